Context: an optimization exercise on an open-source flow, tuned for small area, a short achievable clock period and few clock cycles. The choices shown serve that exercise and are no tape-out recipe. RTL that was checked went through simulation tests only; none was proved equivalent to the original. The runs stand in the order in which they began. Some may have run side by side, so a run need not build on the results above it, and the first need not be the original design. Not every run is shown, and edits may drop behaviour that the tests do not exercise. No functional check of the RTL was part of run 2. Power is estimated from default activity; no workload was simulated.

[flow/run.sh]
#!/bin/bash
# synth_recipe.tcl (not shown) runs the flow's synth.tcl, then flattens the netlist and writes it again
# the make line also repeats each setting of config.mk as NAME=value (left out here)
make -C /OpenROAD-flow-scripts/flow DESIGN_CONFIG=/design/flow/config.mk WORK_HOME=/design/flow/orfs CLKGATE_MAP_FILE= SYNTH_SCRIPT=/design/flow/synth_recipe.tcl finish
[flow/config.mk]
export PLATFORM = sky130hd
export DESIGN_NAME = wcb_frame_rx
export DESIGN_NICKNAME = wcb_frame_rx
export VERILOG_FILES = /design/flow/design.v
export SDC_FILE = /design/flow/constraint.sdc
export NUM_CORES = 4
export LEC_CHECK = 0
export CAP_MARGIN = 20
export CORE_MARGIN = 2
export CORE_UTILIZATION = 40
export PLACE_DENSITY = 0.6
export SLEW_MARGIN = 20
[flow/constraint.sdc]
create_clock -name core_clock -period 15.0 [get_ports {clk}]
set_input_delay 3.0000 -clock core_clock [delete_from_list [all_inputs] [get_ports {clk}]]
set_output_delay 3.0000 -clock core_clock [all_outputs]
set_load 0.01 [all_outputs]
[flow/design.v]
module wcb_frame_rx (
  input  wire        clk,
  input  wire        rst_n,
  input  wire        in_valid,
  output wire        in_ready,
  input  wire [31:0] in_data,
  input  wire [2:0]  in_count,    
  input  wire        in_last,     
  input  wire        timeout,
  output reg         res_valid,
  input  wire        res_ready,
  output reg  [1:0]  res_status,  
  output reg  [7:0]  res_head,
  output reg  [7:0]  res_ver,
  output reg  [7:0]  res_addr,
  output reg  [7:0]  res_func,
  output reg  [15:0] res_start,
  output reg  [15:0] res_dlen,
  output reg  [15:0] res_crc,     
  output wire [15:0] res_calc     
);
  localparam [1:0] ST_OK       = 2'd0;
  localparam [1:0] ST_TRAILER  = 2'd1;
  localparam [1:0] ST_OVERRUN  = 2'd2;
  localparam [1:0] ST_CHECKSUM = 2'd3;
  localparam [7:0] TAIL = 8'h0D;
  function automatic [7:0] table_hi(input [7:0] idx);
    case (idx)
      8'h00: table_hi = 8'h00;
      8'h01: table_hi = 8'hC1;
      8'h02: table_hi = 8'h81;
      8'h03: table_hi = 8'h40;
      8'h04: table_hi = 8'h01;
      8'h05: table_hi = 8'hC0;
      8'h06: table_hi = 8'h80;
      8'h07: table_hi = 8'h41;
      8'h08: table_hi = 8'h01;
      8'h09: table_hi = 8'hC0;
      8'h0A: table_hi = 8'h80;
      8'h0B: table_hi = 8'h41;
      8'h0C: table_hi = 8'h00;
      8'h0D: table_hi = 8'hC1;
      8'h0E: table_hi = 8'h81;
      8'h0F: table_hi = 8'h40;
      8'h10: table_hi = 8'h01;
      8'h11: table_hi = 8'hC0;
      8'h12: table_hi = 8'h80;
      8'h13: table_hi = 8'h41;
      8'h14: table_hi = 8'h00;
      8'h15: table_hi = 8'hC1;
      8'h16: table_hi = 8'h81;
      8'h17: table_hi = 8'h40;
      8'h18: table_hi = 8'h00;
      8'h19: table_hi = 8'hC1;
      8'h1A: table_hi = 8'h81;
      8'h1B: table_hi = 8'h40;
      8'h1C: table_hi = 8'h01;
      8'h1D: table_hi = 8'hC0;
      8'h1E: table_hi = 8'h80;
      8'h1F: table_hi = 8'h41;
      8'h20: table_hi = 8'h01;
      8'h21: table_hi = 8'hC0;
      8'h22: table_hi = 8'h80;
      8'h23: table_hi = 8'h41;
      8'h24: table_hi = 8'h00;
      8'h25: table_hi = 8'hC1;
      8'h26: table_hi = 8'h81;
      8'h27: table_hi = 8'h40;
      8'h28: table_hi = 8'h00;
      8'h29: table_hi = 8'hC1;
      8'h2A: table_hi = 8'h81;
      8'h2B: table_hi = 8'h40;
      8'h2C: table_hi = 8'h01;
      8'h2D: table_hi = 8'hC0;
      8'h2E: table_hi = 8'h80;
      8'h2F: table_hi = 8'h41;
      8'h30: table_hi = 8'h00;
      8'h31: table_hi = 8'hC1;
      8'h32: table_hi = 8'h81;
      8'h33: table_hi = 8'h40;
      8'h34: table_hi = 8'h01;
      8'h35: table_hi = 8'hC0;
      8'h36: table_hi = 8'h80;
      8'h37: table_hi = 8'h41;
      8'h38: table_hi = 8'h01;
      8'h39: table_hi = 8'hC0;
      8'h3A: table_hi = 8'h80;
      8'h3B: table_hi = 8'h41;
      8'h3C: table_hi = 8'h00;
      8'h3D: table_hi = 8'hC1;
      8'h3E: table_hi = 8'h81;
      8'h3F: table_hi = 8'h40;
      8'h40: table_hi = 8'h01;
      8'h41: table_hi = 8'hC0;
      8'h42: table_hi = 8'h80;
      8'h43: table_hi = 8'h41;
      8'h44: table_hi = 8'h00;
      8'h45: table_hi = 8'hC1;
      8'h46: table_hi = 8'h81;
      8'h47: table_hi = 8'h40;
      8'h48: table_hi = 8'h00;
      8'h49: table_hi = 8'hC1;
      8'h4A: table_hi = 8'h81;
      8'h4B: table_hi = 8'h40;
      8'h4C: table_hi = 8'h01;
      8'h4D: table_hi = 8'hC0;
      8'h4E: table_hi = 8'h80;
      8'h4F: table_hi = 8'h41;
      8'h50: table_hi = 8'h00;
      8'h51: table_hi = 8'hC1;
      8'h52: table_hi = 8'h81;
      8'h53: table_hi = 8'h40;
      8'h54: table_hi = 8'h01;
      8'h55: table_hi = 8'hC0;
      8'h56: table_hi = 8'h80;
      8'h57: table_hi = 8'h41;
      8'h58: table_hi = 8'h01;
      8'h59: table_hi = 8'hC0;
      8'h5A: table_hi = 8'h80;
      8'h5B: table_hi = 8'h41;
      8'h5C: table_hi = 8'h00;
      8'h5D: table_hi = 8'hC1;
      8'h5E: table_hi = 8'h81;
      8'h5F: table_hi = 8'h40;
      8'h60: table_hi = 8'h00;
      8'h61: table_hi = 8'hC1;
      8'h62: table_hi = 8'h81;
      8'h63: table_hi = 8'h40;
      8'h64: table_hi = 8'h01;
      8'h65: table_hi = 8'hC0;
      8'h66: table_hi = 8'h80;
      8'h67: table_hi = 8'h41;
      8'h68: table_hi = 8'h01;
      8'h69: table_hi = 8'hC0;
      8'h6A: table_hi = 8'h80;
      8'h6B: table_hi = 8'h41;
      8'h6C: table_hi = 8'h00;
      8'h6D: table_hi = 8'hC1;
      8'h6E: table_hi = 8'h81;
      8'h6F: table_hi = 8'h40;
      8'h70: table_hi = 8'h01;
      8'h71: table_hi = 8'hC0;
      8'h72: table_hi = 8'h80;
      8'h73: table_hi = 8'h41;
      8'h74: table_hi = 8'h00;
      8'h75: table_hi = 8'hC1;
      8'h76: table_hi = 8'h81;
      8'h77: table_hi = 8'h40;
      8'h78: table_hi = 8'h00;
      8'h79: table_hi = 8'hC1;
      8'h7A: table_hi = 8'h81;
      8'h7B: table_hi = 8'h40;
      8'h7C: table_hi = 8'h01;
      8'h7D: table_hi = 8'hC0;
      8'h7E: table_hi = 8'h80;
      8'h7F: table_hi = 8'h41;
      8'h80: table_hi = 8'h01;
      8'h81: table_hi = 8'hC0;
      8'h82: table_hi = 8'h80;
      8'h83: table_hi = 8'h41;
      8'h84: table_hi = 8'h00;
      8'h85: table_hi = 8'hC1;
      8'h86: table_hi = 8'h81;
      8'h87: table_hi = 8'h40;
      8'h88: table_hi = 8'h00;
      8'h89: table_hi = 8'hC1;
      8'h8A: table_hi = 8'h81;
      8'h8B: table_hi = 8'h40;
      8'h8C: table_hi = 8'h01;
      8'h8D: table_hi = 8'hC0;
      8'h8E: table_hi = 8'h80;
      8'h8F: table_hi = 8'h41;
      8'h90: table_hi = 8'h00;
      8'h91: table_hi = 8'hC1;
      8'h92: table_hi = 8'h81;
      8'h93: table_hi = 8'h40;
      8'h94: table_hi = 8'h01;
      8'h95: table_hi = 8'hC0;
      8'h96: table_hi = 8'h80;
      8'h97: table_hi = 8'h41;
      8'h98: table_hi = 8'h01;
      8'h99: table_hi = 8'hC0;
      8'h9A: table_hi = 8'h80;
      8'h9B: table_hi = 8'h41;
      8'h9C: table_hi = 8'h00;
      8'h9D: table_hi = 8'hC1;
      8'h9E: table_hi = 8'h81;
      8'h9F: table_hi = 8'h40;
      8'hA0: table_hi = 8'h00;
      8'hA1: table_hi = 8'hC1;
      8'hA2: table_hi = 8'h81;
      8'hA3: table_hi = 8'h40;
      8'hA4: table_hi = 8'h01;
      8'hA5: table_hi = 8'hC0;
      8'hA6: table_hi = 8'h80;
      8'hA7: table_hi = 8'h41;
      8'hA8: table_hi = 8'h01;
      8'hA9: table_hi = 8'hC0;
      8'hAA: table_hi = 8'h80;
      8'hAB: table_hi = 8'h41;
      8'hAC: table_hi = 8'h00;
      8'hAD: table_hi = 8'hC1;
      8'hAE: table_hi = 8'h81;
      8'hAF: table_hi = 8'h40;
      8'hB0: table_hi = 8'h01;
      8'hB1: table_hi = 8'hC0;
      8'hB2: table_hi = 8'h80;
      8'hB3: table_hi = 8'h41;
      8'hB4: table_hi = 8'h00;
      8'hB5: table_hi = 8'hC1;
      8'hB6: table_hi = 8'h81;
      8'hB7: table_hi = 8'h40;
      8'hB8: table_hi = 8'h00;
      8'hB9: table_hi = 8'hC1;
      8'hBA: table_hi = 8'h81;
      8'hBB: table_hi = 8'h40;
      8'hBC: table_hi = 8'h01;
      8'hBD: table_hi = 8'hC0;
      8'hBE: table_hi = 8'h80;
      8'hBF: table_hi = 8'h41;
      8'hC0: table_hi = 8'h00;
      8'hC1: table_hi = 8'hC1;
      8'hC2: table_hi = 8'h81;
      8'hC3: table_hi = 8'h40;
      8'hC4: table_hi = 8'h01;
      8'hC5: table_hi = 8'hC0;
      8'hC6: table_hi = 8'h80;
      8'hC7: table_hi = 8'h41;
      8'hC8: table_hi = 8'h01;
      8'hC9: table_hi = 8'hC0;
      8'hCA: table_hi = 8'h80;
      8'hCB: table_hi = 8'h41;
      8'hCC: table_hi = 8'h00;
      8'hCD: table_hi = 8'hC1;
      8'hCE: table_hi = 8'h81;
      8'hCF: table_hi = 8'h40;
      8'hD0: table_hi = 8'h01;
      8'hD1: table_hi = 8'hC0;
      8'hD2: table_hi = 8'h80;
      8'hD3: table_hi = 8'h41;
      8'hD4: table_hi = 8'h00;
      8'hD5: table_hi = 8'hC1;
      8'hD6: table_hi = 8'h81;
      8'hD7: table_hi = 8'h40;
      8'hD8: table_hi = 8'h00;
      8'hD9: table_hi = 8'hC1;
      8'hDA: table_hi = 8'h81;
      8'hDB: table_hi = 8'h40;
      8'hDC: table_hi = 8'h01;
      8'hDD: table_hi = 8'hC0;
      8'hDE: table_hi = 8'h80;
      8'hDF: table_hi = 8'h41;
      8'hE0: table_hi = 8'h01;
      8'hE1: table_hi = 8'hC0;
      8'hE2: table_hi = 8'h80;
      8'hE3: table_hi = 8'h41;
      8'hE4: table_hi = 8'h00;
      8'hE5: table_hi = 8'hC1;
      8'hE6: table_hi = 8'h81;
      8'hE7: table_hi = 8'h40;
      8'hE8: table_hi = 8'h00;
      8'hE9: table_hi = 8'hC1;
      8'hEA: table_hi = 8'h81;
      8'hEB: table_hi = 8'h40;
      8'hEC: table_hi = 8'h01;
      8'hED: table_hi = 8'hC0;
      8'hEE: table_hi = 8'h80;
      8'hEF: table_hi = 8'h41;
      8'hF0: table_hi = 8'h00;
      8'hF1: table_hi = 8'hC1;
      8'hF2: table_hi = 8'h81;
      8'hF3: table_hi = 8'h40;
      8'hF4: table_hi = 8'h01;
      8'hF5: table_hi = 8'hC0;
      8'hF6: table_hi = 8'h80;
      8'hF7: table_hi = 8'h41;
      8'hF8: table_hi = 8'h01;
      8'hF9: table_hi = 8'hC0;
      8'hFA: table_hi = 8'h80;
      8'hFB: table_hi = 8'h41;
      8'hFC: table_hi = 8'h00;
      8'hFD: table_hi = 8'hC1;
      8'hFE: table_hi = 8'h81;
      8'hFF: table_hi = 8'h40;
      default: table_hi = 8'h00;
    endcase
  endfunction
  function automatic [7:0] table_lo(input [7:0] idx);
    case (idx)
      8'h00: table_lo = 8'h00;
      8'h01: table_lo = 8'hC0;
      8'h02: table_lo = 8'hC1;
      8'h03: table_lo = 8'h01;
      8'h04: table_lo = 8'hC3;
      8'h05: table_lo = 8'h03;
      8'h06: table_lo = 8'h02;
      8'h07: table_lo = 8'hC2;
      8'h08: table_lo = 8'hC6;
      8'h09: table_lo = 8'h06;
      8'h0A: table_lo = 8'h07;
      8'h0B: table_lo = 8'hC7;
      8'h0C: table_lo = 8'h05;
      8'h0D: table_lo = 8'hC5;
      8'h0E: table_lo = 8'hC4;
      8'h0F: table_lo = 8'h04;
      8'h10: table_lo = 8'hCC;
      8'h11: table_lo = 8'h0C;
      8'h12: table_lo = 8'h0D;
      8'h13: table_lo = 8'hCD;
      8'h14: table_lo = 8'h0F;
      8'h15: table_lo = 8'hCF;
      8'h16: table_lo = 8'hCE;
      8'h17: table_lo = 8'h0E;
      8'h18: table_lo = 8'h0A;
      8'h19: table_lo = 8'hCA;
      8'h1A: table_lo = 8'hCB;
      8'h1B: table_lo = 8'h0B;
      8'h1C: table_lo = 8'hC9;
      8'h1D: table_lo = 8'h09;
      8'h1E: table_lo = 8'h08;
      8'h1F: table_lo = 8'hC8;
      8'h20: table_lo = 8'hD8;
      8'h21: table_lo = 8'h18;
      8'h22: table_lo = 8'h19;
      8'h23: table_lo = 8'hD9;
      8'h24: table_lo = 8'h1B;
      8'h25: table_lo = 8'hDB;
      8'h26: table_lo = 8'hDA;
      8'h27: table_lo = 8'h1A;
      8'h28: table_lo = 8'h1E;
      8'h29: table_lo = 8'hDE;
      8'h2A: table_lo = 8'hDF;
      8'h2B: table_lo = 8'h1F;
      8'h2C: table_lo = 8'hDD;
      8'h2D: table_lo = 8'h1D;
      8'h2E: table_lo = 8'h1C;
      8'h2F: table_lo = 8'hDC;
      8'h30: table_lo = 8'h14;
      8'h31: table_lo = 8'hD4;
      8'h32: table_lo = 8'hD5;
      8'h33: table_lo = 8'h15;
      8'h34: table_lo = 8'hD7;
      8'h35: table_lo = 8'h17;
      8'h36: table_lo = 8'h16;
      8'h37: table_lo = 8'hD6;
      8'h38: table_lo = 8'hD2;
      8'h39: table_lo = 8'h12;
      8'h3A: table_lo = 8'h13;
      8'h3B: table_lo = 8'hD3;
      8'h3C: table_lo = 8'h11;
      8'h3D: table_lo = 8'hD1;
      8'h3E: table_lo = 8'hD0;
      8'h3F: table_lo = 8'h10;
      8'h40: table_lo = 8'hF0;
      8'h41: table_lo = 8'h30;
      8'h42: table_lo = 8'h31;
      8'h43: table_lo = 8'hF1;
      8'h44: table_lo = 8'h33;
      8'h45: table_lo = 8'hF3;
      8'h46: table_lo = 8'hF2;
      8'h47: table_lo = 8'h32;
      8'h48: table_lo = 8'h36;
      8'h49: table_lo = 8'hF6;
      8'h4A: table_lo = 8'hF7;
      8'h4B: table_lo = 8'h37;
      8'h4C: table_lo = 8'hF5;
      8'h4D: table_lo = 8'h35;
      8'h4E: table_lo = 8'h34;
      8'h4F: table_lo = 8'hF4;
      8'h50: table_lo = 8'h3C;
      8'h51: table_lo = 8'hFC;
      8'h52: table_lo = 8'hFD;
      8'h53: table_lo = 8'h3D;
      8'h54: table_lo = 8'hFF;
      8'h55: table_lo = 8'h3F;
      8'h56: table_lo = 8'h3E;
      8'h57: table_lo = 8'hFE;
      8'h58: table_lo = 8'hFA;
      8'h59: table_lo = 8'h3A;
      8'h5A: table_lo = 8'h3B;
      8'h5B: table_lo = 8'hFB;
      8'h5C: table_lo = 8'h39;
      8'h5D: table_lo = 8'hF9;
      8'h5E: table_lo = 8'hF8;
      8'h5F: table_lo = 8'h38;
      8'h60: table_lo = 8'h28;
      8'h61: table_lo = 8'hE8;
      8'h62: table_lo = 8'hE9;
      8'h63: table_lo = 8'h29;
      8'h64: table_lo = 8'hEB;
      8'h65: table_lo = 8'h2B;
      8'h66: table_lo = 8'h2A;
      8'h67: table_lo = 8'hEA;
      8'h68: table_lo = 8'hEE;
      8'h69: table_lo = 8'h2E;
      8'h6A: table_lo = 8'h2F;
      8'h6B: table_lo = 8'hEF;
      8'h6C: table_lo = 8'h2D;
      8'h6D: table_lo = 8'hED;
      8'h6E: table_lo = 8'hEC;
      8'h6F: table_lo = 8'h2C;
      8'h70: table_lo = 8'hE4;
      8'h71: table_lo = 8'h24;
      8'h72: table_lo = 8'h25;
      8'h73: table_lo = 8'hE5;
      8'h74: table_lo = 8'h27;
      8'h75: table_lo = 8'hE7;
      8'h76: table_lo = 8'hE6;
      8'h77: table_lo = 8'h26;
      8'h78: table_lo = 8'h22;
      8'h79: table_lo = 8'hE2;
      8'h7A: table_lo = 8'hE3;
      8'h7B: table_lo = 8'h23;
      8'h7C: table_lo = 8'hE1;
      8'h7D: table_lo = 8'h21;
      8'h7E: table_lo = 8'h20;
      8'h7F: table_lo = 8'hE0;
      8'h80: table_lo = 8'hA0;
      8'h81: table_lo = 8'h60;
      8'h82: table_lo = 8'h61;
      8'h83: table_lo = 8'hA1;
      8'h84: table_lo = 8'h63;
      8'h85: table_lo = 8'hA3;
      8'h86: table_lo = 8'hA2;
      8'h87: table_lo = 8'h62;
      8'h88: table_lo = 8'h66;
      8'h89: table_lo = 8'hA6;
      8'h8A: table_lo = 8'hA7;
      8'h8B: table_lo = 8'h67;
      8'h8C: table_lo = 8'hA5;
      8'h8D: table_lo = 8'h65;
      8'h8E: table_lo = 8'h64;
      8'h8F: table_lo = 8'hA4;
      8'h90: table_lo = 8'h6C;
      8'h91: table_lo = 8'hAC;
      8'h92: table_lo = 8'hAD;
      8'h93: table_lo = 8'h6D;
      8'h94: table_lo = 8'hAF;
      8'h95: table_lo = 8'h6F;
      8'h96: table_lo = 8'h6E;
      8'h97: table_lo = 8'hAE;
      8'h98: table_lo = 8'hAA;
      8'h99: table_lo = 8'h6A;
      8'h9A: table_lo = 8'h6B;
      8'h9B: table_lo = 8'hAB;
      8'h9C: table_lo = 8'h69;
      8'h9D: table_lo = 8'hA9;
      8'h9E: table_lo = 8'hA8;
      8'h9F: table_lo = 8'h68;
      8'hA0: table_lo = 8'h78;
      8'hA1: table_lo = 8'hB8;
      8'hA2: table_lo = 8'hB9;
      8'hA3: table_lo = 8'h79;
      8'hA4: table_lo = 8'hBB;
      8'hA5: table_lo = 8'h7B;
      8'hA6: table_lo = 8'h7A;
      8'hA7: table_lo = 8'hBA;
      8'hA8: table_lo = 8'hBE;
      8'hA9: table_lo = 8'h7E;
      8'hAA: table_lo = 8'h7F;
      8'hAB: table_lo = 8'hBF;
      8'hAC: table_lo = 8'h7D;
      8'hAD: table_lo = 8'hBD;
      8'hAE: table_lo = 8'hBC;
      8'hAF: table_lo = 8'h7C;
      8'hB0: table_lo = 8'hB4;
      8'hB1: table_lo = 8'h74;
      8'hB2: table_lo = 8'h75;
      8'hB3: table_lo = 8'hB5;
      8'hB4: table_lo = 8'h77;
      8'hB5: table_lo = 8'hB7;
      8'hB6: table_lo = 8'hB6;
      8'hB7: table_lo = 8'h76;
      8'hB8: table_lo = 8'h72;
      8'hB9: table_lo = 8'hB2;
      8'hBA: table_lo = 8'hB3;
      8'hBB: table_lo = 8'h73;
      8'hBC: table_lo = 8'hB1;
      8'hBD: table_lo = 8'h71;
      8'hBE: table_lo = 8'h70;
      8'hBF: table_lo = 8'hB0;
      8'hC0: table_lo = 8'h50;
      8'hC1: table_lo = 8'h90;
      8'hC2: table_lo = 8'h91;
      8'hC3: table_lo = 8'h51;
      8'hC4: table_lo = 8'h93;
      8'hC5: table_lo = 8'h53;
      8'hC6: table_lo = 8'h52;
      8'hC7: table_lo = 8'h92;
      8'hC8: table_lo = 8'h96;
      8'hC9: table_lo = 8'h56;
      8'hCA: table_lo = 8'h57;
      8'hCB: table_lo = 8'h97;
      8'hCC: table_lo = 8'h55;
      8'hCD: table_lo = 8'h95;
      8'hCE: table_lo = 8'h94;
      8'hCF: table_lo = 8'h54;
      8'hD0: table_lo = 8'h9C;
      8'hD1: table_lo = 8'h5C;
      8'hD2: table_lo = 8'h5D;
      8'hD3: table_lo = 8'h9D;
      8'hD4: table_lo = 8'h5F;
      8'hD5: table_lo = 8'h9F;
      8'hD6: table_lo = 8'h9E;
      8'hD7: table_lo = 8'h5E;
      8'hD8: table_lo = 8'h5A;
      8'hD9: table_lo = 8'h9A;
      8'hDA: table_lo = 8'h9B;
      8'hDB: table_lo = 8'h5B;
      8'hDC: table_lo = 8'h99;
      8'hDD: table_lo = 8'h59;
      8'hDE: table_lo = 8'h58;
      8'hDF: table_lo = 8'h98;
      8'hE0: table_lo = 8'h88;
      8'hE1: table_lo = 8'h48;
      8'hE2: table_lo = 8'h49;
      8'hE3: table_lo = 8'h89;
      8'hE4: table_lo = 8'h4B;
      8'hE5: table_lo = 8'h8B;
      8'hE6: table_lo = 8'h8A;
      8'hE7: table_lo = 8'h4A;
      8'hE8: table_lo = 8'h4E;
      8'hE9: table_lo = 8'h8E;
      8'hEA: table_lo = 8'h8F;
      8'hEB: table_lo = 8'h4F;
      8'hEC: table_lo = 8'h8D;
      8'hED: table_lo = 8'h4D;
      8'hEE: table_lo = 8'h4C;
      8'hEF: table_lo = 8'h8C;
      8'hF0: table_lo = 8'h44;
      8'hF1: table_lo = 8'h84;
      8'hF2: table_lo = 8'h85;
      8'hF3: table_lo = 8'h45;
      8'hF4: table_lo = 8'h87;
      8'hF5: table_lo = 8'h47;
      8'hF6: table_lo = 8'h46;
      8'hF7: table_lo = 8'h86;
      8'hF8: table_lo = 8'h82;
      8'hF9: table_lo = 8'h42;
      8'hFA: table_lo = 8'h43;
      8'hFB: table_lo = 8'h83;
      8'hFC: table_lo = 8'h41;
      8'hFD: table_lo = 8'h81;
      8'hFE: table_lo = 8'h80;
      8'hFF: table_lo = 8'h40;
      default: table_lo = 8'h00;
    endcase
  endfunction
  reg [16:0] pos;        
  reg [16:0] exp_len;    
  reg [7:0]  crc_hi;     
  reg [7:0]  crc_lo;
  reg        dropping;   
  assign in_ready = !res_valid;
  assign res_calc = {crc_lo, crc_hi};
  wire accept = in_valid && in_ready;
  reg [16:0] n_pos;
  reg [16:0] n_exp;
  reg [7:0]  n_crc_hi, n_crc_lo;
  reg [7:0]  n_head, n_ver, n_addr, n_func;
  reg [15:0] n_start, n_dlen, n_crc;
  reg        n_done;
  reg [1:0]  n_status;
  reg [7:0]  b;
  reg [7:0]  idx;
  integer    i;
  always @* begin
    n_pos    = pos;
    n_exp    = exp_len;
    n_crc_hi = crc_hi;
    n_crc_lo = crc_lo;
    n_head   = res_head;
    n_ver    = res_ver;
    n_addr   = res_addr;
    n_func   = res_func;
    n_start  = res_start;
    n_dlen   = res_dlen;
    n_crc    = res_crc;
    n_done   = 1'b0;
    n_status = ST_OK;
    b        = 8'h00;
    idx      = 8'h00;
    for (i = 0; i < 4; i = i + 1) begin
      if (i < in_count && !n_done) begin
        b = in_data[8*i +: 8];
        if (n_pos == 17'd0) begin
          n_crc_hi = 8'hFF;
          n_crc_lo = 8'hFF;
        end
        case (n_pos)
          17'd0: n_head         = b;
          17'd1: n_ver          = b;
          17'd2: n_addr         = b;
          17'd3: n_func         = b;
          17'd4: n_start[15:8]  = b;
          17'd5: n_start[7:0]   = b;
          17'd6: n_dlen[15:8]   = b;
          17'd7: begin
            n_dlen[7:0] = b;
            n_exp       = {1'b0, n_dlen[15:8], b} + 17'd11;
          end
          default: ;
        endcase
        if (n_pos < 17'd8 || n_pos < n_exp - 17'd3) begin
          idx      = n_crc_hi ^ b;
          n_crc_hi = n_crc_lo ^ table_hi(idx);
          n_crc_lo = table_lo(idx);
        end
        if (n_pos >= 17'd8) begin
          if (n_pos == n_exp - 17'd3) n_crc[15:8] = b;
          if (n_pos == n_exp - 17'd2) n_crc[7:0]  = b;
          if (n_pos == n_exp - 17'd1) begin
            n_done = 1'b1;
            if (i + 1 < in_count || !in_last)
              n_status = ST_OVERRUN;
            else if (b != TAIL)
              n_status = ST_TRAILER;
            else if ({n_crc_lo, n_crc_hi} != n_crc)
              n_status = ST_CHECKSUM;
            else
              n_status = ST_OK;
          end
        end
        n_pos = n_pos + 17'd1;
      end
    end
  end
  always @(posedge clk) begin
    if (!rst_n) begin
      pos       <= 17'd0;
      res_valid <= 1'b0;
      dropping  <= 1'b0;
    end else begin
      if (res_valid && res_ready)
        res_valid <= 1'b0;
      if (accept) begin
        if (dropping) begin
          if (in_last) dropping <= 1'b0;
        end else begin
          exp_len   <= n_exp;
          crc_hi    <= n_crc_hi;
          crc_lo    <= n_crc_lo;
          res_head  <= n_head;
          res_ver   <= n_ver;
          res_addr  <= n_addr;
          res_func  <= n_func;
          res_start <= n_start;
          res_dlen  <= n_dlen;
          res_crc   <= n_crc;
          if (n_done) begin
            pos        <= 17'd0;
            res_valid  <= 1'b1;
            res_status <= n_status;
            dropping   <= !in_last;
          end else begin
            pos <= n_pos;
          end
        end
      end else if (timeout && !dropping) begin
        pos <= 17'd0;
      end
    end
  end
endmodule
==> results of run 1 <==
-- per-layer routing --
layer	part of all wire, %	up-vias	GRT usage, %
met5	0.033	-	0
met2	42	2105	59.0
li1	-	13900	-
met4	7.1	8	23.0
met3	11	495	8.60
met1	39	14900	50.6
-- registers in the layout, summed over array words and instances (netlist names) --
| signal | count |
|---|---|
| res_crc | 16 |
| crc_lo | 8 |
| res_ver | 8 |
| res_addr | 8 |
| crc_hi | 8 |
| res_valid | 1 |
| res_head | 8 |
| pos | 17 |
| res_status | 2 |
| exp_len | 17 |
| res_start | 16 |
| res_func | 8 |
| res_dlen | 16 |
| dropping | 1 |
-- report_power, final --
part / leakage (nW) / total [mW] / internal [mW] / switching [mW]
sequential: 1.23 / 0.633 / 0.533 / 0.100
clock: 0.287 / 0.449 / 0.249 / 0.200
combinational: 10.9 / 4.10 / 1.66 / 2.43
-- what timing repair did --
item / CTS / global route
hold endpoints to repair: 0 / 0
endpoints found under the setup margin: 0 / 2
resized for setup: 0 / 21
-- final cells by class --
class                      instances  area, µm²  area share, %
sequential                       134       3830           12.3
tap                              873       1090           3.51
clock buffer                      17        425           1.37
inverter                          96        360           1.16
multi-input combinational       3331      22200           71.1
timing repair buffer             368       3110           9.99
clock inverter                    15        168          0.538
-- metrics by stage --
step	power (mW)	setup WS, ns	hold WS [ns]
final	5.18	0.588	0.493
after global routing	5.42	0.00144	0.516
after CTS	5.05	0.339	0.492
after detailed placement	4.57	-0.173	0.482
after global placement	4.61	-0.0776	0.470
after floorplan	3.38	0.0808	0.453
-- synthesized netlist by cell type, drive strengths merged, types with 88 or more instances --
cell	n	area share [%]
a21oi	246	4.5
buf	94	1.9
clkbuf	163	2.2
edfxtp	115	13
ha	107	4.9
inv	89	1.2
mux2i	255	9.5
nand2	464	6.4
nand3	127	2.3
nor2	407	5.7
nor3	88	1.7
o21ai	277	5.1
xnor2	329	11
xor2	166	5.3
-- final timing paths --
kind / start / end / slack [ns] / depth (start not counted)
worst max-delay path: in_count[2] / res_status[0] / 0.59 / 46
worst min-delay path: res_valid / res_valid / 0.49 / 2
worst min register to register: res_valid / res_valid / 0.49 / 2
worst max register to register: pos[1] / res_status[0] / 2.30 / 53
-- critical path: cells and delay by family --
kind                       cells  cell delay, ns
and+or+nand+nor               24            5.99
buffers and inverters          6            1.78
muxes                          6            1.77
AOI/OAI and AO/OA              5            0.98
adders and majority gates      2            0.55
xor gates and xnor gates       3            0.48
-- cell families (layout without fill, tap and decap cells) --
group / count (synthesis) / after routing / share of synthesized area, %
AOI/OAI and AO/OA: 877 / 877 / 19.9
xor gates and xnor gates: 501 / 501 / 16.6
adders and majority gates: 107 / 107 / 4.90
buffers and inverters: 353 / 496 / 5.51
and+or+nand+nor: 1538 / 1538 / 27.4
muxes: 308 / 308 / 11.7
DFF: 134 / 134 / 14.0
==> results.cfg, run 1 <==
[timing]
clock_skew_ns = 0.0161
fmax_mhz = 69.4
final.period_utilization_pct = 96.1
finalCriticalPeriod_ns = 14.41
hold_viol_final = 0
slew_headroom_pct = 19.9
setup_viol = 0
slew_violations = 0
rsz0062_at_grt = no
fin_tns_setup_ns = 0
worst_slew_pin_slew_ns = 1.19

[detailed_routing]
wirelength_um = 142000
first_pass_iters = 8
num_vias = 31500
first_iter_violations = 4494
drc = 0
avgRoutedWirePerCell_um = 29.3
via_per_inst = 6.51
ant_nets = 0

[grt]
grt_usage_pct = 39.0
grt_pass1_wl_um = 202000
grt_max_degree = 62
grt_pass1_vias = 28600
grt_remaining_overflow = 0
antenna_found_initial = 6

[cells_and_area]
layout_commonest_cell = nand2_1
fillers = 6891
mostFrequentLayoutCells = 463 x nand2_1, 401 x nor2_1, 323 x xnor2_1
area.growth.synth_to_final_pct = 13.9
antennaDiodeCount = 0
final_util_pct = 46.2
stdcell_area_um2 = 31100
nNetsFinal = 4096
finish.cell_count_without_fillers = 4834
drive_gt1_share_pct = 10.9

[clock_network]
max-clock-path-buffers = 2
cts_sinks = 134
clk_pin_slew_ns = 0.08
cts_setup_buffers = 0
htree_levels = 4
clk_latency_ns = 0.48
cts_tree = done
root_buffer = clkbuf_16
numCtsBuffers = 17
ctsHoldBuffers = 0

[placement]
place_congestion = 1.09
place_hpwl_um = 114000
placedInstanceArea_um2 = 30500
port_buffers = 140
place_inst = 4802

[worst_setup_path]
worst_ep_required_time_ns = 15.21
critical-path-max-stage-delay_ns = 0.63
path_class = input pin to register
cp-end-kind = register
worstPathMaxFanout = 38
worstPathArrival_ns = 14.62
crit_path_start_kind = input pin
cp_slowest_cell = or4_1

[power_and_ir_drop]
peakVddDrop_mv = 0.381
p_leak_nw = 12.4
cellPowerDensity_nw_per_um2 = 166

[yosys]
syn_nets = 3966
synth.yosys.seq_area_share_pct = 14.0
async_flop_share_pct = 0
syn_area_per_cell_um2 = 7.16
synth.distinct_cells = 115
ys.flop_type = edfxtp_1
netlist_area_um2 = 27300
syn_inst = 3818
synth_warnings = 1
ys_seq_elements = 134
synth_edf_count = 115

[floorplanning]
fp.dieArea_um2 = 70500
rows = 95
io_pins = 141
start_util_pct = 40.6
dieHeight_um = 265
fp.dieW_um = 265
core_area_um2 = 67400

[status]
status = complete, no violations

[run]
max-cap-violations = 0

[hold_path]
hp-class = register to register
Testbench counts, summed over its fixed seeds: cycles 8,010.
==> run 2, diff against run 1 <==
==> flow/design.v (replaced) <==
module wcb_frame_rx (
  input  wire        clk,
  input  wire        rst_n,
  input  wire        in_valid,
  output wire        in_ready,
  input  wire [31:0] in_data,
  input  wire [2:0]  in_count,
  input  wire        in_last,
  input  wire        timeout,
  output reg         res_valid,
  input  wire        res_ready,
  output reg  [1:0]  res_status,
  output reg  [7:0]  res_head,
  output reg  [7:0]  res_ver,
  output reg  [7:0]  res_addr,
  output reg  [7:0]  res_func,
  output reg  [15:0] res_start,
  output reg  [15:0] res_dlen,
  output reg  [15:0] res_crc,
  output wire [15:0] res_calc
);
  localparam [1:0] ST_OK       = 2'd0;
  localparam [1:0] ST_TRAILER  = 2'd1;
  localparam [1:0] ST_OVERRUN  = 2'd2;
  localparam [1:0] ST_CHECKSUM = 2'd3;
  localparam [7:0] TAIL = 8'h0D;
  function automatic [15:0] crc_x1(input [15:0] x);
    begin
      crc_x1[0] = ^(x & 16'h01FF);
      crc_x1[1] = ^(x & 16'h0200);
      crc_x1[2] = ^(x & 16'h0400);
      crc_x1[3] = ^(x & 16'h0800);
      crc_x1[4] = ^(x & 16'h1000);
      crc_x1[5] = ^(x & 16'h2000);
      crc_x1[6] = ^(x & 16'h4001);
      crc_x1[7] = ^(x & 16'h8003);
      crc_x1[8] = ^(x & 16'h0006);
      crc_x1[9] = ^(x & 16'h000C);
      crc_x1[10] = ^(x & 16'h0018);
      crc_x1[11] = ^(x & 16'h0030);
      crc_x1[12] = ^(x & 16'h0060);
      crc_x1[13] = ^(x & 16'h00C0);
      crc_x1[14] = ^(x & 16'h007F);
      crc_x1[15] = ^(x & 16'h00FF);
    end
  endfunction
  function automatic [15:0] crc_x2(input [15:0] x);
    begin
      crc_x2[0] = ^(x & 16'hFFFB);
      crc_x2[1] = ^(x & 16'h000C);
      crc_x2[2] = ^(x & 16'h0018);
      crc_x2[3] = ^(x & 16'h0030);
      crc_x2[4] = ^(x & 16'h0060);
      crc_x2[5] = ^(x & 16'h00C0);
      crc_x2[6] = ^(x & 16'h0180);
      crc_x2[7] = ^(x & 16'h0300);
      crc_x2[8] = ^(x & 16'h0600);
      crc_x2[9] = ^(x & 16'h0C00);
      crc_x2[10] = ^(x & 16'h1800);
      crc_x2[11] = ^(x & 16'h3000);
      crc_x2[12] = ^(x & 16'h6001);
      crc_x2[13] = ^(x & 16'hC002);
      crc_x2[14] = ^(x & 16'h7FFE);
      crc_x2[15] = ^(x & 16'hFFFD);
    end
  endfunction
  function automatic [15:0] crc_x3(input [15:0] x, input [7:0] y);
    begin
      crc_x3[0] = ^(x & 16'hFBFF) ^ ^(y & 8'hFF);
      crc_x3[1] = ^(x & 16'h0C00) ^ ^(y & 8'h00);
      crc_x3[2] = ^(x & 16'h1800) ^ ^(y & 8'h00);
      crc_x3[3] = ^(x & 16'h3000) ^ ^(y & 8'h00);
      crc_x3[4] = ^(x & 16'h6001) ^ ^(y & 8'h00);
      crc_x3[5] = ^(x & 16'hC002) ^ ^(y & 8'h00);
      crc_x3[6] = ^(x & 16'h8005) ^ ^(y & 8'h01);
      crc_x3[7] = ^(x & 16'h000A) ^ ^(y & 8'h03);
      crc_x3[8] = ^(x & 16'h0014) ^ ^(y & 8'h06);
      crc_x3[9] = ^(x & 16'h0028) ^ ^(y & 8'h0C);
      crc_x3[10] = ^(x & 16'h0050) ^ ^(y & 8'h18);
      crc_x3[11] = ^(x & 16'h00A0) ^ ^(y & 8'h30);
      crc_x3[12] = ^(x & 16'h0140) ^ ^(y & 8'h60);
      crc_x3[13] = ^(x & 16'h0280) ^ ^(y & 8'hC0);
      crc_x3[14] = ^(x & 16'hFEFF) ^ ^(y & 8'h7F);
      crc_x3[15] = ^(x & 16'hFDFF) ^ ^(y & 8'hFF);
    end
  endfunction
  function automatic [15:0] crc_x4(input [15:0] x, input [15:0] y);
    begin
      crc_x4[0] = ^(x & 16'hFFE7) ^ ^(y & 16'hFFFB);
      crc_x4[1] = ^(x & 16'h0028) ^ ^(y & 16'h000C);
      crc_x4[2] = ^(x & 16'h0050) ^ ^(y & 16'h0018);
      crc_x4[3] = ^(x & 16'h00A0) ^ ^(y & 16'h0030);
      crc_x4[4] = ^(x & 16'h0140) ^ ^(y & 16'h0060);
      crc_x4[5] = ^(x & 16'h0280) ^ ^(y & 16'h00C0);
      crc_x4[6] = ^(x & 16'h0500) ^ ^(y & 16'h0180);
      crc_x4[7] = ^(x & 16'h0A00) ^ ^(y & 16'h0300);
      crc_x4[8] = ^(x & 16'h1400) ^ ^(y & 16'h0600);
      crc_x4[9] = ^(x & 16'h2800) ^ ^(y & 16'h0C00);
      crc_x4[10] = ^(x & 16'h5001) ^ ^(y & 16'h1800);
      crc_x4[11] = ^(x & 16'hA003) ^ ^(y & 16'h3000);
      crc_x4[12] = ^(x & 16'h4007) ^ ^(y & 16'h6001);
      crc_x4[13] = ^(x & 16'h800F) ^ ^(y & 16'hC002);
      crc_x4[14] = ^(x & 16'hFFF9) ^ ^(y & 16'h7FFE);
      crc_x4[15] = ^(x & 16'hFFF3) ^ ^(y & 16'hFFFD);
    end
  endfunction
  reg        s_v;
  reg [31:0] s_d;
  reg [2:0]  s_n;
  reg        s_l;
  reg        tq;         
  reg        rdy;
  assign in_ready = rdy;
  reg        hdr;        
  reg [2:0]  hp;
  reg [16:0] r;          
  reg        rbig;       
  reg        drop;       
  reg [15:0] crc;
  assign res_calc = crc;
  wire go  = s_v && !res_valid;
  wire col = go && !drop;
  wire [7:0] b0 = s_d[7:0];
  wire [7:0] b1 = s_d[15:8];
  wire [7:0] b2 = s_d[23:16];
  wire [7:0] b3 = s_d[31:24];
  wire [4:0] v;           
  assign v[0] = (s_n != 3'd0);
  assign v[1] = (s_n >= 3'd2);
  assign v[2] = (s_n >= 3'd3);
  assign v[3] = (s_n >= 3'd4);
  assign v[4] = (s_n >= 3'd5);
  wire [2:0] nv = v[3] ? 3'd4 : v[2] ? 3'd3 : v[1] ? 3'd2 : {2'b00, v[0]};
  wire [31:0] rot = (hp[1:0] == 2'd0) ? s_d :
                    (hp[1:0] == 2'd1) ? {s_d[23:0], s_d[31:24]} :
                    (hp[1:0] == 2'd2) ? {s_d[15:0], s_d[31:16]} :
                                        {s_d[7:0],  s_d[31:8]};
  wire [3:0] hl;
  assign hl[0] = hdr;
  assign hl[1] = hdr && (hp != 3'd7);
  assign hl[2] = hdr && (hp[2:1] != 2'b11);
  assign hl[3] = hdr && !(hp[2] && (hp[1:0] != 2'd0));
  wire [7:0] hw;
  wire [3:0] e0 = {v[3], v[2], v[1], v[0]};
  genvar gj;
  generate
    for (gj = 0; gj < 8; gj = gj + 1) begin : g_hw
      wire [3:0] ln = gj - {1'b0, hp};    
      assign hw[gj] = hdr && ({1'b0, hp} <= gj) && (ln < 4'd4) && e0[ln[1:0]];
    end
  endgenerate
  wire [15:0] len = {(hp == 3'd7) ? res_dlen[15:8] : rot[23:16], rot[31:24]};
  wire        len_small = (len[15:2] == 14'd0) && (len[1:0] != 2'd3);   
  wire [2:0] lsb3 = r[2:0] + 3'd3;     
  reg  [3:0] inc, chi, clo, fin;
  reg  signed [4:0] t;
  integer k;
  always @* begin
    for (k = 0; k < 4; k = k + 1) begin
      if (hdr)
        t = $signed({3'b000, len[1:0]}) + 5'sd3 - ($signed({2'b00, hp}) + k - 8);
      else
        t = $signed({2'b00, lsb3}) - k;
      if (hl[k] || (hdr ? !len_small : rbig)) begin
        inc[k] = v[k]; chi[k] = 1'b0; clo[k] = 1'b0; fin[k] = 1'b0;
      end else begin
        inc[k] = v[k] && (t >= 5'sd4);
        chi[k] = v[k] && (t == 5'sd3);
        clo[k] = v[k] && (t == 5'sd2);
        fin[k] = v[k] && (t == 5'sd1);
      end
    end
  end
  wire done = |fin;
  wire overrun = !s_l || |(fin & v[4:1]);
  wire        start  = hdr && (hp == 3'd0);
  wire [15:0] crc_in = start ? 16'hFFFF : crc;
  wire [15:0] x  = crc_in ^ s_d[15:0];
  wire [15:0] c1 = crc_x1({crc_in[15:8], x[7:0]});
  wire [15:0] c2 = crc_x2(x);
  wire [15:0] c3 = crc_x3(x, b2);
  wire [15:0] c4 = crc_x4(x, s_d[31:16]);
  wire [15:0] crc_nx = inc[3] ? c4 : inc[2] ? c3 : inc[1] ? c2 : inc[0] ? c1 : crc_in;
  wire [3:0] tail_bad = {b3 != TAIL, b2 != TAIL, b1 != TAIL, b0 != TAIL};
  wire [3:0] crc_bad;
  assign crc_bad[3] = (c1 != {b1, b2});
  assign crc_bad[2] = (crc != {b0, b1});
  assign crc_bad[1] = (crc != {res_crc[15:8], b0});
  assign crc_bad[0] = (crc != res_crc);
  wire [1:0] status = overrun ? ST_OVERRUN :
                      |(fin & tail_bad) ? ST_TRAILER :
                      |(fin & crc_bad) ? ST_CHECKSUM : ST_OK;
  wire [2:0]  hpn  = hp + nv;                  
  wire [2:0]  cnt  = hdr ? hpn : nv;
  wire [16:0] r_nx = (hdr ? {1'b0, len} : r) - {14'd0, cnt};
  wire        b7   = hw[7];
  always @(posedge clk) begin
    if (!rst_n) begin
      s_v       <= 1'b0;
      tq        <= 1'b0;
      rdy       <= 1'b1;
      res_valid <= 1'b0;
      drop      <= 1'b0;
      hdr       <= 1'b1;
      hp        <= 3'd0;
    end else begin
      s_v <= (s_v && !go) || (in_valid && rdy);
      rdy <= !(((col && done) || (res_valid && !res_ready)) &&
               ((s_v && !go) || (in_valid && rdy)));
      tq  <= timeout || (tq && s_v && !go);
      if (res_valid && res_ready)
        res_valid <= 1'b0;
      if (go && drop) begin
        if (s_l) drop <= 1'b0;
      end else if (col) begin
        if (done) begin
          res_valid  <= 1'b1;
          drop       <= !s_l;
          hdr        <= 1'b1;
          hp         <= 3'd0;
        end else if (hdr && !b7) begin
          hp <= hpn;
        end else begin
          hdr <= 1'b0;
        end
      end
      if (tq && (go || !s_v) && !(go ? (drop ? !s_l : (done && !s_l)) : drop)) begin
        hdr <= 1'b1;
        hp  <= 3'd0;
      end
    end
  end
  always @(posedge clk) begin
    if (col && !done && (!hdr || b7)) begin
      r    <= r_nx;
      rbig <= !r_nx[16] && ((r_nx[15:3] != 13'd0) || (r_nx[2:0] >= 3'd5));
    end
    if (col && (start || inc[0]))
      crc <= crc_nx;
    if (col && done)
      res_status <= status;
    if (col) begin
      if (hw[0]) res_head        <= rot[7:0];
      if (hw[1]) res_ver         <= rot[15:8];
      if (hw[2]) res_addr        <= rot[23:16];
      if (hw[3]) res_func        <= rot[31:24];
      if (hw[4]) res_start[15:8] <= rot[7:0];
      if (hw[5]) res_start[7:0]  <= rot[15:8];
      if (hw[6]) res_dlen[15:8]  <= rot[23:16];
      if (hw[7]) res_dlen[7:0]   <= rot[31:24];
      if (|chi) res_crc[15:8] <= ({8{chi[0]}} & b0) | ({8{chi[1]}} & b1) |
                                 ({8{chi[2]}} & b2) | ({8{chi[3]}} & b3);
      if (|clo) res_crc[7:0]  <= ({8{clo[0]}} & b0) | ({8{clo[1]}} & b1) |
                                 ({8{clo[2]}} & b2) | ({8{clo[3]}} & b3);
    end
    if (rdy) begin
      s_d <= in_data;
      s_n <= in_count;
      s_l <= in_last;
    end
  end
endmodule
==> run 2 against run 1 <==
  * Synthesized cell count decreased by 68%
  * Design area down 54%
  * Fmax rose by 110%
  * Power fell by 73%
  * Setup slack improved by 7.7 ns
  * Critical path depth is 27 lower
  * Core utilization is 2.1 points higher
==> results.cfg, run 2 <==
[status]
status = complete, no violations

[timing]
setup_viol = 0
finalCriticalPeriod_ns = 6.76
fin_tns_setup_ns = 0
hold_ws_ns = 0.546
rsz0062_at_grt = no
final.period_utilization_pct = 45.0
slew_violations = 0
worst_slew_pin_slew_ns = 1.09
clock_skew_ns = 0.0115
slew_headroom_pct = 27.2
hold_viol_final = 0
fmax_mhz = 148

[power_and_ir_drop]
peakVddDrop_mv = 0.0528
cellPowerDensity_nw_per_um2 = 99.5
power.total_mw = 1.42
p_leak_nw = 4.99

[cells_and_area]
largest_register_ffs = 32
nNetsFinal = 1388
finish.cell_count_without_fillers = 1703
area.growth.synth_to_final_pct = 19.7
layout_commonest_cell = xnor2_1
final_util_pct = 48.3
drive_gt1_share_pct = 8.15
mostFrequentLayoutCells = 169 x xnor2_1, 152 x edfxtp_1, 140 x clkdlybuf4s50_1
reg.largest.list = s_d: 32 flops, r: 17 flops
antennaDiodeCount = 0
regMostFlops = s_d

[grt]
grt_max_degree = 70
grt_remaining_overflow = 0
grt_pass1_wl_um = 57500
grt_pass1_vias = 9268
antenna_found_initial = 0
grt_usage_pct = 24.8

[worst_setup_path]
rrSetupSlack_ns = 8.24
cp-end-kind = register
worst_ep_required_time_ns = 15.08
crit_chain = ha_2 > nor2b_1 > a211oi_1 > a211oi_1 > a21oi_1 > ha_1 > inv_1 > ha_1 > inv_1 > ha_1 > inv_1 > fa_1 > xor2_1 > a41oi_1 > a2111oi_0 > nand2_1 > nor2_1 > nor4_1 > nor2_1
r2r-end = res_crc[11]
r2r_start = hp[1]
crit_buf_inv = 3
critical-path-max-stage-delay_ns = 1.02
cpLargestDelayFamily = adder cells
worstPathMaxFanout = 35
crit_path_start_kind = register
rr_worst_depth = 19
worstPathArrival_ns = 6.83
path_class = register to register
cp_slowest_cell = ha_2

[yosys]
syn_area_per_cell_um2 = 9.89
async_flop_share_pct = 0
ys_seq_elements = 161
synth_warnings = 1
syn_inst = 1203
yosysTopAreaCellShare_pct = 38.4
syn_nets = 1291
synth.distinct_cells = 79
synthTopCellsByCount = 169 x xnor2_1, 152 x edfxtp_1, 97 x nor2_1
synth.yosys.seq_area_share_pct = 39.9
yosysMostFrequentCell = xnor2_1
ys.flop_type = edfxtp_1
synth_area_leader_cell = edfxtp_1
synthTopCellsByArea = edfxtp_1 38%, xnor2_1 12%, ha_1 4.2%, xor2_1 3.9%, mux2i_1 3.5%
synth_edf_count = 152
netlist_area_um2 = 11900

[clock_network]
clk_pin_slew_ns = 0.08
root_buffer = clkbuf_16
cts_sinks = 161
max-clock-path-buffers = 2
htree_levels = 4
post_cts_resized = 0
clk_latency_ns = 0.45
ctsHoldBuffers = 0
numCtsBuffers = 17
cts_setup_buffers = 0
cts_tree = done

[hold_path]
worstHoldEndpoint = drop
hp-class = register to register
whs_path_depth = 2
hold_start = drop

[detailed_routing]
wirelength_um = 38300
drc = 0
first_iter_violations = 1113
via_per_inst = 5.68
ant_nets = 0
avgRoutedWirePerCell_um = 22.5
first_pass_iters = 8
num_vias = 9677

[placement]
place_congestion = 0.896
place_hpwl_um = 27500
place_inst = 1671
port_buffers = 140

[floorplanning]
core_area_um2 = 29500
fp.dieArea_um2 = 31100
io_pins = 141
rows = 63
start_util_pct = 40.3
dieHeight_um = 176
fp.dieW_um = 176

[run]
max-cap-violations = 0
==> run 2: cell count changes after synthesis, moves of 54 or more <==
cell	before	now
o211ai_1	68	3
xnor2_1	324	169
o21ai_0	257	36
nand4_1	68	14
xor2_1	165	53
ha_1	107	40
nand2_1	464	95
nor3_1	84	20
a21oi_1	245	63
nand3_1	126	6
mux2i_1	248	41
clkbuf_1	163	45
nor2_1	403	97
==> run 2: how the worst max path moves through the flow <==
stage               slack [ns]  depth (start not counted)  start     endpoint
detailed placement        8.42                         19  hp[1]  res_crc[10]
finish                    8.24                         19  hp[1]  res_crc[11]
CTS                       8.39                         19  hp[1]  res_crc[11]
global route              7.70                         19  hp[1]  res_crc[11]
global placement          8.63                         19  hp[1]   res_crc[4]
floorplan                 9.08                         21  hp[1]         r[0]
==> run 2: metal layers <==
layer | GRT usage, % | vias to the layer above | wire (µm)
li1 | - | 4471 | -
met1 | 34.6 | 4634 | 16800
met2 | 38.3 | 482 | 17200
met3 | 4.76 | 90 | 3180
met4 | 9.47 | 0 | 1190
met5 | 0 | - | 0
==> run 2: logic make-up (layout without fill, tap and decap cells) <==
family / after synthesis / count (layout) / share of synthesized area [%]
compound gates: 242 / 242 / 13.8
xor+xnor: 232 / 232 / 18.1
fa+ha+maj: 51 / 51 / 5.72
buf+inv: 144 / 254 / 5.03
flops: 161 / 161 / 39.9
mux: 47 / 47 / 4.08
simple gates: 326 / 326 / 13.4
==> run 2: metrics by stage <==
step,setup slack [ns],instance area (µm²)
finish,8.24,14200
CTS,8.39,14200
floorplan,9.08,11900
global route,7.70,14200
detailed placement,8.42,13700
global placement,8.63,13600
==> run 2: cell type report <==
cell class,instances,area (µm²)
clock inverter,15,165
multi-input combinational,898,6590
clock buffer,17,425
timing repair buffer,171,1630
tap,390,488
sequential,161,4750
fill,2777,15200
inverter,51,191
==> run 2: worst reg2reg max path, delay by kind of cell, from the launching register on <==
family          cells  cell delay [ns]
compound gates      5             1.54
xor+xnor            1             0.18
fa+ha+maj           5             2.14
buf+inv             3             0.25
simple gates        5             1.56
flops               1             0.70
==> run 2: where the power goes <==
group	switching, mW	total (mW)	internal (mW)	leakage, nW
sequential	0.0449	0.562	0.517	1.47
clock	0.214	0.437	0.223	0.290
combinational	0.216	0.418	0.202	3.23
==> run 3, diff against run 2 <==
--- a/flow/design.v
+++ b/flow/design.v
@@ -113,8 +113,8 @@
   assign in_ready = rdy;
   reg        hdr;        
   reg [2:0]  hp;
-  reg [16:0] r;          
-  reg        rbig;       
+  reg [2:0]  rl;
+  reg        rbig;
   reg        drop;       
   reg [15:0] crc;
   assign res_calc = crc;
@@ -135,45 +135,49 @@
                     (hp[1:0] == 2'd1) ? {s_d[23:0], s_d[31:24]} :
                     (hp[1:0] == 2'd2) ? {s_d[15:0], s_d[31:16]} :
                                         {s_d[7:0],  s_d[31:8]};
-  wire [3:0] hl;
-  assign hl[0] = hdr;
-  assign hl[1] = hdr && (hp != 3'd7);
-  assign hl[2] = hdr && (hp[2:1] != 2'b11);
-  assign hl[3] = hdr && !(hp[2] && (hp[1:0] != 2'd0));
-  wire [7:0] hw;
-  wire [3:0] e0 = {v[3], v[2], v[1], v[0]};
+  wire [7:0] hpo;         
   genvar gj;
   generate
-    for (gj = 0; gj < 8; gj = gj + 1) begin : g_hw
-      wire [3:0] ln = gj - {1'b0, hp};    
-      assign hw[gj] = hdr && ({1'b0, hp} <= gj) && (ln < 4'd4) && e0[ln[1:0]];
+    for (gj = 0; gj < 8; gj = gj + 1) begin : g_hpo
+      assign hpo[gj] = (hp == gj);
     end
   endgenerate
-  wire [15:0] len = {(hp == 3'd7) ? res_dlen[15:8] : rot[23:16], rot[31:24]};
-  wire        len_small = (len[15:2] == 14'd0) && (len[1:0] != 2'd3);   
-  wire [2:0] lsb3 = r[2:0] + 3'd3;     
-  reg  [3:0] inc, chi, clo, fin;
-  reg  signed [4:0] t;
-  integer k;
-  always @* begin
-    for (k = 0; k < 4; k = k + 1) begin
-      if (hdr)
-        t = $signed({3'b000, len[1:0]}) + 5'sd3 - ($signed({2'b00, hp}) + k - 8);
-      else
-        t = $signed({2'b00, lsb3}) - k;
-      if (hl[k] || (hdr ? !len_small : rbig)) begin
-        inc[k] = v[k]; chi[k] = 1'b0; clo[k] = 1'b0; fin[k] = 1'b0;
-      end else begin
-        inc[k] = v[k] && (t >= 5'sd4);
-        chi[k] = v[k] && (t == 5'sd3);
-        clo[k] = v[k] && (t == 5'sd2);
-        fin[k] = v[k] && (t == 5'sd1);
-      end
-    end
-  end
+  wire [7:0] hw;
+  assign hw[0] = hdr && hpo[0] && v[0];
+  assign hw[1] = hdr && ((hpo[1] && v[0]) || (hpo[0] && v[1]));
+  assign hw[2] = hdr && ((hpo[2] && v[0]) || (hpo[1] && v[1]) || (hpo[0] && v[2]));
+  assign hw[3] = hdr && ((hpo[3] && v[0]) || (hpo[2] && v[1]) || (hpo[1] && v[2]) || (hpo[0] && v[3]));
+  assign hw[4] = hdr && ((hpo[4] && v[0]) || (hpo[3] && v[1]) || (hpo[2] && v[2]) || (hpo[1] && v[3]));
+  assign hw[5] = hdr && ((hpo[5] && v[0]) || (hpo[4] && v[1]) || (hpo[3] && v[2]) || (hpo[2] && v[3]));
+  assign hw[6] = hdr && ((hpo[6] && v[0]) || (hpo[5] && v[1]) || (hpo[4] && v[2]) || (hpo[3] && v[3]));
+  assign hw[7] = hdr && ((hpo[7] && v[0]) || (hpo[6] && v[1]) || (hpo[5] && v[2]) || (hpo[4] && v[3]));
+  wire [15:0] len = {hpo[7] ? res_dlen[15:8] : rot[23:16], rot[31:24]};
+  wire       hz7  = (res_dlen[15:8] == 8'd0);
+  wire       lsm5 = (b1 == 8'd0) && (b2[7:1] == 7'd0);                  
+  wire       lsm6 = (b0 == 8'd0) && (b1[7:2] == 6'd0) && (b1[1:0] != 2'd3);  
+  wire       lsm7 = hz7 && (b0[7:2] == 6'd0);                            
+  wire       lsm_h = (hpo[5] && lsm5) || (hpo[6] && lsm6) || (hpo[7] && lsm7);
+  wire [2:0] lv_h  = ({3{hpo[5]}} & {2'b11, b2[0]}) |
+                     ({3{hpo[6]}} & (3'd5 + {1'b0, b1[1:0]})) |
+                     ({3{hpo[7]}} & {1'b1, b0[1:0]});
+  wire       lsm   = hdr ? lsm_h : !rbig;
+  wire [2:0] lv    = hdr ? lv_h : rl + 3'd3;
+  wire [7:0] lvo;
+  generate
+    for (gj = 0; gj < 8; gj = gj + 1) begin : g_lvo
+      assign lvo[gj] = lsm && (lv == gj);
+    end
+  endgenerate
+  wire [3:0] fin = v[3:0] & lvo[4:1];
+  wire [3:0] clo = v[3:0] & lvo[5:2];
+  wire [3:0] chi = v[3:0] & lvo[6:3];
+  wire [3:0] inc = v[3:0] & {!lsm || (lvo[7]),
+                             !lsm || (lvo[7] | lvo[6]),
+                             !lsm || (lvo[7] | lvo[6] | lvo[5]),
+                             !lsm || (lvo[7] | lvo[6] | lvo[5] | lvo[4])};
   wire done = |fin;
   wire overrun = !s_l || |(fin & v[4:1]);
-  wire        start  = hdr && (hp == 3'd0);
+  wire        start  = hdr && hpo[0];
   wire [15:0] crc_in = start ? 16'hFFFF : crc;
   wire [15:0] x  = crc_in ^ s_d[15:0];
   wire [15:0] c1 = crc_x1({crc_in[15:8], x[7:0]});
@@ -181,18 +185,22 @@
   wire [15:0] c3 = crc_x3(x, b2);
   wire [15:0] c4 = crc_x4(x, s_d[31:16]);
   wire [15:0] crc_nx = inc[3] ? c4 : inc[2] ? c3 : inc[1] ? c2 : inc[0] ? c1 : crc_in;
-  wire [3:0] tail_bad = {b3 != TAIL, b2 != TAIL, b1 != TAIL, b0 != TAIL};
-  wire [3:0] crc_bad;
-  assign crc_bad[3] = (c1 != {b1, b2});
-  assign crc_bad[2] = (crc != {b0, b1});
-  assign crc_bad[1] = (crc != {res_crc[15:8], b0});
-  assign crc_bad[0] = (crc != res_crc);
+  wire [7:0] fhi = |chi ? (({8{chi[0]}} & b0) | ({8{chi[1]}} & b1) |
+                           ({8{chi[2]}} & b2) | ({8{chi[3]}} & b3)) : res_crc[15:8];
+  wire [7:0] flo = |clo ? (({8{clo[0]}} & b0) | ({8{clo[1]}} & b1) |
+                           ({8{clo[2]}} & b2) | ({8{clo[3]}} & b3)) : res_crc[7:0];
+  wire [15:0] calc_end = inc[0] ? c1 : crc;
+  wire [7:0]  tail_b = (({8{fin[0]}} & b0) | ({8{fin[1]}} & b1) |
+                        ({8{fin[2]}} & b2) | ({8{fin[3]}} & b3));
   wire [1:0] status = overrun ? ST_OVERRUN :
-                      |(fin & tail_bad) ? ST_TRAILER :
-                      |(fin & crc_bad) ? ST_CHECKSUM : ST_OK;
+                      (tail_b != TAIL) ? ST_TRAILER :
+                      (calc_end != {fhi, flo}) ? ST_CHECKSUM : ST_OK;
   wire [2:0]  hpn  = hp + nv;                  
   wire [2:0]  cnt  = hdr ? hpn : nv;
-  wire [16:0] r_nx = (hdr ? {1'b0, len} : r) - {14'd0, cnt};
+  wire [16:0] r_val = hdr ? {1'b0, len} : {res_crc[13:0], rl};
+  wire [16:0] r_nx  = r_val - {14'd0, cnt};
+  wire        rbig_nx = (hdr || rbig) && !r_val[16] &&
+                        ((r_val[15:4] != 12'd0) || ({1'b0, r_val[3:0]} >= 5'd5 + {2'b00, cnt}));
   wire        b7   = hw[7];
   always @(posedge clk) begin
     if (!rst_n) begin
@@ -232,8 +240,8 @@
   end
   always @(posedge clk) begin
     if (col && !done && (!hdr || b7)) begin
-      r    <= r_nx;
-      rbig <= !r_nx[16] && ((r_nx[15:3] != 13'd0) || (r_nx[2:0] >= 3'd5));
+      rl   <= r_nx[2:0];
+      rbig <= rbig_nx;
     end
     if (col && (start || inc[0]))
       crc <= crc_nx;
@@ -248,10 +256,12 @@
       if (hw[5]) res_start[7:0]  <= rot[15:8];
       if (hw[6]) res_dlen[15:8]  <= rot[23:16];
       if (hw[7]) res_dlen[7:0]   <= rot[31:24];
-      if (|chi) res_crc[15:8] <= ({8{chi[0]}} & b0) | ({8{chi[1]}} & b1) |
-                                 ({8{chi[2]}} & b2) | ({8{chi[3]}} & b3);
-      if (|clo) res_crc[7:0]  <= ({8{clo[0]}} & b0) | ({8{clo[1]}} & b1) |
-                                 ({8{clo[2]}} & b2) | ({8{clo[3]}} & b3);
+      if (!lsm && !done && (!hdr || b7)) begin
+        res_crc[13:0] <= r_nx[16:3];
+      end else begin
+        if (|chi) res_crc[15:8] <= fhi;
+        if (|clo) res_crc[7:0]  <= flo;
+      end
     end
     if (rdy) begin
       s_d <= in_data;
==> flow/flow/run.sh (new file) <==
#!/bin/bash
set -euo pipefail
export BUFFER_PORTS_ARGS="-buffer_cell sky130_fd_sc_hd__buf_1"
bash standard.sh SETUP_SLACK_MARGIN=10.9 finish > flow_standard.log 2>&1
==> flow/standard.sh (new file) <==
#!/bin/bash
# synth_recipe.tcl (not shown) runs the flow's synth.tcl, then flattens the netlist and writes it again
# the make line also repeats each setting of config.mk as NAME=value (left out here)
make -C /OpenROAD-flow-scripts/flow DESIGN_CONFIG=/design/flow/config.mk WORK_HOME=/design/flow/orfs CLKGATE_MAP_FILE= SYNTH_SCRIPT=/design/flow/synth_recipe.tcl "${@:-finish}"
removed: flow/run.sh
==> run 3 against run 2 <==
  * Fmax is 64% higher
  * Register-to-register slack improved by 2.7 ns
  * Worst hold slack worse by 0.052 ns
  * Via count is 0.42% lower
  * Highest routed layer unchanged
  * Critical path depth fell by 18
  * Final cell count is 6.5% lower
  * Global-route usage is 2.9 points higher
  * Power fell by 3.8%
  * Combinational power grew 5.0%
  * Synthesized area fell by 9.7%
  * Clock skew increased by 0.0012 ns
==> results.cfg, run 3 <==
[status]
status = complete, no violations

[grt]
antenna_found_initial = 2
grt_pass1_wl_um = 57700
grt_pass1_vias = 8943
grt_remaining_overflow = 0
grt_max_degree = 59
grt_usage_pct = 27.8

[power_and_ir_drop]
power.total_mw = 1.36
netSwitchingFraction_pct = 35.2
internal-power_mw = 0.884
peakVddDrop_mv = 0.0589
power_frac_comb_pct = 32.2
cellPowerDensity_nw_per_um2 = 107
clkPwrFrac_pct = 31.1
p_seq_share_pct = 36.7
p_leak_nw = 4.35
p_sw_mw = 0.479

[yosys]
syn_inst = 1095
netlist_area_um2 = 10700
synth_edf_count = 138
synth.distinct_cells = 77
syn_area_per_cell_um2 = 9.81
synth_warnings = 1
syn_nets = 1152
synthTopCellsByArea = edfxtp_1 39%, xnor2_1 11%, nor2_1 3.5%, o21ai_0 3.4%, xor2_1 3.0%
yosysTopAreaCellShare_pct = 38.6
async_flop_share_pct = 0
synthTopCellsByCount = 138 x edfxtp_1, 130 x xnor2_1, 101 x nor2_1
synth_area_leader_cell = edfxtp_1
ys_seq_elements = 147
yosysMostFrequentCell = edfxtp_1
synth.yosys.seq_area_share_pct = 40.3
ys.flop_type = edfxtp_1

[clock_network]
numCtsBuffers = 17
clk_pin_slew_ns = 0.07
htree_levels = 4
clk_latency_ns = 0.45
ctsHoldBuffers = 0
max-clock-path-buffers = 2
root_buffer = clkbuf_16
cts_sinks = 147
cts_tree = done

[placement]
place_hpwl_um = 28300
place_congestion = 0.956
placedInstanceArea_um2 = 11500
port_buffers = 140

[timing]
fmax_mhz = 243
worst_slew_pin_slew_ns = 1.01
final.period_utilization_pct = 27.4
rsz0062_at_grt = yes
hold_viol_final = 0
setup_viol = 0
fin_tns_setup_ns = 0
finalCriticalPeriod_ns = 4.12
slew_headroom_pct = 32.2
slew_violations = 0
clock_skew_ns = 0.0128

[floorplanning]
io_pins = 141
fp.dieArea_um2 = 28200
core_area_um2 = 26200
fp.dieW_um = 168
dieHeight_um = 168
start_util_pct = 41.0
rows = 59

[cells_and_area]
stdcell_area_um2 = 12700
area.growth.synth_to_final_pct = 18.5
mostFrequentLayoutCells = 139 x buf_1, 138 x edfxtp_1, 127 x xnor2_1
layout_commonest_cell = buf_1
largest_register_ffs = 32
nNetsFinal = 1299
regMostFlops = s_d
drive_gt1_share_pct = 15.5

[detailed_routing]
avgRoutedWirePerCell_um = 25.0
first_pass_iters = 8
drc = 0
ant_nets = 0
num_vias = 9636
via_per_inst = 6.05
first_iter_violations = 1170
wirelength_um = 39700

[run]
max-cap-violations = 0

[worst_setup_path]
rrSetupSlack_ns = 10.94
crit_buf_inv = 1
worstPathMaxFanout = 2
cp_slowest_cell = edfxtp_1
cp-end-kind = output pin
crit_path_start_kind = register
worst_ep_required_time_ns = 12.00
worstPathArrival_ns = 1.12
cpLargestDelayFamily = flip-flops
critical-path-max-stage-delay_ns = 0.50
crit_chain = buf_1
path_class = register to output pin

[hold_path]
hp-class = register to register
==> run 3: cell count changes in the layout (fill, tap and decap cells not counted), sizes merged, moves of 26 or more <==
cell	before	now
o21ai	38	74
ha	40	14
buf	31	207
a22oi	39	7
clkdlybuf4s50	140	0
xnor2	175	146
==> run 3: cells by family (layout without fill, tap and decap cells) <==
group                      Yosys count  after routing  share of synthesized area, %
AOI/OAI and AO/OA                  261            261                          16.1
xor gates and xnor gates           185            185                          16.6
adders and majority gates           19             19                          2.28
buffers and inverters              115            275                          4.34
DFF                                147            147                          40.3
muxes                               48             48                          5.61
other                                0              2                             0
and+or+nand+nor                    320            320                          14.8
==> run 3: per-stage QoR <==
step / cells / setup WS [ns] / util, % / hold slack [ns]
2_1_floorplan: 1095 / 11.02 / - / 0.452
3_3_place_gp: 1507 / 9.77 / 43.9 / 0.470
3_5_place_dp: 1507 / 9.74 / 43.9 / 0.482
4_1_cts: 1568 / 10.88 / 47.3 / 0.498
5_1_grt: 1590 / 10.82 / 48.6 / 0.522
6_report: 1592 / 10.88 / 48.6 / 0.494
==> run 3: worst paths after layout <==
path | to | cells past startpoint | startpoint
setup / recovery | res_calc[3] | 1 | crc[3]
hold / removal | drop | 2 | drop
setup reg to reg | res_status[0] | 13 | s_d[19]
hold reg to reg | drop | 2 | drop
==> run 3: per-layer routing <==
layer,part of all wire (%),vias to the layer above,GRT usage [%],wire (µm)
li1,-,4291,-,-
met1,43,4625,39.0,17000
met2,43,610,41.2,16900
met3,11,110,6.93,4270
met4,3.9,0,11.0,1550
met5,0,-,0,0
==> run 3: final cells by class <==
class,count,area (µm²)
fill,2508,13500
multi-input combinational,833,6210
sequential,147,4330
timing repair buffer,208,1070
clock buffer,18,429
tap,335,419
inverter,34,133
clock inverter,14,124
timing repair inverter,1,5.00
antenna,2,5.00
==> run 3: timing repair <==
| item | in CTS | in global routing |
|---|---|---|
| gates cloned | 1 | 0 |
| endpoints found under the setup margin | 63 | 29 |
| setup buffers | 28 | 22 |
| pin swaps | 1 | 4 |
| gates resized for setup | 27 | 31 |
==> run 3: power groups by stage <==
stage          sequential, mW  combinational, mW  clock [mW]
2_1_floorplan           0.500              0.312           0
3_3_place_gp            0.520              0.392           0
3_5_place_dp            0.520              0.396           0
4_1_cts                 0.500              0.425       0.424
5_1_grt                 0.500              0.474       0.443
6_report                0.500              0.439       0.424
Testbench counts for the RTL of run 3, summed over its fixed seeds: cycles 8,018.
==> run 4, diff against run 3 <==
--- a/flow/design.v
+++ b/flow/design.v
@@ -64,46 +64,6 @@
       crc_x2[15] = ^(x & 16'hFFFD);
     end
   endfunction
-  function automatic [15:0] crc_x3(input [15:0] x, input [7:0] y);
-    begin
-      crc_x3[0] = ^(x & 16'hFBFF) ^ ^(y & 8'hFF);
-      crc_x3[1] = ^(x & 16'h0C00) ^ ^(y & 8'h00);
-      crc_x3[2] = ^(x & 16'h1800) ^ ^(y & 8'h00);
-      crc_x3[3] = ^(x & 16'h3000) ^ ^(y & 8'h00);
-      crc_x3[4] = ^(x & 16'h6001) ^ ^(y & 8'h00);
-      crc_x3[5] = ^(x & 16'hC002) ^ ^(y & 8'h00);
-      crc_x3[6] = ^(x & 16'h8005) ^ ^(y & 8'h01);
-      crc_x3[7] = ^(x & 16'h000A) ^ ^(y & 8'h03);
-      crc_x3[8] = ^(x & 16'h0014) ^ ^(y & 8'h06);
-      crc_x3[9] = ^(x & 16'h0028) ^ ^(y & 8'h0C);
-      crc_x3[10] = ^(x & 16'h0050) ^ ^(y & 8'h18);
-      crc_x3[11] = ^(x & 16'h00A0) ^ ^(y & 8'h30);
-      crc_x3[12] = ^(x & 16'h0140) ^ ^(y & 8'h60);
-      crc_x3[13] = ^(x & 16'h0280) ^ ^(y & 8'hC0);
-      crc_x3[14] = ^(x & 16'hFEFF) ^ ^(y & 8'h7F);
-      crc_x3[15] = ^(x & 16'hFDFF) ^ ^(y & 8'hFF);
-    end
-  endfunction
-  function automatic [15:0] crc_x4(input [15:0] x, input [15:0] y);
-    begin
-      crc_x4[0] = ^(x & 16'hFFE7) ^ ^(y & 16'hFFFB);
-      crc_x4[1] = ^(x & 16'h0028) ^ ^(y & 16'h000C);
-      crc_x4[2] = ^(x & 16'h0050) ^ ^(y & 16'h0018);
-      crc_x4[3] = ^(x & 16'h00A0) ^ ^(y & 16'h0030);
-      crc_x4[4] = ^(x & 16'h0140) ^ ^(y & 16'h0060);
-      crc_x4[5] = ^(x & 16'h0280) ^ ^(y & 16'h00C0);
-      crc_x4[6] = ^(x & 16'h0500) ^ ^(y & 16'h0180);
-      crc_x4[7] = ^(x & 16'h0A00) ^ ^(y & 16'h0300);
-      crc_x4[8] = ^(x & 16'h1400) ^ ^(y & 16'h0600);
-      crc_x4[9] = ^(x & 16'h2800) ^ ^(y & 16'h0C00);
-      crc_x4[10] = ^(x & 16'h5001) ^ ^(y & 16'h1800);
-      crc_x4[11] = ^(x & 16'hA003) ^ ^(y & 16'h3000);
-      crc_x4[12] = ^(x & 16'h4007) ^ ^(y & 16'h6001);
-      crc_x4[13] = ^(x & 16'h800F) ^ ^(y & 16'hC002);
-      crc_x4[14] = ^(x & 16'hFFF9) ^ ^(y & 16'h7FFE);
-      crc_x4[15] = ^(x & 16'hFFF3) ^ ^(y & 16'hFFFD);
-    end
-  endfunction
   reg        s_v;
   reg [31:0] s_d;
   reg [2:0]  s_n;
@@ -182,8 +142,8 @@
   wire [15:0] x  = crc_in ^ s_d[15:0];
   wire [15:0] c1 = crc_x1({crc_in[15:8], x[7:0]});
   wire [15:0] c2 = crc_x2(x);
-  wire [15:0] c3 = crc_x3(x, b2);
-  wire [15:0] c4 = crc_x4(x, s_d[31:16]);
+  wire [15:0] c3 = crc_x1({c2[15:8], c2[7:0] ^ b2});
+  wire [15:0] c4 = crc_x2(c2 ^ s_d[31:16]);
   wire [15:0] crc_nx = inc[3] ? c4 : inc[2] ? c3 : inc[1] ? c2 : inc[0] ? c1 : crc_in;
   wire [7:0] fhi = |chi ? (({8{chi[0]}} & b0) | ({8{chi[1]}} & b1) |
                            ({8{chi[2]}} & b2) | ({8{chi[3]}} & b3)) : res_crc[15:8];
==> flow/flow/run.sh (replaced) <==
#!/bin/bash
# Own layout flow: the standard layout (standard.sh: the standard synthesis and the
# standard ORFS steps, unchanged) with these differences in how the layout is optimised:
#  - the port buffers that buffer_ports inserts are sky130_fd_sc_hd__buf_1 instead of the
#    delay buffer it picks by default (every port still gets its buffer);
#  - clock tree synthesis runs with ORFS's default arguments plus -dont_use_dummy_load.
# The whole make output goes to flow_standard.log here; ORFS keeps per-step logs in orfs/logs.
set -euo pipefail
export BUFFER_PORTS_ARGS="-buffer_cell sky130_fd_sc_hd__buf_1"
export CTS_ARGS="-sink_clustering_enable -repair_clock_nets -dont_use_dummy_load"
bash standard.sh SETUP_SLACK_MARGIN=10.9 finish > flow_standard.log 2>&1
--- a/flow/config.mk
+++ b/flow/config.mk
@@ -7,6 +7,6 @@
 export LEC_CHECK = 0
 export CAP_MARGIN = 20
 export CORE_MARGIN = 2
-export CORE_UTILIZATION = 40
-export PLACE_DENSITY = 0.6
+export CORE_UTILIZATION = 60
+export PLACE_DENSITY = 0.75
 export SLEW_MARGIN = 20
==> run 4 against run 3 <==
  * Still clean
  * Synthesized cell count down 12%
  * Combinational power up 47%
  * Core utilization up 23 points
  * Power up 9.7%
  * Critical path depth unchanged
  * Non-clock buffer count up 18
  * Highest routed layer unchanged
==> results.cfg, run 4 <==
[yosys]
synth.distinct_cells = 79
syn_nets = 1022
synthTopCellsByCount = 138 x edfxtp_1, 112 x xnor2_1, 100 x nor2_1
synth_xor_xnor_area_share_pct = 15.2
syn_inst = 967
ys.flop_type = edfxtp_1
synthSimpleGateAreaFrac_pct = 12.6
ys_seq_elements = 147
synth_edf_count = 138
synth_area_leader_cell = edfxtp_1
netlist_area_um2 = 10400
synth_compound_area_share_pct = 14.1
yosysMostFrequentCell = edfxtp_1
synthMuxAreaShare_pct = 10.5
async_flop_share_pct = 0
synth_comb_area_leader = XOR/XNOR gates
synthTopCellsByArea = edfxtp_1 40%, xnor2_1 9.5%, mux4_2 6.5%, xor2_1 3.8%, nor2_1 3.6%
yosysTopAreaCellShare_pct = 40.0
synth.yosys.seq_area_share_pct = 41.8
synth_warnings = 1
synth-adder-area-share_pct = 1.84
syn_area_per_cell_um2 = 10.7

[cells_and_area]
finish.cell_count_without_fillers = 1364
antennaDiodeCount = 0
area.growth.synth_to_final_pct = 18.6
nNetsFinal = 1196
fillers = 1294
layout_commonest_cell = buf_1
largest_register_ffs = 32
mostFrequentLayoutCells = 140 x buf_1, 138 x edfxtp_1, 110 x xnor2_1
drive_gt1_share_pct = 19.3
regMostFlops = s_d

[hold_path]
worstHoldEndpoint = drop
hp-class = register to register
whs_path_depth = 2
hold_start = drop

[placement]
place_inst = 1279
port_buffers = 140
place_congestion = 0.978
place_ws_ns = 10.00
place_hpwl_um = 23000

[detailed_routing]
first_iter_violations = 1187
wirelength_um = 34600
drc = 0
first_pass_iters = 6
ant_nets = 0
via_per_inst = 6.68
avgRoutedWirePerCell_um = 25.4
num_vias = 9106

[clock_network]
clk_latency_ns = 0.42
cts_tree = done
htree_levels = 4
ctsHoldBuffers = 0
root_buffer = clkbuf_16
clk_pin_slew_ns = 0.06
cts_sinks = 147
max-clock-path-buffers = 2
numCtsBuffers = 17

[grt]
grt_pass1_wl_um = 49300
grt_usage_pct = 36.7
grt_pass1_vias = 8194
grt_remaining_overflow = 0
antenna_found_initial = 0
grt_max_degree = 52

[timing]
worst_slew_pin_slew_ns = 1.14
clock_skew_ns = 0.0140
rsz0062_at_grt = no
hold_viol_final = 0
fin_tns_setup_ns = 0
fmax_mhz = 245
slew_headroom_pct = 23.6
setup_viol = 0
slew_violations = 0
finalCriticalPeriod_ns = 4.08
final.period_utilization_pct = 27.2
setup_slack_ns = 10.92

[power_and_ir_drop]
cellPowerDensity_nw_per_um2 = 122
peakVddDrop_mv = 0.266
p_leak_nw = 4.29

[floorplanning]
dieHeight_um = 135
core_area_um2 = 17100
rows = 48
start_util_pct = 60.7
io_pins = 141
fp.dieW_um = 135
fp.dieArea_um2 = 18300

[worst_setup_path]
r2r_start = s_d[20]
worst_ep_required_time_ns = 12.00
cpLargestDelayFamily = flip-flops
crit_chain = buf_1
crit_buf_inv = 1
rr_worst_depth = 11
crit_path_start_kind = register
cp-end-kind = output pin
critical-path-max-stage-delay_ns = 0.49
path_class = register to output pin
worstPathArrival_ns = 1.08
r2r-end = res_status[0]
worstPathMaxFanout = 6
cp_slowest_cell = edfxtp_1
rrSetupSlack_ns = 10.93

[run]
max-cap-violations = 0

[status]
status = complete, no violations
## run 4: layer usage
layer / share of wire [%] / track usage (%)
met4: 5.1 / 14.6
met3: 13 / 7.86
met5: 0 / 0
met1: 38 / 52.3
met2: 44 / 55.0
## run 4: cell type report
type,count,area [µm²],share of cell area [%]
Sequential cell,147,4340,35.3
Multi-Input combinational cell,728,5880,47.9
Inverter,20,78.8,0.642
Clock buffer,17,425,3.47
Timing Repair Buffer,226,1270,10.4
Tap cell,225,282,2.29
Timing Repair inverter,1,5.00,0.0408
## run 4: what timing repair did
item	in CTS	in global routing
resized for setup	21	47
pin swaps	2	17
endpoints found under the setup margin	61	39
gates cloned	0	6
setup buffers	21	40
## run 4: worst max-delay path by stage
stage	cells after the start	start	slack (ns)	to
detailed placement	12	hp[0]	10.00	res_status[1]
finish	1	res_crc[3]	10.92	res_crc[3]
CTS	12	hdr	10.77	res_status[1]
global placement	12	hp[0]	10.12	res_status[1]
floorplan	16	hp[1]	11.04	res_crc[4]
global route	13	hdr	10.84	res_status[1]
## run 4: worst register-to-register path, delay by kind of cell (launching register included)
kind            cells  cell delay [ns]
flops               1             0.40
xor+xnor            1             0.17
mux                 1             0.33
compound gates      3             0.75
simple gates        6             2.17
## run 4: kinds of logic after synthesis
group                    after synthesis
AND/OR/NAND/NOR                      264
AO/OA/AOI/OAI                        211
XOR/XNOR                             167
flip-flops                           147
buffers and inverters                 94
multiplexers                          70
adder cells (fa/ha/maj)               14
## run 4: power by group
| group | internal (mW) | total, mW | switching [mW] |
|---|---|---|---|
| clock network | 0.196 | 0.342 | 0.146 |
| logic | 0.296 | 0.644 | 0.347 |
| registers | 0.486 | 0.510 | 0.0231 |
| total | 0.979 | 1.50 | 0.516 |
## run 4: metrics by stage
step	utilization [%]	hold slack [ns]	instance area (µm²)	total power, mW
floorplan	-	0.452	10400	0.981
global placement	64.6	0.465	11000	1.10
detailed placement	64.6	0.473	11000	1.10
CTS	68.5	0.487	11700	1.46
global route	72.0	0.517	12300	1.56
finish	72.0	0.485	12300	1.50
Testbench counts for the RTL of run 4, summed over its fixed seeds: cycles 8,018.
==> run 5, diff against run 4 <==
--- a/flow/design.v
+++ b/flow/design.v
@@ -91,10 +91,11 @@
   assign v[3] = (s_n >= 3'd4);
   assign v[4] = (s_n >= 3'd5);
   wire [2:0] nv = v[3] ? 3'd4 : v[2] ? 3'd3 : v[1] ? 3'd2 : {2'b00, v[0]};
-  wire [31:0] rot = (hp[1:0] == 2'd0) ? s_d :
-                    (hp[1:0] == 2'd1) ? {s_d[23:0], s_d[31:24]} :
-                    (hp[1:0] == 2'd2) ? {s_d[15:0], s_d[31:16]} :
-                                        {s_d[7:0],  s_d[31:8]};
+  wire [3:0]  hq  = {hp[1:0] == 2'd3, hp[1:0] == 2'd2, hp[1:0] == 2'd1, hp[1:0] == 2'd0};
+  wire [31:0] rot = ({32{hq[0]}} & s_d) |
+                    ({32{hq[1]}} & {s_d[23:0], s_d[31:24]}) |
+                    ({32{hq[2]}} & {s_d[15:0], s_d[31:16]}) |
+                    ({32{hq[3]}} & {s_d[7:0],  s_d[31:8]});
   wire [7:0] hpo;         
   genvar gj;
   generate
@@ -144,7 +145,9 @@
   wire [15:0] c2 = crc_x2(x);
   wire [15:0] c3 = crc_x1({c2[15:8], c2[7:0] ^ b2});
   wire [15:0] c4 = crc_x2(c2 ^ s_d[31:16]);
-  wire [15:0] crc_nx = inc[3] ? c4 : inc[2] ? c3 : inc[1] ? c2 : inc[0] ? c1 : crc_in;
+  wire [4:0]  csel = {inc[3], inc[2] & ~inc[3], inc[1] & ~inc[2], inc[0] & ~inc[1], ~inc[0]};
+  wire [15:0] crc_nx = ({16{csel[4]}} & c4) | ({16{csel[3]}} & c3) | ({16{csel[2]}} & c2) |
+                       ({16{csel[1]}} & c1) | ({16{csel[0]}} & crc_in);
   wire [7:0] fhi = |chi ? (({8{chi[0]}} & b0) | ({8{chi[1]}} & b1) |
                            ({8{chi[2]}} & b2) | ({8{chi[3]}} & b3)) : res_crc[15:8];
   wire [7:0] flo = |clo ? (({8{clo[0]}} & b0) | ({8{clo[1]}} & b1) |
==> flow/flow/run.sh (replaced) <==
#!/bin/bash
# Own layout flow: the standard layout (standard.sh: the standard synthesis and the
# standard ORFS steps, unchanged) with these differences in how the layout is optimised:
#  - the port buffers that buffer_ports inserts are sky130_fd_sc_hd__buf_1 instead of the
#    delay buffer it picks by default (every port still gets its buffer);
#  - clock tree synthesis runs with ORFS's default arguments plus -dont_use_dummy_load, a
#    clkbuf_16 root buffer and clkbuf_8 buffers below it (a balanced tree, as by default).
# The whole make output goes to flow_standard.log here; ORFS keeps per-step logs in orfs/logs.
set -euo pipefail
export BUFFER_PORTS_ARGS="-buffer_cell sky130_fd_sc_hd__buf_1"
export CTS_ARGS="-sink_clustering_enable -repair_clock_nets -dont_use_dummy_load -root_buf sky130_fd_sc_hd__clkbuf_16 -buf_list sky130_fd_sc_hd__clkbuf_8"
bash standard.sh SETUP_SLACK_MARGIN=10.9 finish > flow_standard.log 2>&1
==> run 5 against run 4 <==
  * Synthesized area fell by 1.3%
  * Setup slack got worse by 0.027 ns
  * Critical path depth did not move
  * Global-route usage rose by 1.4 points
  * Critical path type unchanged
  * Highest routed layer unchanged
==> results.cfg, run 5 <==
[grt]
grt_pass1_vias = 8293
antenna_found_initial = 0
grt_remaining_overflow = 0
grt_pass1_wl_um = 50500
grt_max_degree = 50
grt_usage_pct = 38.1

[worst_setup_path]
path_class = register to output pin
cpLargestDelayFamily = flip-flops
worstPathArrival_ns = 1.11
worst_ep_required_time_ns = 12.00
cp-end-kind = output pin
crit_chain = buf_1
worstPathMaxFanout = 5
critical-path-max-stage-delay_ns = 0.55
crit_path_start_kind = register
crit_buf_inv = 1
cp_slowest_cell = edfxtp_1

[clock_network]
cts_tree = done
root_buffer = clkbuf_16
cts_sinks = 147
clk_pin_slew_ns = 0.07
numCtsBuffers = 17
max-clock-path-buffers = 2
htree_levels = 4
clk_latency_ns = 0.39
ctsHoldBuffers = 0

[cells_and_area]
mostFrequentLayoutCells = 140 x buf_1, 138 x edfxtp_1, 105 x xnor2_1
nNetsFinal = 1160
regMostFlops = s_d
area.growth.synth_to_final_pct = 13.9
antennaDiodeCount = 0
layout_commonest_cell = buf_1
seqCellArea_um2 = 4330
fillers = 1277
stdcell_area_um2 = 11600
drive_gt1_share_pct = 16.0
multi_input_area_um2 = 5630
largest_register_ffs = 32

[run]
max-cap-violations = 0

[yosys]
netlist_area_um2 = 10200
synth_area_leader_cell = edfxtp_1
syn_area_per_cell_um2 = 10.7
syn_nets = 1012
syn_inst = 957
synth_edf_count = 138
synth.distinct_cells = 78
synthTopCellsByArea = edfxtp_1 41%, xnor2_1 9.4%, mux4_2 6.2%, xor2_1 3.8%, nor2_1 3.5%
ys_seq_elements = 147
synth_warnings = 1
synth.yosys.seq_area_share_pct = 42.3
synthTopCellsByCount = 138 x edfxtp_1, 110 x xnor2_1, 94 x nor2_1
async_flop_share_pct = 0
yosysTopAreaCellShare_pct = 40.5
ys.flop_type = edfxtp_1
yosysMostFrequentCell = edfxtp_1

[status]
status = complete, no violations

[power_and_ir_drop]
power.total_mw = 1.40
p_leak_nw = 4.06
peakVddDrop_mv = 0.204
cellPowerDensity_nw_per_um2 = 120

[hold_path]
hp-class = register to register

[detailed_routing]
via_per_inst = 6.83
wirelength_um = 34000
ant_nets = 0
avgRoutedWirePerCell_um = 25.7
num_vias = 9039
first_iter_violations = 1377
drc = 0
first_pass_iters = 9

[placement]
port_buffers = 140
place_congestion = 1.06
place_hpwl_um = 23600
placedInstanceArea_um2 = 10800

[timing]
hold_viol_final = 0
rsz0062_at_grt = yes
fin_tns_setup_ns = 0
setup_viol = 0
final.period_utilization_pct = 27.4
finalCriticalPeriod_ns = 4.11
fmax_mhz = 243
worst_slew_pin_slew_ns = 0.881
clock_skew_ns = 0.0218
slew_violations = 0
slew_headroom_pct = 41.2
hold_ws_ns = 0.505

[floorplanning]
fp.dieArea_um2 = 18100
dieHeight_um = 135
start_util_pct = 61.4
rows = 47
core_area_um2 = 16600
fp.dieW_um = 135
io_pins = 141
==> run 5: cell types whose count changed after synthesis, sizes merged, moves of 10 or more <==
cell / before / now
o21ai: 48 / 32
a221o: 10 / 0
a32oi: 12 / 1
a211oi: 5 / 15
a22oi: 4 / 22
==> run 5: stage by stage <==
stage | util, % | setup WS [ns] | std cells
2_1_floorplan | - | 10.92 | 957
3_3_place_gp | 64.7 | 10.14 | 1255
3_5_place_dp | 64.7 | 9.96 | 1255
4_1_cts | 68.4 | 10.90 | 1301
5_1_grt | 70.0 | 10.78 | 1323
6_report | 70.0 | 10.89 | 1323
==> run 5: report_power, final <==
part           switching (mW)  internal [mW]
Combinational           0.339          0.304
Clock                   0.132          0.107
Sequential             0.0321          0.485
==> run 5: metal layers <==
metal,GRT usage [%],wire length (µm),vias up
li1,-,-,3834
met1,51.8,12700,4271
met2,56.2,14800,793
met3,10.2,4620,141
met4,20.3,1800,0
met5,0,0,-
==> run 5: final timing paths <==
path	from	to	slack, ns	cells after the start
setup / recovery	res_crc[2]	res_crc[2]	10.89	1
hold / removal	tq	hdr	0.51	2
setup reg to reg	s_d[5]	res_status[0]	10.93	11
hold reg to reg	tq	hdr	0.51	2
==> run 5: final cells by class <==
cell class | instances | area share [%]
flip-flops and latches | 147 | 37.2
repair buffers | 203 | 9.16
clock buffers | 17 | 2.11
multi-input cells | 712 | 48.3
inverters | 24 | 0.806
well taps | 220 | 2.36
==> run 5: kinds of logic after synthesis <==
| family | synth area share (%) |
|---|---|
| AO/OA/AOI/OAI | 14.5 |
| buffers and inverters | 4.41 |
| flip-flops | 42.3 |
| adder cells (fa/ha/maj) | 1.86 |
| multiplexers | 9.63 |
| XOR/XNOR | 14.7 |
| AND/OR/NAND/NOR | 12.6 |
==> run 5: what timing repair did <==
action,CTS,global route
setup endpoints to repair,40,20
pin swaps,2,2
setup buffers,28,22
gates resized for setup,33,22
gates cloned,1,0
Testbench counts for the RTL of run 5, summed over its fixed seeds: cycles 8,018.
==> run 6, diff against run 5 <==
--- a/flow/design.v
+++ b/flow/design.v
@@ -113,29 +113,35 @@
   assign hw[6] = hdr && ((hpo[6] && v[0]) || (hpo[5] && v[1]) || (hpo[4] && v[2]) || (hpo[3] && v[3]));
   assign hw[7] = hdr && ((hpo[7] && v[0]) || (hpo[6] && v[1]) || (hpo[5] && v[2]) || (hpo[4] && v[3]));
   wire [15:0] len = {hpo[7] ? res_dlen[15:8] : rot[23:16], rot[31:24]};
-  wire       hz7  = (res_dlen[15:8] == 8'd0);
-  wire       lsm5 = (b1 == 8'd0) && (b2[7:1] == 7'd0);                  
-  wire       lsm6 = (b0 == 8'd0) && (b1[7:2] == 6'd0) && (b1[1:0] != 2'd3);  
-  wire       lsm7 = hz7 && (b0[7:2] == 6'd0);                            
-  wire       lsm_h = (hpo[5] && lsm5) || (hpo[6] && lsm6) || (hpo[7] && lsm7);
-  wire [2:0] lv_h  = ({3{hpo[5]}} & {2'b11, b2[0]}) |
-                     ({3{hpo[6]}} & (3'd5 + {1'b0, b1[1:0]})) |
-                     ({3{hpo[7]}} & {1'b1, b0[1:0]});
-  wire       lsm   = hdr ? lsm_h : !rbig;
-  wire [2:0] lv    = hdr ? lv_h : rl + 3'd3;
+  wire [2:0] lvb = rl + 3'd3;
   wire [7:0] lvo;
   generate
     for (gj = 0; gj < 8; gj = gj + 1) begin : g_lvo
-      assign lvo[gj] = lsm && (lv == gj);
+      assign lvo[gj] = !rbig && (lvb == gj);
     end
   endgenerate
-  wire [3:0] fin = v[3:0] & lvo[4:1];
-  wire [3:0] clo = v[3:0] & lvo[5:2];
-  wire [3:0] chi = v[3:0] & lvo[6:3];
-  wire [3:0] inc = v[3:0] & {!lsm || (lvo[7]),
-                             !lsm || (lvo[7] | lvo[6]),
-                             !lsm || (lvo[7] | lvo[6] | lvo[5]),
-                             !lsm || (lvo[7] | lvo[6] | lvo[5] | lvo[4])};
+  wire [3:0] fin_b = v[3:0] & lvo[4:1];
+  wire [3:0] clo_b = v[3:0] & lvo[5:2];
+  wire [3:0] chi_b = v[3:0] & lvo[6:3];
+  wire [3:0] inc_b = v[3:0] & {rbig || (lvo[7]),
+                               rbig || (lvo[7] | lvo[6]),
+                               rbig || (lvo[7] | lvo[6] | lvo[5]),
+                               rbig || (lvo[7] | lvo[6] | lvo[5] | lvo[4])};
+  wire       hz7 = (res_dlen[15:8] == 8'd0);
+  wire       e05 = hpo[5] && (b1 == 8'd0) && (b2 == 8'd0);
+  wire       e06 = hpo[6] && (b0 == 8'd0) && (b1 == 8'd0);
+  wire       e16 = hpo[6] && (b0 == 8'd0) && (b1 == 8'd1);
+  wire       e07 = hpo[7] && hz7 && (b0 == 8'd0);
+  wire       e17 = hpo[7] && hz7 && (b0 == 8'd1);
+  wire       e27 = hpo[7] && hz7 && (b0 == 8'd2);
+  wire [3:0] fin_h = v[3:0] & {e07, 3'b000};
+  wire [3:0] clo_h = v[3:0] & {e06 | e17, e07, 2'b00};
+  wire [3:0] chi_h = v[3:0] & {e05 | e16 | e27, e06 | e17, e07, 1'b0};
+  wire [3:0] inc_h = v[3:0] & ~(fin_h | clo_h | chi_h);
+  wire [3:0] fin = hdr ? fin_h : fin_b;
+  wire [3:0] clo = hdr ? clo_h : clo_b;
+  wire [3:0] chi = hdr ? chi_h : chi_b;
+  wire [3:0] inc = hdr ? inc_h : inc_b;
   wire done = |fin;
   wire overrun = !s_l || |(fin & v[4:1]);
   wire        start  = hdr && hpo[0];
@@ -219,7 +225,7 @@
       if (hw[5]) res_start[7:0]  <= rot[15:8];
       if (hw[6]) res_dlen[15:8]  <= rot[23:16];
       if (hw[7]) res_dlen[7:0]   <= rot[31:24];
-      if (!lsm && !done && (!hdr || b7)) begin
+      if (hdr ? (b7 && !(|chi_h) && !(|clo_h) && !e07) : rbig) begin
         res_crc[13:0] <= r_nx[16:3];
       end else begin
         if (|chi) res_crc[15:8] <= fhi;
==> run 6 against run 5 <==
  * Power fell by 5.9%
  * Worst hold slack better by 0.022 ns
  * Largest cell class unchanged
  * Via count fell by 1.6%
  * First-iteration DRC count increased by 10%
  * Core utilization shrank 3.2 points
  * Critical path depth is the same
  * Highest routed layer is now met5
  * Non-clock buffer count decreased by 31
  * Final cell count shrank 1.3%
  * Clock skew grew 0.016 ns
==> results.cfg, run 6 <==
[detailed_routing]
wirelength_um = 34100
ant_nets = 0
wl_met3_um = 4960
avgRoutedWirePerCell_um = 26.1
wl_met1_um = 13200
num_vias = 8895
top_layer = met5
drc = 0
via_per_inst = 6.81
first_iter_violations = 1517
first_pass_iters = 9
met2_length_um = 14400

[hold_path]
worstHoldEndpoint = hdr
hp-class = register to register
whs_path_depth = 2
hold_start = tq

[grt]
grt_remaining_overflow = 0
grt_pass1_wl_um = 50300
grt_pass1_vias = 8236
antenna_found_initial = 1
grt_max_degree = 51
grt_usage_pct = 37.7

[worst_setup_path]
worstPathMaxFanout = 5
crit_chain = buf_1
cp-end-kind = output pin
crit_buf_inv = 1
rrSetupSlack_ns = 11.01
r2r-end = res_crc[7]
worstPathArrival_ns = 1.07
cpLargestDelayFamily = flip-flops
rr_worst_depth = 11
crit_path_start_kind = register
cp_slowest_cell = edfxtp_1
worst_ep_required_time_ns = 12.00
r2r_start = s_d[8]
critical-path-max-stage-delay_ns = 0.53
path_class = register to output pin

[cells_and_area]
antennaDiodeCount = 0
mostFrequentLayoutCells = 140 x buf_1, 138 x edfxtp_1, 99 x xnor2_1
regMostFlops = s_d
drive_gt1_share_pct = 13.1
largest_register_ffs = 32
fillers = 1408
nNetsFinal = 1135
area.growth.synth_to_final_pct = 10.0
layout_commonest_cell = buf_1

[floorplanning]
fp.dieArea_um2 = 18300
fp.dieW_um = 135
io_pins = 141
rows = 48
core_area_um2 = 17100
start_util_pct = 60.7
dieHeight_um = 135

[yosys]
yosysMostFrequentCell = edfxtp_1
synthTopCellsByArea = edfxtp_1 40%, xnor2_1 8.4%, mux4_2 6.1%, xor2_1 3.5%, nor2_1 3.3%
ys_seq_elements = 147
syn_area_per_cell_um2 = 10.7
netlist_area_um2 = 10300
ys.flop_type = edfxtp_1
synth_edf_count = 138
synth.distinct_cells = 81
syn_inst = 965
syn_nets = 1017
async_flop_share_pct = 0
yosysTopAreaCellShare_pct = 40.0
synthTopCellsByCount = 138 x edfxtp_1, 99 x xnor2_1, 91 x nor2_1
synth_warnings = 1
synth_area_leader_cell = edfxtp_1
synth.yosys.seq_area_share_pct = 41.8

[run]
max-cap-violations = 0

[timing]
hold_viol_final = 0
fin_tns_setup_ns = 0
clock_skew_ns = 0.0380
worst_slew_pin_slew_ns = 1.19
finalCriticalPeriod_ns = 4.07
slew_headroom_pct = 20.0
fmax_mhz = 245
final.period_utilization_pct = 27.2
setup_viol = 0
rsz0062_at_grt = yes
slew_violations = 0

[power_and_ir_drop]
p_leak_nw = 3.81
peakVddDrop_mv = 0.114
power.total_mw = 1.32
cellPowerDensity_nw_per_um2 = 116

[clock_network]
htree_levels = 4
max-clock-path-buffers = 2
root_buffer = clkbuf_16
clk_latency_ns = 0.39
cts_sinks = 147
cts_tree = done
clk_pin_slew_ns = 0.06
numCtsBuffers = 17

[placement]
place_congestion = 1.05
place_hpwl_um = 24400
port_buffers = 140

[status]
status = complete, no violations
-- run 6: cell count changes after synthesis, sizes merged, moves of 7 or more --
cell	delta
a31o	-7
nand2	+14
nand3	+19
a22o	-7
o311ai	+13
o21ai	+22
a22oi	-17
mux2i	-14
nor3	+8
a211oi	-12
nand2b	-7
-- run 6: final cells by class --
class	count	area [µm²]	area share [%]
Multi-Input combinational cell	722	5650	49.6
Inverter	23	86.3	0.758
Clock buffer	17	245	2.15
Sequential cell	147	4330	38.1
Tap cell	225	282	2.47
Timing Repair Buffer	172	790	6.94
-- run 6: through the flow --
step	setup WS, ns	hold slack, ns	cell area [µm²]	util (%)	instances
2_1_floorplan	10.91	0.471	10400	-	965
3_3_place_gp	10.75	0.512	10900	64.1	1273
5_1_grt	10.90	0.557	11400	66.7	1306
6_report	10.93	0.528	11400	66.7	1306
4_1_cts	10.88	0.522	11300	66.1	1301
3_5_place_dp	10.64	0.519	10900	64.2	1273
-- run 6: cell families after synthesis --
| group | Yosys count | share of synthesized area [%] |
|---|---|---|
| mux | 52 | 9.14 |
| compound gates | 198 | 13.0 |
| xor+xnor | 163 | 15.7 |
| simple gates | 298 | 14.5 |
| buf+inv | 96 | 4.32 |
| fa+ha+maj | 11 | 1.48 |
| flops | 147 | 41.8 |
-- run 6: routing by layer --
layer	global-route usage, %	up-vias
met4	18.0	2
met1	52.3	4179
met3	12.4	140
met5	0	-
li1	-	3822
met2	53.6	752
-- run 6: worst max-delay path by stage --
| stage | startpoint | endpoint | slack, ns | depth (start not counted) |
|---|---|---|---|---|
| global route | s_d[8] | res_crc[7] | 10.90 | 11 |
| floorplan | hp[0] | res_crc[7] | 10.91 | 14 |
| finish | crc[15] | res_calc[15] | 10.93 | 1 |
| global placement | s_n[2] | res_crc[7] | 10.75 | 13 |
| detailed placement | s_n[2] | res_crc[7] | 10.64 | 13 |
| CTS | hp[0] | res_crc[7] | 10.88 | 13 |
-- run 6: power breakdown --
part           internal, mW  switching [mW]
registers             0.482          0.0349
logic                 0.259           0.302
clock network         0.107           0.131
-- run 6: what timing repair did --
item / in CTS / in global routing
gates cloned: 0 / 0
hold buffers: 0 / 0
setup buffers: 11 / 5
pin swaps: 0 / 0
resized for setup: 3 / 12
endpoints found under the setup margin: 17 / 16
-- run 6: worst register-to-register path: stages (launching register included) --
cell,delay [ns]
edfxtp_1,0.72
mux4_2,0.66
a21oi_1,0.24
ha_1,0.19
inv_1,0.07
fa_1,0.45
a211oi_1,0.38
and2_1,0.21
nor2b_2,0.27
nand3_1,0.12
xor2_1,0.17
mux2_2,0.27
Testbench counts for the RTL of run 6, summed over its fixed seeds: cycles 8,018.
==> run 7, diff against run 6 <==
--- a/flow/design.v
+++ b/flow/design.v
@@ -159,10 +159,9 @@
   wire [7:0] flo = |clo ? (({8{clo[0]}} & b0) | ({8{clo[1]}} & b1) |
                            ({8{clo[2]}} & b2) | ({8{clo[3]}} & b3)) : res_crc[7:0];
   wire [15:0] calc_end = inc[0] ? c1 : crc;
-  wire [7:0]  tail_b = (({8{fin[0]}} & b0) | ({8{fin[1]}} & b1) |
-                        ({8{fin[2]}} & b2) | ({8{fin[3]}} & b3));
+  wire [3:0]  tail_ok = {b3 == TAIL, b2 == TAIL, b1 == TAIL, b0 == TAIL};
   wire [1:0] status = overrun ? ST_OVERRUN :
-                      (tail_b != TAIL) ? ST_TRAILER :
+                      |(fin & ~tail_ok) ? ST_TRAILER :
                       (calc_end != {fhi, flo}) ? ST_CHECKSUM : ST_OK;
   wire [2:0]  hpn  = hp + nv;                  
   wire [2:0]  cnt  = hdr ? hpn : nv;
==> run 7 against run 6 <==
  * Still clean on timing, DRC and antenna
  * Design area rose by 2.5%
  * First-iteration DRC count rose by 0.92%
  * Clock skew fell by 0.0089 ns
  * Sequential share of layout area fell by 0.97 points
  * Worst hold slack got worse by 0.00068 ns
  * Combinational power rose by 13%
  * Count of clock-buffer cells in the layout did not move
  * Power rose by 5.8%
  * Via count rose by 4.8%
  * Synthesized area fell by 1.8%
  * Sequential power barely moved
  * Largest cell class unchanged
==> results.cfg, run 7 <==
[cells_and_area]
nNetsFinal = 1218
mostFrequentLayoutCells = 140 x buf_1, 138 x edfxtp_1, 104 x nand2_1
largest_register_ffs = 32
area.growth.synth_to_final_pct = 14.9
regMostFlops = s_d
stdcell_area_um2 = 11700
layout_commonest_cell = buf_1
drive_gt1_share_pct = 12.9
fillers = 1319

[placement]
port_buffers = 140
place_congestion = 1.03
place_hpwl_um = 24300
placedInstanceArea_um2 = 10800

[yosys]
synthTopCellsByCount = 138 x edfxtp_1, 104 x nand2_1, 100 x xnor2_1
synth_compound_area_share_pct = 15.0
ys.flop_type = edfxtp_1
syn_area_per_cell_um2 = 10.0
syn_nets = 1068
synth-adder-area-share_pct = 1.50
netlist_area_um2 = 10200
yosysTopAreaCellShare_pct = 40.8
synth.yosys.seq_area_share_pct = 42.6
synthMuxAreaShare_pct = 7.61
synth.distinct_cells = 73
synth_warnings = 1
async_flop_share_pct = 0
synth_comb_area_leader = XOR/XNOR gates
yosysMostFrequentCell = edfxtp_1
syn_inst = 1016
synth_edf_count = 138
synth_xor_xnor_area_share_pct = 15.8
synthTopCellsByArea = edfxtp_1 41%, xnor2_1 8.6%, xor2_1 4.7%, mux2i_1 4.7%, nand2_1 3.8%
synthSimpleGateAreaFrac_pct = 14.0
synth_area_leader_cell = edfxtp_1
ys_seq_elements = 147

[timing]
final.period_utilization_pct = 27.2
worst_slew_pin_slew_ns = 1.17
hold_viol_final = 0
fmax_mhz = 245
finalCriticalPeriod_ns = 4.07
setup_viol = 0
slew_headroom_pct = 21.6
fin_tns_setup_ns = 0
rsz0062_at_grt = yes
slew_violations = 0
clock_skew_ns = 0.0292

[clock_network]
cts_sinks = 147
cts_tree = done
root_buffer = clkbuf_16
ctsHoldBuffers = 0
htree_levels = 4
clk_pin_slew_ns = 0.09
clk_latency_ns = 0.39
max-clock-path-buffers = 2
numCtsBuffers = 17

[worst_setup_path]
worstPathMaxFanout = 4
path_class = register to output pin
crit_buf_inv = 1
crit_chain = buf_1
critical-path-max-stage-delay_ns = 0.52
rrSetupSlack_ns = 10.98
r2r_start = s_d[4]
cp-end-kind = output pin
r2r-end = res_status[0]
rr_worst_depth = 12
cp_slowest_cell = edfxtp_1
worstPathArrival_ns = 1.07
worst_ep_required_time_ns = 12.00
cpLargestDelayFamily = flip-flops
crit_path_start_kind = register

[power_and_ir_drop]
cellPowerDensity_nw_per_um2 = 119
peakVddDrop_mv = 0.115
p_leak_nw = 4.24

[grt]
grt_remaining_overflow = 0
grt_usage_pct = 38.2
grt_max_degree = 57
grt_pass1_vias = 8348
grt_pass1_wl_um = 50500
antenna_found_initial = 3

[detailed_routing]
drc = 0
wirelength_um = 34900
num_vias = 9320
ant_nets = 0
via_per_inst = 6.73
avgRoutedWirePerCell_um = 25.2
first_iter_violations = 1531
first_pass_iters = 6

[floorplanning]
rows = 47
fp.dieW_um = 134
fp.dieArea_um2 = 18000
io_pins = 141
core_area_um2 = 16600
start_util_pct = 61.3
dieHeight_um = 134

[hold_path]
hp-class = register to register
whs_path_depth = 2
worstHoldEndpoint = drop
hold_start = drop

[status]
status = complete, no violations

[run]
max-cap-violations = 0
-- run 7: cell count changes after synthesis, sizes merged, moves of 14 or more --
cell,delta
mux2i,+36
buf,-16
mux4,-24
a21oi,+17
nand2,+34
clkbuf,+16
a222oi,-14
-- run 7: final cells by class --
cell class | instances | area (µm²) | area share [%]
multi-input combinational | 779 | 5660 | 48.5
timing repair buffer | 204 | 1090 | 9.38
sequential | 147 | 4330 | 37.1
antenna | 1 | 2.50 | 0.0214
tap | 220 | 275 | 2.36
inverter | 17 | 65.1 | 0.557
clock buffer | 17 | 245 | 2.10
-- run 7: repair_timing --
action | in CTS | in global routing
setup buffers | 23 | 19
endpoints found under the setup margin | 19 | 12
gates resized for setup | 18 | 23
cloned | 1 | 3
pin swaps | 3 | 4
-- run 7: logic make-up (layout without fill, tap and decap cells) --
kind of cell             count (synthesis)  after routing
XOR/XNOR                               166            166
AND/OR/NAND/NOR                        304            304
AO/OA/AOI/OAI                          232            232
multiplexers                            66             66
other                                    0              1
buffers and inverters                   90            238
flip-flops                             147            147
adder cells (fa/ha/maj)                 11             11
-- run 7: how the worst max path moves through the flow --
stage / from / to / slack, ns / cells past startpoint
finish: crc[2] / res_calc[2] / 10.93 / 1
global route: s_d[12] / res_status[0] / 10.87 / 12
CTS: s_n[1] / res_status[0] / 10.90 / 12
detailed placement: hp[1] / crc[15] / 10.48 / 13
global placement: s_d[5] / res_status[1] / 10.48 / 12
floorplan: hp[1] / res_crc[13] / 10.98 / 17
-- run 7: where the power goes --
part / total [mW] / internal [mW] / switching, mW
combinational: 0.635 / 0.297 / 0.338
clock: 0.242 / 0.107 / 0.135
sequential: 0.516 / 0.484 / 0.0321
total: 1.39 / 0.888 / 0.504
-- run 7: worst register-to-register path: cells and delay by family, from the launching register on --
kind	cells	cell delay, ns
and+or+nand+nor	6	1.82
xor gates and xnor gates	1	0.15
DFF	1	0.43
muxes	1	0.31
buffers and inverters	2	0.41
AOI/OAI and AO/OA	2	0.63
-- run 7: routing by layer --
layer  wire length [µm]  track usage [%]
met1              13000             52.0
met2              14800             54.6
met3               5030             12.9
met4               2030             19.2
met5                 67             1.94
-- run 7: stage by stage --
stage / power [mW] / worst slack, ns / cells / hold WS (ns) / util [%]
2_1_floorplan: 0.986 / 10.98 / 1016 / 0.471 / -
3_3_place_gp: 1.10 / 10.48 / 1320 / 0.506 / 65.3
3_5_place_dp: 1.11 / 10.48 / 1321 / 0.511 / 65.3
4_1_cts: 1.36 / 10.90 / 1362 / 0.527 / 68.4
5_1_grt: 1.46 / 10.87 / 1385 / 0.597 / 70.4
6_report: 1.39 / 10.93 / 1385 / 0.527 / 70.4
Testbench counts for the RTL of run 7, summed over its fixed seeds: cycles 8,018.
==> run 8, diff against run 7 <==
--- a/flow/design.v
+++ b/flow/design.v
@@ -112,6 +112,15 @@
   assign hw[5] = hdr && ((hpo[5] && v[0]) || (hpo[4] && v[1]) || (hpo[3] && v[2]) || (hpo[2] && v[3]));
   assign hw[6] = hdr && ((hpo[6] && v[0]) || (hpo[5] && v[1]) || (hpo[4] && v[2]) || (hpo[3] && v[3]));
   assign hw[7] = hdr && ((hpo[7] && v[0]) || (hpo[6] && v[1]) || (hpo[5] && v[2]) || (hpo[4] && v[3]));
+  wire [7:0] fw;
+  assign fw[0] = hdr && hpo[0];
+  assign fw[1] = hdr && (hpo[1] || hpo[0]);
+  assign fw[2] = hdr && (hpo[2] || hpo[1] || hpo[0]);
+  assign fw[3] = hdr && (hpo[3] || hpo[2] || hpo[1] || hpo[0]);
+  assign fw[4] = hdr && (hpo[4] || hpo[3] || hpo[2] || hpo[1]);
+  assign fw[5] = hdr && (hpo[5] || hpo[4] || hpo[3] || hpo[2]);
+  assign fw[6] = hdr && (hpo[6] || hpo[5] || hpo[4] || hpo[3]);
+  assign fw[7] = hdr && (hpo[7] || hpo[6] || hpo[5] || hpo[4]);
   wire [15:0] len = {hpo[7] ? res_dlen[15:8] : rot[23:16], rot[31:24]};
   wire [2:0] lvb = rl + 3'd3;
   wire [7:0] lvo;
@@ -121,8 +130,8 @@
     end
   endgenerate
   wire [3:0] fin_b = v[3:0] & lvo[4:1];
-  wire [3:0] clo_b = v[3:0] & lvo[5:2];
-  wire [3:0] chi_b = v[3:0] & lvo[6:3];
+  wire [3:0] clo_b = lvo[5:2];
+  wire [3:0] chi_b = lvo[6:3];
   wire [3:0] inc_b = v[3:0] & {rbig || (lvo[7]),
                                rbig || (lvo[7] | lvo[6]),
                                rbig || (lvo[7] | lvo[6] | lvo[5]),
@@ -135,8 +144,8 @@
   wire       e17 = hpo[7] && hz7 && (b0 == 8'd1);
   wire       e27 = hpo[7] && hz7 && (b0 == 8'd2);
   wire [3:0] fin_h = v[3:0] & {e07, 3'b000};
-  wire [3:0] clo_h = v[3:0] & {e06 | e17, e07, 2'b00};
-  wire [3:0] chi_h = v[3:0] & {e05 | e16 | e27, e06 | e17, e07, 1'b0};
+  wire [3:0] clo_h = {e06 | e17, e07, 2'b00};
+  wire [3:0] chi_h = {e05 | e16 | e27, e06 | e17, e07, 1'b0};
   wire [3:0] inc_h = v[3:0] & ~(fin_h | clo_h | chi_h);
   wire [3:0] fin = hdr ? fin_h : fin_b;
   wire [3:0] clo = hdr ? clo_h : clo_b;
@@ -216,14 +225,14 @@
     if (col && done)
       res_status <= status;
     if (col) begin
-      if (hw[0]) res_head        <= rot[7:0];
-      if (hw[1]) res_ver         <= rot[15:8];
-      if (hw[2]) res_addr        <= rot[23:16];
-      if (hw[3]) res_func        <= rot[31:24];
-      if (hw[4]) res_start[15:8] <= rot[7:0];
-      if (hw[5]) res_start[7:0]  <= rot[15:8];
-      if (hw[6]) res_dlen[15:8]  <= rot[23:16];
-      if (hw[7]) res_dlen[7:0]   <= rot[31:24];
+      if (fw[0]) res_head        <= rot[7:0];
+      if (fw[1]) res_ver         <= rot[15:8];
+      if (fw[2]) res_addr        <= rot[23:16];
+      if (fw[3]) res_func        <= rot[31:24];
+      if (fw[4]) res_start[15:8] <= rot[7:0];
+      if (fw[5]) res_start[7:0]  <= rot[15:8];
+      if (fw[6]) res_dlen[15:8]  <= rot[23:16];
+      if (fw[7]) res_dlen[7:0]   <= rot[31:24];
       if (hdr ? (b7 && !(|chi_h) && !(|clo_h) && !e07) : rbig) begin
         res_crc[13:0] <= r_nx[16:3];
       end else begin
==> run 8 against run 7 <==
  * Still clean on timing, DRC and antenna
  * Power fell by 1.2%
  * Design area fell by 2.6%
  * Worst hold slack got worse by 0.025 ns
  * Highest routed layer is now met4
==> results.cfg, run 8 <==
[worst_setup_path]
cp_slowest_cell = edfxtp_1
crit_buf_inv = 1
worst_ep_required_time_ns = 12.00
path_class = register to output pin
cp-end-kind = output pin
worst-path-stages = 1
critical-path-max-stage-delay_ns = 0.52
crit_path_start_kind = register
rr_worst_depth = 11
crit_chain = buf_1
worstPathArrival_ns = 1.07
worstPathMaxFanout = 6
cpLargestDelayFamily = flip-flops

[floorplanning]
dieHeight_um = 135
core_area_um2 = 16600
start_util_pct = 61.5
io_pins = 141
fp.dieW_um = 135
fp.dieArea_um2 = 18100
rows = 47

[placement]
place_congestion = 1.04
place_inst = 1235
place_hpwl_um = 22900
port_buffers = 140
place_ws_ns = 10.76

[cells_and_area]
regMostFlops = s_d
finish.cell_count_without_fillers = 1275
antennaDiodeCount = 0
mostFrequentLayoutCells = 140 x buf_1, 138 x edfxtp_1, 93 x xnor2_1
area.growth.synth_to_final_pct = 11.1
largest_register_ffs = 32
nNetsFinal = 1109
drive_gt1_share_pct = 12.2
layout_commonest_cell = buf_1
fillers = 1310

[grt]
grt_remaining_overflow = 0
antenna_found_initial = 0
grt_max_degree = 43
grt_pass1_wl_um = 46400
grt_pass1_vias = 7761
grt_usage_pct = 35.3

[status]
status = complete, no violations

[yosys]
synth_edf_count = 138
ys_seq_elements = 147
synth_area_leader_cell = edfxtp_1
syn_area_per_cell_um2 = 11.0
ys.flop_type = edfxtp_1
async_flop_share_pct = 0
synth.distinct_cells = 76
synth.yosys.seq_area_share_pct = 42.3
synthTopCellsByArea = edfxtp_1 41%, xnor2_1 8.0%, mux4_2 6.2%, xor2_1 3.5%, nor2_1 2.9%
netlist_area_um2 = 10200
synthTopCellsByCount = 138 x edfxtp_1, 93 x xnor2_1, 80 x nor2_1
yosysTopAreaCellShare_pct = 40.5
synth_warnings = 1
syn_inst = 930
syn_nets = 982
yosysMostFrequentCell = edfxtp_1

[timing]
worst_slew_pin_slew_ns = 0.987
slew_violations = 0
slew_headroom_pct = 34.2
final.period_utilization_pct = 27.1
setup_slack_ns = 10.93
hold_viol_final = 0
setup_viol = 0
finalCriticalPeriod_ns = 4.07
fin_tns_setup_ns = 0
fmax_mhz = 246
clock_skew_ns = 0.0202
rsz0062_at_grt = yes

[clock_network]
ctsHoldBuffers = 0
clk_pin_slew_ns = 0.07
clk_latency_ns = 0.39
cts_sinks = 147
max-clock-path-buffers = 2
numCtsBuffers = 17
htree_levels = 4
root_buffer = clkbuf_16
cts_tree = done

[detailed_routing]
drc = 0
first_iter_violations = 1323
num_vias = 8508
avgRoutedWirePerCell_um = 25.0
via_per_inst = 6.67
first_pass_iters = 9
wirelength_um = 31900
ant_nets = 0

[power_and_ir_drop]
p_leak_nw = 4.01
power.total_mw = 1.38
peakVddDrop_mv = 0.160
cellPowerDensity_nw_per_um2 = 121

[hold_path]
whs_path_depth = 2
hp-class = register to register

[run]
max-cap-violations = 0
run 8: per-layer routing:
| layer | wire length [µm] | vias to the layer above | global-route usage [%] |
|---|---|---|---|
| met1 | 12200 | 3956 | 48.4 |
| met3 | 4190 | 135 | 9.42 |
| met5 | 0 | - | 0 |
| met4 | 1680 | 0 | 18.0 |
| li1 | - | 3723 | - |
| met2 | 13800 | 694 | 52.3 |
run 8: area by class of cell:
cell class              count  area (µm²)  area share [%]
well taps                 220         275            2.42
repair buffers            177         843            7.42
flip-flops and latches    147        4330            38.1
inverters                  33         124            1.09
multi-input cells         681        5550            48.8
clock buffers              17         245            2.16
run 8: cell families after synthesis:
family                     count (synthesis)  synth area share [%]
muxes                                     56                  9.58
AOI/OAI and AO/OA                        205                  13.5
adders and majority gates                 11                  1.49
DFF                                      147                  42.3
and+or+nand+nor                          251                  12.4
buffers and inverters                    102                  4.15
xor gates and xnor gates                 158                  16.6
run 8: through the flow:
step	utilization, %	hold slack, ns	area [µm²]
after CTS	67.2	0.499	11200
after detailed placement	65.2	0.483	10900
after global placement	65.2	0.467	10900
final	68.3	0.502	11400
after floorplan	-	0.452	10200
after global routing	68.3	0.550	11400
run 8: repair_timing:
| action | in CTS | in global routing |
|---|---|---|
| pin swaps | 0 | 0 |
| gates resized for setup | 5 | 15 |
| setup buffers | 9 | 14 |
| setup endpoints to repair | 10 | 18 |
run 8: power breakdown:
group	leakage, nW	total, mW	switching [mW]	internal, mW
registers	1.39	0.519	0.0352	0.484
logic	2.49	0.617	0.310	0.307
clock network	0.127	0.239	0.132	0.107
total	4.01	1.38	0.478	0.898
run 8: worst paths after layout:
path	startpoint	end	slack (ns)
min	drop	drop	0.50
max reg2reg	hp[0]	crc[0]	11.02
max	crc[9]	res_calc[9]	10.93
min reg2reg	drop	drop	0.50
Testbench counts for the RTL of run 8, summed over its fixed seeds: cycles 8,018.

==> re-timing with driven ports <==
The results above use ideal ports. As a check the final layouts listed here were re-extracted and re-timed, cells and wires unchanged.
Step 1 assumes that a clkbuf_16 drives the clock port and a buf_2 every other input.
Step 2 adds t to the input delays and takes it off the output delays; t is the mean of the earliest and latest rising clock arrival at the registers after step 1. Input paths then give back, and output paths get back, about the clock's delay inside the block.
Slacks: no drivers / after step 1 / after step 2; pairs: no drivers / after step 1.
| run | t, ns | slack for setup (ns) | clock arrival spread, ns | slew at the worst register clock pin (ns) | pins driven straight from the clock port |
|---|---|---|---|---|---|
| run 1 | 0.534 | 0.588 / 0.618 / 0.084 | 0.016 / 0.016 | 0.08 / 0.08 | 1 |
| run 2 | 0.488 | 8.243 / 8.243 / 8.243 | 0.014 / 0.014 | 0.08 / 0.08 | 1 |
| run 3 | 0.491 | 10.884 / 10.834 / 10.939 | 0.015 / 0.015 | 0.08 / 0.08 | 1 |
| run 4 | 0.464 | 10.919 / 10.872 / 10.930 | 0.014 / 0.014 | 0.06 / 0.06 | 1 |
| run 5 | 0.420 | 10.892 / 10.849 / 10.935 | 0.022 / 0.022 | 0.08 / 0.08 | 1 |
| run 6 | 0.420 | 10.926 / 10.881 / 11.014 | 0.039 / 0.039 | 0.09 / 0.09 | 1 |
| run 7 | 0.417 | 10.925 / 10.882 / 10.978 | 0.030 / 0.030 | 0.09 / 0.09 | 1 |
| run 8 | 0.420 | 10.931 / 10.886 / 11.019 | 0.021 / 0.021 | 0.08 / 0.08 | 1 |
After both steps every run listed still meets setup and hold. For run 1, which loses most, drivers alone change the setup slack by +0.030 ns; drivers and shift together by -0.504 ns.
